Source: an optimization exercise on an open RTL-to-GDS flow (aim: small area). Production flows keep margins and buffers that such runs may drop. At most, simulation tests tie the RTL to the original design; equivalence was not proved. The runs stand in the order in which they began. Some may have run side by side, so a run need not build on the results above it, and the first need not be the original design. Some runs may be left out. An edit can pass the tests and still lose a function that they never use. Function not checked in runs 6 and 7: the RTL went through the layout flow alone. The flow treats the clock pin as an ideal source, which a real chip does not have.

==> run.sh <==
#!/bin/bash
# synth_recipe.tcl (not shown) runs the flow's synth.tcl, then flattens the netlist and writes it again
# the make line also repeats each setting of config.mk as NAME=value (left out here)
make -C /OpenROAD-flow-scripts/flow DESIGN_CONFIG=/design/flow/config.mk WORK_HOME=/design/flow/orfs CLKGATE_MAP_FILE= SYNTH_SCRIPT=/design/flow/synth_recipe.tcl finish
==> config.mk <==
export PLATFORM = sky130hd
export DESIGN_NAME = wiegand_core
export DESIGN_NICKNAME = wiegand_core
export VERILOG_FILES = /design/flow/design.v
export SDC_FILE = /design/flow/constraint.sdc
export NUM_CORES = 4
export LEC_CHECK = 0
export CAP_MARGIN = 20
export CORE_MARGIN = 2
export CORE_UTILIZATION = 40
export SLEW_MARGIN = 20
==> constraint.sdc <==
create_clock -name core_clock -period 20.0 [get_ports {clk}]
set_input_delay 4.0000 -clock core_clock [delete_from_list [all_inputs] [get_ports {clk}]]
set_output_delay 4.0000 -clock core_clock [all_outputs]
set_load 0.01 [all_outputs]
==> design.v <==
module wg_age_counter #(
    parameter [31:0] RESET_VALUE = 32'd0
) (
    input             clk,
    input             rst,
    input             clr,
    input             tick,
    output reg [31:0] age
);
    wire [31:0] base = clr ? 32'd0 : age;
    always @(posedge clk) begin
        if (rst)
            age <= RESET_VALUE;
        else if (tick && base != 32'hFFFFFFFF)
            age <= base + 32'd1;
        else
            age <= base;
    end
endmodule
module wg_tag_queue #(
    parameter DEPTH = 32,
    parameter AW    = 5
) (
    input             clk,
    input             rst,
    input             policy_reject,
    input             pop,           
    input             push,
    input      [15:0] push_id,
    output            empty,
    output     [15:0] tail_data,     
    output            push_ok,       
    output            push_evict,    
    output            push_reject    
);
    reg [15:0]   mem [0:DEPTH-1];
    reg [AW-1:0] head;
    reg [AW-1:0] tail;
    reg [AW:0]   count;
    wire [AW:0]   count_after_pop = count - {{AW{1'b0}}, pop};
    wire          full_after_pop  = (count_after_pop == DEPTH);
    assign empty       = (count == 0);
    assign tail_data   = mem[tail];
    assign push_ok     = push && !full_after_pop;
    assign push_evict  = push && full_after_pop && !policy_reject;
    assign push_reject = push && full_after_pop && policy_reject;
    wire store = push_ok || push_evict;
    always @(posedge clk) begin
        if (rst) begin
            head  <= 0;
            tail  <= 0;
            count <= 0;
        end else begin
            if (store)
                head <= (head == DEPTH - 1) ? {AW{1'b0}} : head + 1'b1;
            if (pop || push_evict)
                tail <= (tail == DEPTH - 1) ? {AW{1'b0}} : tail + 1'b1;
            count <= count_after_pop + {{AW{1'b0}}, push_ok};
        end
    end
    always @(posedge clk) begin
        if (store)
            mem[head] <= push_id;
    end
endmodule
module wg_dec_ascii (
    input      [15:0] id,
    output reg [55:0] msg,
    output reg [2:0]  len
);
    reg [35:0] s;
    reg [3:0]  digit [0:4];
    reg [2:0]  nd;
    integer i, k;
    always @* begin
        s = {20'd0, id};
        for (i = 0; i < 16; i = i + 1) begin
            for (k = 0; k < 5; k = k + 1)
                if (s[16 + 4*k +: 4] >= 4'd5)
                    s[16 + 4*k +: 4] = s[16 + 4*k +: 4] + 4'd3;
            s = s << 1;
        end
        for (k = 0; k < 5; k = k + 1)
            digit[k] = s[16 + 4*k +: 4];
        if (id >= 16'd10000)     nd = 3'd5;
        else if (id >= 16'd1000) nd = 3'd4;
        else if (id >= 16'd100)  nd = 3'd3;
        else if (id >= 16'd10)   nd = 3'd2;
        else                     nd = 3'd1;
        msg = 56'd0;
        for (k = 0; k < 7; k = k + 1) begin
            if (k < nd)
                msg[8*k +: 8] = {4'h3, digit[nd - 1 - k]};
            else if (k == nd)
                msg[8*k +: 8] = 8'h0D;
            else if (k == nd + 1)
                msg[8*k +: 8] = 8'h0A;
        end
        len = nd + 3'd2;
    end
endmodule
module wiegand_core (
    input             clk,
    input             rst,
    input             tick_us,
    input             edge_d0,
    input             edge_d1,
    input             cfg_deadtime_en,
    input      [31:0] cfg_dead_time_us,
    input      [31:0] cfg_partial_timeout_us,
    input      [31:0] cfg_gap_us,
    input      [31:0] cfg_dup_window_us,
    input      [31:0] cfg_cadence_us,
    input             cfg_overflow_policy,
    output reg        tx_valid,
    output reg [15:0] tx_id,
    output reg [55:0] tx_msg,
    output reg [2:0]  tx_len,
    output reg        ev_cap_ok,
    output reg        ev_cap_err,
    output reg        ev_q_ovf,
    output reg [15:0] ev_push_id,
    output reg        ev_evict,
    output reg [15:0] ev_evict_id
);
    localparam FRAME_BITS = 26;
    localparam QDEPTH     = 32;
    reg [FRAME_BITS-1:0] fbit;       
    reg [4:0]            fcnt;
    reg                  dup_valid;
    reg [15:0]           dup_id;
    wire [31:0] age_bit, age_edge, age_dup, age_tx;
    wire        q_empty;
    wire [15:0] q_tail_data;
    wire        attempt = (age_tx >= cfg_cadence_us);
    wire        pop     = attempt && !q_empty;
    wire abandon  = (fcnt != 5'd0) && (fcnt < FRAME_BITS) && (age_bit > cfg_partial_timeout_us);
    wire complete = (fcnt == FRAME_BITS) && (age_bit > cfg_gap_us);
    wire [25:0] raw;
    genvar g;
    generate
        for (g = 0; g < FRAME_BITS; g = g + 1) begin : g_raw
            assign raw[FRAME_BITS-1-g] = fbit[g];
        end
    endgenerate
    wire [15:0] card_id = raw[16:1];
    wire suppress = dup_valid && (dup_id == card_id) && (age_dup < cfg_dup_window_us);
    wire forward  = complete && !suppress;
    wire push_ok, push_evict, push_reject;
    wg_tag_queue #(.DEPTH(QDEPTH), .AW(5)) u_queue (
        .clk          (clk),
        .rst          (rst),
        .policy_reject(cfg_overflow_policy),
        .pop          (pop),
        .push         (forward),
        .push_id      (card_id),
        .empty        (q_empty),
        .tail_data    (q_tail_data),
        .push_ok      (push_ok),
        .push_evict   (push_evict),
        .push_reject  (push_reject)
    );
    wire [4:0] fcnt_after_poll = (abandon || complete) ? 5'd0 : fcnt;
    wire       edge_in = edge_d0 || edge_d1;
    wire       edge_bit = edge_d1;
    wire       accept  = edge_in && (!cfg_deadtime_en || (age_edge > cfg_dead_time_us));
    wire       append  = accept && (fcnt_after_poll < FRAME_BITS);
    always @(posedge clk) begin
        if (rst) begin
            fbit <= {FRAME_BITS{1'b0}};
            fcnt <= 5'd0;
        end else begin
            if (abandon || complete)
                fbit <= {FRAME_BITS{1'b0}};
            if (append)
                fbit[fcnt_after_poll] <= edge_bit;
            fcnt <= fcnt_after_poll + {4'd0, append};
        end
    end
    always @(posedge clk) begin
        if (rst) begin
            dup_valid <= 1'b0;
            dup_id    <= 16'd0;
        end else if (forward) begin
            dup_valid <= 1'b1;
            dup_id    <= card_id;
        end
    end
    wg_age_counter #(.RESET_VALUE(32'd0)) u_age_bit (
        .clk(clk), .rst(rst), .clr(append), .tick(tick_us), .age(age_bit));
    wg_age_counter #(.RESET_VALUE(32'hFFFFFFFF)) u_age_edge (
        .clk(clk), .rst(rst), .clr(accept), .tick(tick_us), .age(age_edge));
    wg_age_counter #(.RESET_VALUE(32'hFFFFFFFF)) u_age_dup (
        .clk(clk), .rst(rst), .clr(forward), .tick(tick_us), .age(age_dup));
    wg_age_counter #(.RESET_VALUE(32'd0)) u_age_tx (
        .clk(clk), .rst(rst), .clr(attempt), .tick(tick_us), .age(age_tx));
    wire [55:0] msg;
    wire [2:0]  msg_len;
    wg_dec_ascii u_dec_ascii (
        .id (q_tail_data),
        .msg(msg),
        .len(msg_len)
    );
    always @(posedge clk) begin
        if (rst) begin
            tx_valid   <= 1'b0;
            ev_cap_ok  <= 1'b0;
            ev_cap_err <= 1'b0;
            ev_q_ovf   <= 1'b0;
            ev_evict   <= 1'b0;
        end else begin
            tx_valid   <= pop;
            ev_cap_ok  <= push_ok || push_evict;
            ev_cap_err <= abandon;
            ev_q_ovf   <= push_reject;
            ev_evict   <= push_evict;
        end
    end
    always @(posedge clk) begin
        tx_id       <= q_tail_data;
        tx_msg      <= msg;
        tx_len      <= msg_len;
        ev_push_id  <= card_id;
        ev_evict_id <= q_tail_data;
    end
endmodule
==> impl_metrics.yaml, run 1 <==
routing:
  wl_met1_um: 44600
  drc: 0
  vias_per_cell: 5.47
  wl_per_cell_um: 19.6
  wirelength_um: 101000
  route.vias.total: 28100
  antenna_left: 0
  dr_wl_met3_um: 5320
  first_pass_iters: 6
  dr.max_layer_used: "met4"
  drt-initial-drc-count: 2009
  routed-wl-met2_um: 48600
synth:
  synth_top_area_share_pct: 38.1
  netlist_top_cells_count: "edfxtp_1 (512), nor2_1 (271), dfxtp_1 (262), inv_1 (253), nand2_1 (250)"
  synth.cell_area_um2: 40400
  avgSynthCellArea_um2: 11.5
  ys.flop_type: "edfxtp_1"
  synthDistinctLibCells: 116
  synthTopCellsByArea: "edfxtp_1 (38%), dfxtp_1 (13%), mux4_2 (7.5%)"
  yosys_warnings: 6
  synth_largest_area_cell: "edfxtp_1"
  async_flop_share_pct: 0
  ys_seq_area_share_pct: 51.0
  synth.most_common_cell: "edfxtp_1"
  synth-edff-count: 512
  syn-instance-count: 3505
  synth-seq-cells: 774
die:
  dieArea_um2: 104000
  die_y_um: 322
  rows: 116
  die_w_um: 322
  core_area_um2: 100000
  start_util_pct: 40.3
  io_pins: 279
cts:
  cts_buffers: 86
  root_buffer: "clkbuf_16"
  cts_tree: "built"
  post-cts-setup-buffer-count: 0
  cts-resized-gates: 0
  cts_num_sinks: 774
  cts_buffer_depth: 3
  insertion_delay_ns: 0.65
  h-tree-depth: 3
  cts_hold_buffers: 0
  clkTransAtPathRegs_ns: 0.06
critical_path:
  critical_path_required_ns: 20.51
  cp.arrival_ns: 16.42
  cp-end-kind: "flop"
  slowest_delay_ns: 0.75
  startpoint_type: "flop"
  reg2reg_slack_ns: 4.10
  cp_max_fo: 105
  path_class: "flop to flop"
  critPathSlowestCell: "dfxtp_4"
  cpMostUsedCell: "ha_1"
outcome:
  status: "finished clean"
sta:
  rsz0062_at_grt: "false"
  fmax_mhz: 62.9
  hold_viol_final: 0
  final_min_period_over_clock_period_pct: 79.5
  slew_viol_final: 0
  skew_ns: 0.0295
  fin_crit_ns: 15.90
  setup_violations: 0
  setup_tns_ns: 0
  tightestPinTransition_ns: 1.06
  maxSlewHeadroom_pct: 29.7
global_routing:
  antenna_found_initial: 1
  grt_pass1_vias: 27400
  grt.total_usage_pct: 19.2
  grt_pass1_wl_um: 156000
  grt_overflow_total: 0
  grt_max_degree: 106
finish:
  syn_to_final_growth_pct: 17.3
  drive_above_1_share_pct: 12.4
  fill_cells: 9047
  num-nets-final: 4147
  antenna_cells: 0
hold_path:
  hold_class: "flop to flop"
placed_design:
  globalplace.congestion: 0.869
  port_buffers: 264
  hpwl_um: 66300
job:
  maxCapViolations: 0
cell type report:
cell class              count  area [µm²]  area share [%]
clock inverters            55         619            1.31
multi-input cells        2315       18100            38.3
well taps                1298        1620            3.43
repair buffers            323        3100            6.53
inverters                 265         996            2.10
flip-flops and latches    774       20600            43.6
clock buffers             103        2270            4.79
worst paths after layout:
kind / start / cells after the start / end
worst max-delay path: flop / 62 / tx_msg[3]$_DFF_P_
worst min-delay path: dup_valid$_SDFFE_PP0P_ / 2 / dup_valid$_SDFFE_PP0P_
worst max register to register: flop / 62 / tx_msg[3]$_DFF_P_
worst min register to register: dup_valid$_SDFFE_PP0P_ / 2 / dup_valid$_SDFFE_PP0P_
worst max-delay path, delay by kind of cell (launching register included):
family / cells / cell delay, ns
adders and majority gates: 10 / 2.64
xor gates and xnor gates: 3 / 0.69
and+or+nand+nor: 17 / 3.63
muxes: 6 / 1.64
AOI/OAI and AO/OA: 20 / 4.89
buffers and inverters: 6 / 1.45
DFF: 1 / 0.75
cell families (layout without fill, tap and decap cells):
family                   Yosys count  count (layout)  synth area share [%]
XOR/XNOR                         154             154                  3.53
AO/OA/AOI/OAI                    642             642                  11.0
multiplexers                     240             240                  10.4
AND/OR/NAND/NOR                 1046            1046                  12.8
adder cells (fa/ha/maj)          215             215                  6.66
buffers and inverters            433             746                  4.60
flip-flops                       774             774                  51.0
other                              1              18               0.00928
sequential cells by signal, indices dropped and copies added (netlist names), 32 cells and up, named ones only:
register        count
u_queue.mem       512
tx_msg             35
u_age_bit.age      32
u_age_dup.age      32
u_age_edge.age     32
u_age_tx.age       32
metrics by stage:
stage | instances | area [µm²] | util, % | setup WS, ns | hold slack [ns]
after floorplan | 3522 | 40500 | - | 6.37 | 0.427
after global placement | 4975 | 44500 | 44.4 | 4.69 | 0.454
after detailed placement | 4975 | 44500 | 44.4 | 4.21 | 0.460
after CTS | 5133 | 47400 | 47.3 | 4.17 | 0.468
after global routing | 5133 | 47400 | 47.3 | 2.52 | 0.478
final | 5133 | 47400 | 47.3 | 4.10 | 0.464
per-layer routing:
layer	vias up	track usage [%]
li1	13500	-
met1	13700	25.7
met2	772	32.7
met3	134	2.89
met4	0	4.62
met5	-	0
placed cells by master, fill, tap and decap left out, types with 52 or more instances in the layout:
master	count
a21o_1	80
a21oi_1	158
buf_4	59
clkbuf_16	87
clkdlybuf4s50_1	263
dfxtp_1	252
edfxtp_1	512
ha_1	215
inv_1	253
mux2i_1	75
mux4_2	135
nand2_1	250
nand2b_1	59
nand3_1	112
nand4_1	63
nor2_1	239
nor2b_1	52
nor3_1	61
o21ai_0	85
xnor2_1	77
xor2_1	70
Power of run 1 is not shown: the default activity estimate is doubtful for this run.
==> run 2: changes to the inputs <==
==> design.v (replaced) <==
module wg_age_counter #(
    parameter [31:0] RESET_VALUE = 32'd0
) (
    input             clk,
    input             rst,
    input             clr,
    input             tick,
    output reg [31:0] age
);
    wire [31:0] base = clr ? 32'd0 : age;
    always @(posedge clk) begin
        if (rst)
            age <= RESET_VALUE;
        else if (tick && base != 32'hFFFFFFFF)
            age <= base + 32'd1;
        else
            age <= base;
    end
endmodule
module wg_dec_ascii (
    input      [15:0] id,
    output reg [55:0] msg,
    output reg [2:0]  len
);
    reg [35:0] s;
    reg [3:0]  digit [0:4];
    reg [2:0]  nd;
    integer i, k;
    always @* begin
        s = {20'd0, id};
        for (i = 0; i < 16; i = i + 1) begin
            for (k = 0; k < 5; k = k + 1)
                if (s[16 + 4*k +: 4] >= 4'd5)
                    s[16 + 4*k +: 4] = s[16 + 4*k +: 4] + 4'd3;
            s = s << 1;
        end
        for (k = 0; k < 5; k = k + 1)
            digit[k] = s[16 + 4*k +: 4];
        if (digit[4] != 4'd0)      nd = 3'd5;
        else if (digit[3] != 4'd0) nd = 3'd4;
        else if (digit[2] != 4'd0) nd = 3'd3;
        else if (digit[1] != 4'd0) nd = 3'd2;
        else                       nd = 3'd1;
        msg = 56'd0;
        for (k = 0; k < 7; k = k + 1) begin
            if (k < nd)
                msg[8*k +: 8] = {4'h3, digit[nd - 1 - k]};
            else if (k == nd)
                msg[8*k +: 8] = 8'h0D;
            else
                msg[8*k +: 8] = 8'h0A;
        end
        len = nd + 3'd2;
    end
endmodule
module wiegand_core (
    input             clk,
    input             rst,
    input             tick_us,
    input             edge_d0,
    input             edge_d1,
    input             cfg_deadtime_en,
    input      [31:0] cfg_dead_time_us,
    input      [31:0] cfg_partial_timeout_us,
    input      [31:0] cfg_gap_us,
    input      [31:0] cfg_dup_window_us,
    input      [31:0] cfg_cadence_us,
    input             cfg_overflow_policy,
    output reg        tx_valid,
    output     [15:0] tx_id,
    output     [55:0] tx_msg,
    output     [2:0]  tx_len,
    output reg        ev_cap_ok,
    output reg        ev_cap_err,
    output reg        ev_q_ovf,
    output     [15:0] ev_push_id,
    output reg        ev_evict,
    output     [15:0] ev_evict_id
);
    localparam FRAME_BITS = 26;
    reg [4:0]  fcnt;
    reg [15:0] idsr;        
    reg [15:0] dup_id;      
    reg        pend;        
    reg [4:0]  head_p;      
    reg [4:0]  tail_p;      
    reg [5:0]  count;
    reg [15:0] ring [0:31];
    reg [15:0] out_id;
    wire [31:0] age_bit, age_edge, age_dup, age_tx;
    wire        q_empty = (count == 6'd0);
    wire        attempt = (age_tx >= cfg_cadence_us);
    wire        pop     = attempt && !q_empty;
    wire abandon  = (fcnt != 5'd0) && (fcnt < FRAME_BITS) && (age_bit > cfg_partial_timeout_us);
    wire complete = (fcnt == FRAME_BITS) && (age_bit > cfg_gap_us);
    wire suppress = (dup_id == idsr) && (age_dup < cfg_dup_window_us);
    wire forward  = complete && !suppress;
    wire [5:0] count_after_pop = count - {5'd0, pop};
    wire       full_after_pop  = count_after_pop[5];
    wire       push_ok     = forward && !full_after_pop;
    wire       push_evict  = forward && full_after_pop && !cfg_overflow_policy;
    wire       push_reject = forward && full_after_pop && cfg_overflow_policy;
    wire       store       = push_ok || push_evict;
    wire [4:0] pend_p = head_p - 5'd1;                
    wire       inj    = pend && (pend_p[3:0] == 4'd0);
    wire [15:0] q_tail_data = (pend && tail_p == pend_p) ? dup_id : ring[tail_p];
    integer i;
    always @(posedge clk) begin
        for (i = 0; i < 31; i = i + 1)
            ring[i] <= ring[i + 1];
        ring[31] <= ring[0];
        if (inj && !pend_p[4]) ring[31] <= dup_id;
        if (inj &&  pend_p[4]) ring[15] <= dup_id;
    end
    always @(posedge clk) begin
        if (rst) begin
            head_p <= 5'd0;
            tail_p <= 5'd0;
            count  <= 6'd0;
            pend   <= 1'b0;
        end else begin
            head_p <= head_p - {4'd0, !store};
            tail_p <= tail_p - {4'd0, !(pop || push_evict)};
            count  <= count_after_pop + {5'd0, push_ok};
            pend   <= store || (pend && !inj);
        end
    end
    wire       clear_frame     = abandon || complete;
    wire [4:0] fcnt_after_poll = clear_frame ? 5'd0 : fcnt;
    wire       edge_in  = edge_d0 || edge_d1;
    wire       accept   = edge_in && (!cfg_deadtime_en || (age_edge > cfg_dead_time_us));
    wire       append   = accept && (fcnt_after_poll < FRAME_BITS);
    wire       id_shift = accept && !clear_frame && (fcnt >= 5'd9) && (fcnt <= 5'd24);
    always @(posedge clk) begin
        if (rst)
            fcnt <= 5'd0;
        else
            fcnt <= fcnt_after_poll + {4'd0, append};
    end
    always @(posedge clk) begin
        if (id_shift)
            idsr <= {idsr[14:0], edge_d1};
    end
    always @(posedge clk) begin
        if (forward)
            dup_id <= idsr;
    end
    wg_age_counter #(.RESET_VALUE(32'd0)) u_age_bit (
        .clk(clk), .rst(rst), .clr(append), .tick(tick_us), .age(age_bit));
    wg_age_counter #(.RESET_VALUE(32'hFFFFFFFF)) u_age_edge (
        .clk(clk), .rst(rst), .clr(accept), .tick(tick_us), .age(age_edge));
    wg_age_counter #(.RESET_VALUE(32'hFFFFFFFF)) u_age_dup (
        .clk(clk), .rst(rst), .clr(forward), .tick(tick_us), .age(age_dup));
    wg_age_counter #(.RESET_VALUE(32'd0)) u_age_tx (
        .clk(clk), .rst(rst), .clr(attempt), .tick(tick_us), .age(age_tx));
    always @(posedge clk) begin
        if (rst) begin
            tx_valid   <= 1'b0;
            ev_cap_ok  <= 1'b0;
            ev_cap_err <= 1'b0;
            ev_q_ovf   <= 1'b0;
            ev_evict   <= 1'b0;
        end else begin
            tx_valid   <= pop;
            ev_cap_ok  <= store;
            ev_cap_err <= abandon;
            ev_q_ovf   <= push_reject;
            ev_evict   <= push_evict;
        end
    end
    always @(posedge clk)
        out_id <= q_tail_data;
    assign tx_id       = out_id;
    assign ev_evict_id = out_id;
    assign ev_push_id  = idsr;
    wg_dec_ascii u_dec_ascii (
        .id (out_id),
        .msg(tx_msg),
        .len(tx_len)
    );
endmodule
==> impl_metrics.yaml, run 2 <==
sta:
  maxSlewHeadroom_pct: 24.8
  fin_crit_ns: 19.02
  hold_viol_final: 0
  final_min_period_over_clock_period_pct: 95.1
  skew_ns: 0.0265
  fmax_mhz: 52.6
  slew_viol_final: 0
  tightestPinTransition_ns: 1.13
  setup_violations: 0
synth:
  yosys_warnings: 6
  synthDistinctLibCells: 112
  async_flop_share_pct: 0
  avgSynthCellArea_um2: 9.59
  syn-instance-count: 3458
  ys.flop_type: "dfxtp_1"
  synth_top_area_share_pct: 41.2
  synthTopCellsByArea: "dfxtp_1 (41%), ha_1 (8.1%), edfxtp_1 (2.9%)"
  ys_seq_area_share_pct: 44.1
  synth.cell_area_um2: 33200
  synth-simple-area-share_pct: 14.5
  muxShareOfSynthArea_pct: 2.55
  synth-seq-cells: 715
  synth_compound_area_share_pct: 20.2
  synth_xor_area_share_pct: 5.16
  synth.most_common_cell: "dfxtp_1"
  synth-adder-area-share_pct: 8.15
  netlist_top_cells_count: "dfxtp_1 (683), nor2_1 (237), inv_1 (235), ha_1 (216), nand2_1 (211)"
  synth_largest_area_cell: "dfxtp_1"
  synth_comb_area_leader: "compound AO/OA/AOI/OAI gates"
  synth-edff-count: 32
die:
  dieArea_um2: 85200
  die_w_um: 292
  io_pins: 279
  start_util_pct: 40.4
  rows: 105
  die_y_um: 292
  core_area_um2: 82100
routing:
  wl_per_cell_um: 19.9
  wirelength_um: 96100
  antenna_left: 0
  first_pass_iters: 5
  drc: 0
  drt-initial-drc-count: 2073
  vias_per_cell: 5.59
  route.vias.total: 26900
hold_path:
  hold_class: "flop to flop"
  hp-start: "ring[31][9]$_DFF_P_"
placed_design:
  port_buffers: 258
  globalplace.congestion: 0.877
  hpwl_um: 66700
  dpl_cell_area_um2: 36800
  placed_cells: 4689
finish:
  final_util_pct: 47.9
  layout_commonest_cell: "dfxtp_1"
  syn_to_final_growth_pct: 18.6
  num-nets-final: 4077
  largest_reg_flops: 512
  antenna_cells: 0
  fill_cells: 7714
  final_cell_mix: "dfxtp_1 (680), clkdlybuf4s50_1 (257), inv_1 (234), nor2_1 (229), ha_1 (214)"
  drive_above_1_share_pct: 8.56
  instances_no_fill: 4819
  regMostFlops: "ring"
  final_area_um2: 39300
job:
  maxCapViolations: 0
critical_path:
  critical_path_required_ns: 16.00
  crit_path_start: "out_id[14]$_DFF_P_"
  critPathSlowestCell: "xnor3_2"
  cp-end-kind: "output pin"
  timing.rr.start: "u_age_tx.age[0]$_SDFF_PP0_"
  slowest_delay_ns: 0.51
  cp_max_fo: 11
  startpoint_type: "flop"
  cpMostUsedCell: "ha_1"
  cp.arrival_ns: 15.02
  reg2reg_slack_ns: 13.22
  path_class: "flop to output pin"
outcome:
  status: "finished clean"
cts:
  clkTransAtPathRegs_ns: 0.06
  root_buffer: "clkbuf_16"
  cts_hold_buffers: 0
  cts_tree: "built"
  cts_buffer_depth: 3
  h-tree-depth: 3
  cts_buffers: 72
  cts_num_sinks: 715
  insertion_delay_ns: 0.62
global_routing:
  grt_overflow_total: 0
  grt_pass1_vias: 26000
  grt_max_degree: 71
  antenna_found_initial: 6
  grt.total_usage_pct: 21.9
  grt_pass1_wl_um: 148000
==> run 2: cell count changes after synthesis, sizes merged, moves of 29 or more <==
| cell | previous run | this run |
|---|---|---|
| nor2 | 277 | 237 |
| mux4 | 135 | 0 |
| a21oi | 168 | 123 |
| a22o | 5 | 85 |
| a221oi | 12 | 97 |
| nand2 | 250 | 215 |
| edfxtp | 512 | 32 |
| o21ai | 111 | 140 |
| a22oi | 20 | 82 |
| mux2i | 83 | 35 |
| nand4 | 63 | 95 |
| o21bai | 32 | 3 |
| dfxtp | 262 | 683 |
==> run 2: kinds of logic after synthesis <==
| group | after synthesis |
|---|---|
| other | 2 |
| buffers and inverters | 415 |
| flip-flops | 715 |
| adder cells (fa/ha/maj) | 216 |
| XOR/XNOR | 183 |
| AND/OR/NAND/NOR | 960 |
| AO/OA/AOI/OAI | 890 |
| multiplexers | 77 |
==> run 2: routing by layer <==
layer  global-route usage [%]  wire [µm]  part of all wire, %  up-vias
met2                     35.0      43000                   45      884
li1                         -          -                    -    13100
met4                     6.47       2370                  2.5       12
met5                        0         80                0.083        -
met1                     29.9      43700                   46    12800
met3                     4.58       6870                  7.2      176
==> run 2: timing repair <==
action / in CTS / in global routing
endpoints found under the setup margin: 26 / 30
setup buffers: 1 / 0
resized for setup: 7 / 23
pin swaps: 2 / 0
==> run 2: worst max-delay path, delay by kind of cell, from the launching register on <==
family,cells,cell delay [ns]
AOI/OAI and AO/OA,19,4.16
xor gates and xnor gates,7,2.04
adders and majority gates,13,2.98
buffers and inverters,11,1.54
DFF,1,0.42
muxes,3,0.63
and+or+nand+nor,14,2.57
==> run 2: final timing paths <==
path	depth (start not counted)	end
max	67	tx_msg[9]
min reg2reg	0	ring[30][9]$_DFF_P_
max reg2reg	34	u_age_tx.age[12]$_SDFF_PP0_
min	0	ring[30][9]$_DFF_P_
==> run 2: stage by stage <==
stage	hold slack (ns)	setup TNS [ns]	setup slack [ns]
after global placement	0.332	0	0.479
final	0.334	0	0.979
after detailed placement	0.336	0	0.0369
after global routing	0.336	-0.0806	-0.0478
after CTS	0.332	0	0.157
after floorplan	0.326	0	1.95
==> run 2: layout make-up <==
cell class / count / area [µm²] / share of cell area (%)
multi-input cells: 2346 / 17000 / 43.3
clock inverters: 28 / 353 / 0.897
repair buffers: 313 / 2990 / 7.60
inverters: 246 / 923 / 2.35
well taps: 1070 / 1340 / 3.40
clock buffers: 101 / 2050 / 5.21
flip-flops and latches: 715 / 14600 / 37.2
Power of run 2 is not shown: default switching activity piles up to over one toggle a cycle in this logic, so the estimate is an artifact.
==> run 3: changes to the inputs <==
--- a/design.v
+++ b/design.v
@@ -1,19 +1,99 @@
-module wg_age_counter #(
-    parameter [31:0] RESET_VALUE = 32'd0
-) (
-    input             clk,
-    input             rst,
-    input             clr,
-    input             tick,
-    output reg [31:0] age
-);
-    wire [31:0] base = clr ? 32'd0 : age;
-    always @(posedge clk) begin
-        if (rst)
-            age <= RESET_VALUE;
-        else if (tick && base != 32'hFFFFFFFF)
-            age <= base + 32'd1;
-        else
-            age <= base;
-    end
+module wg_dn_bit (
+    input  r,
+    input  t,
+    input  load,
+    input  p,
+    output rn,
+    output pn
+);
+    wire b = load ? t : r;
+    assign rn = b ^ p;
+    assign pn = p & ~b;
+endmodule
+module wg_dn_step (
+    input  [31:0] r,
+    input  [31:0] t,
+    input         load,
+    input         dec,
+    output [31:0] rn,
+    output        zd
+);
+    wire [32:0] p;
+    assign p[0] = dec;
+    genvar i;
+    generate
+        for (i = 0; i < 32; i = i + 1) begin : g_bit
+            wg_dn_bit u_bit (.r(r[i]), .t(t[i]), .load(load), .p(p[i]),
+                             .rn(rn[i]), .pn(p[i + 1]));
+        end
+    endgenerate
+    assign zd = p[32];
+endmodule
+module wg_aoi222 (
+    input  a0, b0, a1, b1, a2, b2,
+    output y
+);
+    assign y = ~((a0 & b0) | (a1 & b1) | (a2 & b2));
+endmodule
+module wg_onehot_mux33 (
+    input  [527:0] d,
+    input  [32:0]  sel,
+    output [15:0]  y
+);
+    genvar b, j;
+    generate
+        for (b = 0; b < 16; b = b + 1) begin : g_b
+            wire [10:0] t;
+            for (j = 0; j < 11; j = j + 1) begin : g_j
+                wg_aoi222 u_aoi (
+                    .a0(d[16*(3*j) + b]),     .b0(sel[3*j]),
+                    .a1(d[16*(3*j + 1) + b]), .b1(sel[3*j + 1]),
+                    .a2(d[16*(3*j + 2) + b]), .b2(sel[3*j + 2]),
+                    .y(t[j]));
+            end
+            assign y[b] = ~&t;
+        end
+    endgenerate
+endmodule
+module wg_dec5 (
+    input  [4:0]  s,
+    output [31:0] oh
+);
+    genvar g;
+    generate
+        for (g = 0; g < 32; g = g + 1) begin : g_oh
+            assign oh[g] = (s == g);
+        end
+    endgenerate
+endmodule
+module wg_add3 (
+    input  [3:0] a,
+    output [3:0] y
+);
+    assign y[3] = a[3] | (a[2] & a[1]) | (a[2] & a[0]);
+    assign y[2] = (a[3] & a[0]) | (a[2] & ~a[1] & ~a[0]);
+    assign y[1] = (a[3] & ~a[0]) | (~a[2] & a[1]) | (a[1] & a[0]);
+    assign y[0] = (a[3] & ~a[0]) | (~a[3] & ~a[2] & a[0]) | (a[2] & a[1] & ~a[0]);
+endmodule
+module wg_bin2bcd (
+    input  [15:0] id,
+    output [19:0] bcd
+);
+    wire [19:0] st [0:16];
+    assign st[0] = 20'd0;
+    genvar i, k;
+    generate
+        for (i = 0; i < 16; i = i + 1) begin : g_st
+            wire [19:0] c;
+            for (k = 0; k < 5; k = k + 1) begin : g_d
+                if ((1 << i) > 5 * (10 ** k) && k < 4) begin : g_fix
+                    wg_add3 u_add3 (.a(st[i][4*k +: 4]), .y(c[4*k +: 4]));
+                end else begin : g_pass
+                    assign c[4*k +: 4] = st[i][4*k +: 4];
+                end
+            end
+            assign st[i + 1] = {c[18:0], id[15 - i]};
+        end
+    endgenerate
+    assign bcd = st[16];
 endmodule
@@ -24,16 +104,10 @@
 );
-    reg [35:0] s;
-    reg [3:0]  digit [0:4];
-    reg [2:0]  nd;
-    integer i, k;
+    wire [19:0] bcd;
+    wg_bin2bcd u_bcd (.id(id), .bcd(bcd));
+    reg [3:0] digit [0:4];
+    reg [2:0] nd;
+    integer k;
     always @* begin
-        s = {20'd0, id};
-        for (i = 0; i < 16; i = i + 1) begin
-            for (k = 0; k < 5; k = k + 1)
-                if (s[16 + 4*k +: 4] >= 4'd5)
-                    s[16 + 4*k +: 4] = s[16 + 4*k +: 4] + 4'd3;
-            s = s << 1;
-        end
         for (k = 0; k < 5; k = k + 1)
-            digit[k] = s[16 + 4*k +: 4];
+            digit[k] = bcd[4*k +: 4];
         if (digit[4] != 4'd0)      nd = 3'd5;
@@ -89,10 +163,13 @@
     reg [15:0] out_id;
-    wire [31:0] age_bit, age_edge, age_dup, age_tx;
+    reg [31:0] r_bit, r_edge, r_dup, r_tx;
+    reg        x_bit, x_edge, x_dup, x_tx;
     wire        q_empty = (count == 6'd0);
-    wire        attempt = (age_tx >= cfg_cadence_us);
+    wire        attempt = x_tx || (r_tx == 32'd0);           
     wire        pop     = attempt && !q_empty;
-    wire abandon  = (fcnt != 5'd0) && (fcnt < FRAME_BITS) && (age_bit > cfg_partial_timeout_us);
-    wire complete = (fcnt == FRAME_BITS) && (age_bit > cfg_gap_us);
-    wire suppress = (dup_id == idsr) && (age_dup < cfg_dup_window_us);
-    wire forward  = complete && !suppress;
+    wire fcnt_partial = (fcnt != 5'd0) && (fcnt < FRAME_BITS);
+    wire abandon  = fcnt_partial && x_bit;                   
+    wire complete = (fcnt == FRAME_BITS) && x_bit;           
+    wire in_window = !x_dup && (r_dup != 32'd0);
+    wire suppress  = (dup_id == idsr) && in_window;
+    wire forward   = complete && !suppress;
     wire [5:0] count_after_pop = count - {5'd0, pop};
@@ -105,3 +182,18 @@
     wire       inj    = pend && (pend_p[3:0] == 4'd0);
-    wire [15:0] q_tail_data = (pend && tail_p == pend_p) ? dup_id : ring[tail_p];
+    wire       bypass = pend && (tail_p == pend_p);
+    wire [31:0] tail_oh;
+    wg_dec5 u_dec5 (.s(tail_p), .oh(tail_oh));
+    wire [527:0] rd_words;
+    genvar g;
+    generate
+        for (g = 0; g < 32; g = g + 1) begin : g_rd
+            assign rd_words[16*g +: 16] = ring[g];
+        end
+    endgenerate
+    assign rd_words[527:512] = dup_id;
+    wire [15:0] q_tail_data;
+    wg_onehot_mux33 u_rd (
+        .d  (rd_words),
+        .sel({bypass, tail_oh & {32{!bypass}}}),
+        .y  (q_tail_data));
     integer i;
@@ -130,3 +222,3 @@
     wire       edge_in  = edge_d0 || edge_d1;
-    wire       accept   = edge_in && (!cfg_deadtime_en || (age_edge > cfg_dead_time_us));
+    wire       accept   = edge_in && (!cfg_deadtime_en || x_edge);    
     wire       append   = accept && (fcnt_after_poll < FRAME_BITS);
@@ -147,10 +239,49 @@
     end
-    wg_age_counter #(.RESET_VALUE(32'd0)) u_age_bit (
-        .clk(clk), .rst(rst), .clr(append), .tick(tick_us), .age(age_bit));
-    wg_age_counter #(.RESET_VALUE(32'hFFFFFFFF)) u_age_edge (
-        .clk(clk), .rst(rst), .clr(accept), .tick(tick_us), .age(age_edge));
-    wg_age_counter #(.RESET_VALUE(32'hFFFFFFFF)) u_age_dup (
-        .clk(clk), .rst(rst), .clr(forward), .tick(tick_us), .age(age_dup));
-    wg_age_counter #(.RESET_VALUE(32'd0)) u_age_tx (
-        .clk(clk), .rst(rst), .clr(attempt), .tick(tick_us), .age(age_tx));
+    wire        ld_bit  = append;
+    wire        bx_bit  = !ld_bit && x_bit;
+    wire        dec_bit = tick_us && !bx_bit;
+    wire [31:0] t_bit   = (fcnt_after_poll == 5'd25) ? cfg_gap_us : cfg_partial_timeout_us;
+    wire [31:0] rn_bit;
+    wire        zd_bit;
+    wg_dn_step u_bit (.r(r_bit), .t(t_bit), .load(ld_bit), .dec(dec_bit),
+                      .rn(rn_bit), .zd(zd_bit));
+    always @(posedge clk) begin
+        r_bit <= rn_bit;
+        x_bit <= bx_bit || zd_bit;
+    end
+    wire        ld_edge  = accept;
+    wire        bx_edge  = !ld_edge && x_edge;
+    wire        dec_edge = tick_us && !bx_edge;
+    wire [31:0] rn_edge;
+    wire        zd_edge;
+    wg_dn_step u_edge (.r(r_edge), .t(cfg_dead_time_us), .load(ld_edge), .dec(dec_edge),
+                       .rn(rn_edge), .zd(zd_edge));
+    always @(posedge clk) begin
+        r_edge <= rn_edge;
+        if (rst) x_edge <= 1'b1;
+        else     x_edge <= bx_edge || zd_edge;
+    end
+    wire        ld_dup  = forward;
+    wire        bx_dup  = !ld_dup && x_dup;
+    wire        dec_dup = tick_us && !bx_dup;
+    wire [31:0] rn_dup;
+    wire        zd_dup;
+    wg_dn_step u_dup (.r(r_dup), .t(cfg_dup_window_us), .load(ld_dup), .dec(dec_dup),
+                      .rn(rn_dup), .zd(zd_dup));
+    always @(posedge clk) begin
+        r_dup <= rn_dup;
+        if (rst) x_dup <= 1'b1;
+        else     x_dup <= bx_dup || zd_dup;
+    end
+    wire        ld_tx  = attempt || rst;
+    wire        bx_tx  = !ld_tx && x_tx;
+    wire        dec_tx = tick_us && !rst && !bx_tx;
+    wire [31:0] rn_tx;
+    wire        zd_tx;
+    wg_dn_step u_tx (.r(r_tx), .t(cfg_cadence_us), .load(ld_tx), .dec(dec_tx),
+                     .rn(rn_tx), .zd(zd_tx));
+    always @(posedge clk) begin
+        r_tx <= rn_tx;
+        x_tx <= bx_tx || zd_tx;
+    end
     always @(posedge clk) begin
--- a/config.mk
+++ b/config.mk
@@ -11 +11,2 @@
 export SLEW_MARGIN = 20
+export SYNTH_HIERARCHICAL = 1
==> impl_metrics.yaml, run 3 <==
outcome:
  status: "finished clean"
routing:
  route.vias.total: 18800
  wirelength_um: 68400
  vias_per_cell: 5.37
  drc: 0
  wl_per_cell_um: 19.6
  antenna_left: 0
  first_pass_iters: 8
  drt-initial-drc-count: 1908
critical_path:
  cp-end-kind: "output pin"
  r2r-end: "x_dup$_SDFF_PP1_"
  path_class: "flop to output pin"
  critical_path_required_ns: 16.00
  worstRegToRegCells: 40
  cp_max_fo: 21
  cp.arrival_ns: 9.58
  cpMostUsedCell: "nand2b_1"
  timing.rr.start: "r_dup[25]$_DFF_P_"
  slowest_delay_ns: 0.78
  crit_family: "compound AO/OA/AOI/OAI gates"
  startpoint_type: "flop"
  critPathSlowestCell: "nor4_4"
  path_buf_inv: 4
  reg2reg_slack_ns: 10.74
sta:
  hold_viol_final: 0
  slew_viol_final: 0
  setup_tns_ns: 0
  tightestPinTransition_ns: 1.29
  fin_crit_ns: 13.58
  maxSlewHeadroom_pct: 13.4
  setup_violations: 0
  fmax_mhz: 73.7
  rsz0062_at_grt: "false"
  skew_ns: 0.0183
  final_min_period_over_clock_period_pct: 67.9
synth:
  synthDistinctLibCells: 75
  async_flop_share_pct: 0
  synth_top_area_share_pct: 52.4
  synth-edff-count: 32
  synth.cell_area_um2: 26200
  synth.most_common_cell: "dfxtp_1"
  synthTopCellsByArea: "dfxtp_1 (52%), ha_1 (7.0%), a222oi_1 (6.7%)"
  synth_largest_area_cell: "dfxtp_1"
  synth-seq-cells: 719
  ys.flop_type: "dfxtp_1"
  avgSynthCellArea_um2: 11.6
  netlist_top_cells_count: "dfxtp_1 (687), inv_1 (181), a222oi_1 (176), ha_1 (146), mux2i_1 (130)"
  syn-instance-count: 2256
  yosys_warnings: 11
  ys_seq_area_share_pct: 56.1
finish:
  largest_reg_flops: 512
  final_area_um2: 32300
  syn_to_final_growth_pct: 23.3
  regMostFlops: "ring"
  num-nets-final: 2893
  fill_cells: 5771
  antenna_cells: 0
  drive_above_1_share_pct: 10.7
  layout_commonest_cell: "dfxtp_1"
  final_cell_mix: "dfxtp_1 (687), clkdlybuf4s50_1 (258), inv_1 (181), a222oi_1 (176), ha_1 (146)"
cts:
  cts_hold_buffers: 0
  insertion_delay_ns: 0.61
  cts_tree: "built"
  clkTransAtPathRegs_ns: 0.06
  post-cts-setup-buffer-count: 0
  root_buffer: "clkbuf_16"
  cts_num_sinks: 719
  h-tree-depth: 3
  cts-resized-gates: 0
  cts_buffer_depth: 3
  cts_buffers: 71
global_routing:
  grt_overflow_total: 0
  grt_pass1_vias: 18600
  grt.total_usage_pct: 19.8
  antenna_found_initial: 2
  grt_pass1_wl_um: 104000
  grt_max_degree: 49
die:
  core_area_um2: 64700
  die_w_um: 260
  rows: 93
  io_pins: 279
  die_y_um: 260
  start_util_pct: 40.5
  dieArea_um2: 67600
hold_path:
  holdPathEnd: "ring[26][13]$_DFF_P_"
  hp-start: "ring[27][13]$_DFF_P_"
  worstHoldPathCells: 0
  hold_class: "flop to flop"
placed_design:
  dpl_cell_area_um2: 29900
  port_buffers: 258
  hpwl_um: 45300
  globalplace.congestion: 0.843
job:
  maxCapViolations: 0
[run 3: cell types whose count changed after synthesis, sizes merged, moves of 88 or more]
| cell | previous run | this run |
|---|---|---|
| nand2 | 215 | 53 |
| a222oi | 2 | 176 |
| mux2i | 35 | 130 |
| nor2 | 237 | 69 |
| clkbuf | 112 | 15 |
| a221oi | 97 | 9 |
[run 3: worst max path at each step]
stage	from	endpoint	slack [ns]	cells after the start
2_1_floorplan	edge_d1	x_bit$_DFF_P_	5.84	37
3_3_place_gp	out_id[15]$_DFF_P_	tx_msg[18]	7.53	37
3_5_place_dp	out_id[15]$_DFF_P_	tx_msg[16]	7.13	35
4_1_cts	out_id[15]$_DFF_P_	tx_msg[16]	6.43	36
5_1_grt	out_id[15]$_DFF_P_	tx_msg[16]	5.34	36
6_report	out_id[15]$_DFF_P_	tx_msg[16]	6.42	37
[run 3: layout make-up]
type / instances / area, µm² / share of cell area, %
repair buffers: 291 / 2830 / 8.76
multi-input cells: 1315 / 10600 / 32.7
inverters: 182 / 688 / 2.13
clock buffers: 90 / 1970 / 6.10
flip-flops and latches: 719 / 14700 / 45.5
well taps: 855 / 1070 / 3.31
clock inverters: 41 / 473 / 1.46
[run 3: logic make-up (layout without fill, tap and decap cells)]
family | Yosys count | after routing | synth area share, %
other | 3 | 36 | 0.0429
AOI/OAI and AO/OA | 455 | 455 | 13.4
adders and majority gates | 146 | 146 | 6.96
muxes | 195 | 195 | 7.81
xor gates and xnor gates | 41 | 41 | 1.40
and+or+nand+nor | 442 | 442 | 9.74
buffers and inverters | 255 | 604 | 4.51
DFF | 719 | 719 | 56.1
[run 3: metal layers]
layer  global-route usage [%]  wire (µm)
met1                     24.7      28500
met2                     33.6      32900
met3                     4.19       5220
met4                     6.92       1770
met5                        0         21
[run 3: worst register-to-register path, delay by kind of cell (launching register included)]
family | cells | cell delay, ns
AND/OR/NAND/NOR | 5 | 1.30
flip-flops | 1 | 0.31
multiplexers | 1 | 0.22
adder cells (fa/ha/maj) | 32 | 6.42
AO/OA/AOI/OAI | 1 | 0.30
buffers and inverters | 1 | 0.59
[run 3: metrics by stage]
step / util (%) / std cells / setup slack [ns] / hold WS, ns
after floorplan: - / 2289 / 5.84 / 0.330
after global placement: 46.2 / 3361 / 7.53 / 0.333
after detailed placement: 46.2 / 3361 / 7.13 / 0.336
after CTS: 49.9 / 3492 / 6.43 / 0.339
after global routing: 50.0 / 3493 / 5.34 / 0.341
final: 50.0 / 3493 / 6.42 / 0.338
[run 3: modules after synthesis, one instance, submodules excluded, a selection]
module,copies in the design,cells,area [µm²],flops+latches
wg_add3,33,11,62.6,0
wg_aoi222,176,1,10.0,0
wg_bin2bcd,1,3,18.8,0
wg_dec5,1,47,221,0
wg_dec_ascii,1,181,1190,0
wg_dn_bit,128,3,26.3,0
wg_onehot_mux33,1,64,380,0
wiegand_core,1,1038,17200,719
Power of run 3 is not shown: the default activity estimate is doubtful for this run.
==> run 4: changes to the inputs <==
--- a/design.v
+++ b/design.v
@@ -12,2 +12,39 @@
 endmodule
+module wg_dn2_bit (
+    input  r,
+    input  a,
+    input  b,
+    input  keep,
+    input  ld_a,
+    input  ld_b,
+    input  p,
+    output rn,
+    output pn
+);
+    wire nbase = ~((r & keep) | (a & ld_a) | (b & ld_b));
+    assign rn = ~(nbase ^ p);
+    assign pn = p & nbase;
+endmodule
+module wg_dn2_step (
+    input  [31:0] r,
+    input  [31:0] a,
+    input  [31:0] b,
+    input         ld_a,
+    input         ld_b,
+    input         dec,
+    output [31:0] rn,
+    output        zd
+);
+    wire keep = ~(ld_a | ld_b);
+    wire [32:0] p;
+    assign p[0] = dec;
+    genvar i;
+    generate
+        for (i = 0; i < 32; i = i + 1) begin : g_bit
+            wg_dn2_bit u_bit (.r(r[i]), .a(a[i]), .b(b[i]), .keep(keep), .ld_a(ld_a),
+                              .ld_b(ld_b), .p(p[i]), .rn(rn[i]), .pn(p[i + 1]));
+        end
+    endgenerate
+    assign zd = p[32];
+endmodule
 module wg_dn_step (
@@ -59,2 +96,3 @@
     input  [4:0]  s,
+    input         en,
     output [31:0] oh
@@ -64,3 +102,3 @@
         for (g = 0; g < 32; g = g + 1) begin : g_oh
-            assign oh[g] = (s == g);
+            assign oh[g] = en && (s == g);
         end
@@ -101,4 +139,4 @@
     input      [15:0] id,
-    output reg [55:0] msg,
-    output reg [2:0]  len
+    output     [55:0] msg,
+    output     [2:0]  len
 );
@@ -106,24 +144,25 @@
     wg_bin2bcd u_bcd (.id(id), .bcd(bcd));
-    reg [3:0] digit [0:4];
-    reg [2:0] nd;
-    integer k;
-    always @* begin
-        for (k = 0; k < 5; k = k + 1)
-            digit[k] = bcd[4*k +: 4];
-        if (digit[4] != 4'd0)      nd = 3'd5;
-        else if (digit[3] != 4'd0) nd = 3'd4;
-        else if (digit[2] != 4'd0) nd = 3'd3;
-        else if (digit[1] != 4'd0) nd = 3'd2;
-        else                       nd = 3'd1;
-        msg = 56'd0;
-        for (k = 0; k < 7; k = k + 1) begin
-            if (k < nd)
-                msg[8*k +: 8] = {4'h3, digit[nd - 1 - k]};
-            else if (k == nd)
-                msg[8*k +: 8] = 8'h0D;
-            else
-                msg[8*k +: 8] = 8'h0A;
-        end
-        len = nd + 3'd2;
-    end
+    wire [3:0] d4 = bcd[19:16], d3 = bcd[15:12], d2 = bcd[11:8], d1 = bcd[7:4], d0 = bcd[3:0];
+    wire z4 = (d4 == 4'd0), z3 = (d3 == 4'd0), z2 = (d2 == 4'd0), z1 = (d1 == 4'd0);
+    wire s5 = !z4;
+    wire s4 = z4 && !z3;
+    wire s3 = z4 && z3 && !z2;
+    wire s2 = z4 && z3 && z2 && !z1;
+    wire s1 = z4 && z3 && z2 && z1;
+    localparam [3:0] CR = 4'hD, LF = 4'hA;
+    wire [3:0] n0 = ({4{s5}} & d4) | ({4{s4}} & d3) | ({4{s3}} & d2) | ({4{s2}} & d1) | ({4{s1}} & d0);
+    wire [3:0] n1 = ({4{s5}} & d3) | ({4{s4}} & d2) | ({4{s3}} & d1) | ({4{s2}} & d0) | ({4{s1}} & CR);
+    wire [3:0] n2 = ({4{s5}} & d2) | ({4{s4}} & d1) | ({4{s3}} & d0) | ({4{s2}} & CR) | ({4{s1}} & LF);
+    wire [3:0] n3 = ({4{s5}} & d1) | ({4{s4}} & d0) | ({4{s3}} & CR) | ({4{!(s5|s4|s3)}} & LF);
+    wire [3:0] n4 = ({4{s5}} & d0) | ({4{s4}} & CR) | ({4{!(s5|s4)}} & LF);
+    wire [3:0] n5 = s5 ? CR : LF;
+    wire g1 = !s1, g2 = s5 | s4 | s3, g3 = s5 | s4, g4 = s5;
+    assign msg[7:0]   = {4'h3, n0};
+    assign msg[15:8]  = {2'b00, g1, g1, n1};
+    assign msg[23:16] = {2'b00, g2, g2, n2};
+    assign msg[31:24] = {2'b00, g3, g3, n3};
+    assign msg[39:32] = {2'b00, g4, g4, n4};
+    assign msg[47:40] = {4'h0, n5};
+    assign msg[55:48] = 8'h0A;
+    assign len = {!s1, s5 | s4 | s1, s5 | s3 | s1};
 endmodule
@@ -184,3 +223,3 @@
     wire [31:0] tail_oh;
-    wg_dec5 u_dec5 (.s(tail_p), .oh(tail_oh));
+    wg_dec5 u_dec5 (.s(tail_p), .en(!bypass), .oh(tail_oh));
     wire [527:0] rd_words;
@@ -196,3 +235,3 @@
         .d  (rd_words),
-        .sel({bypass, tail_oh & {32{!bypass}}}),
+        .sel({bypass, tail_oh}),
         .y  (q_tail_data));
@@ -240,9 +279,10 @@
     wire        ld_bit  = append;
+    wire        ld_gap  = append && (fcnt_after_poll == 5'd25);
+    wire        ld_pt   = append && (fcnt_after_poll != 5'd25);
     wire        bx_bit  = !ld_bit && x_bit;
     wire        dec_bit = tick_us && !bx_bit;
-    wire [31:0] t_bit   = (fcnt_after_poll == 5'd25) ? cfg_gap_us : cfg_partial_timeout_us;
     wire [31:0] rn_bit;
     wire        zd_bit;
-    wg_dn_step u_bit (.r(r_bit), .t(t_bit), .load(ld_bit), .dec(dec_bit),
-                      .rn(rn_bit), .zd(zd_bit));
+    wg_dn2_step u_bit (.r(r_bit), .a(cfg_gap_us), .b(cfg_partial_timeout_us),
+                       .ld_a(ld_gap), .ld_b(ld_pt), .dec(dec_bit), .rn(rn_bit), .zd(zd_bit));
     always @(posedge clk) begin
==> impl_metrics.yaml, run 4 <==
cts:
  cts-resized-gates: 0
  root_buffer: "clkbuf_16"
  h-tree-depth: 3
  cts_num_sinks: 719
  post-cts-setup-buffer-count: 0
  clkTransAtPathRegs_ns: 0.06
  cts_tree: "built"
  cts_buffer_depth: 3
  insertion_delay_ns: 0.61
  cts_hold_buffers: 0
  cts_buffers: 70
synth:
  avgSynthCellArea_um2: 11.8
  synth-edff-count: 32
  ys_seq_area_share_pct: 58.3
  synth.cell_area_um2: 25200
  synthDistinctLibCells: 62
  synth_largest_area_cell: "dfxtp_1"
  syn-instance-count: 2131
  yosys_warnings: 9
  ys.flop_type: "dfxtp_1"
  synth.most_common_cell: "dfxtp_1"
  async_flop_share_pct: 0
  synth_top_area_share_pct: 54.5
  netlist_top_cells_count: "dfxtp_1 (687), a222oi_1 (208), inv_1 (182), ha_1 (140), nand2b_1 (108)"
  synth-seq-cells: 719
  synthTopCellsByArea: "dfxtp_1 (55%), a222oi_1 (8.3%), ha_1 (6.9%)"
die:
  start_util_pct: 40.2
  io_pins: 279
  rows: 92
  core_area_um2: 62700
  die_w_um: 255
  dieArea_um2: 65100
  die_y_um: 255
routing:
  routed-wl-met2_um: 32000
  drc: 0
  dr_wl_met3_um: 5280
  route.vias.total: 17900
  antenna_left: 0
  first_pass_iters: 13
  drt-initial-drc-count: 1795
  wirelength_um: 66300
  vias_per_cell: 5.35
  wl_per_cell_um: 19.8
  dr.max_layer_used: "met4"
  wl_met1_um: 27500
sta:
  skew_ns: 0.0157
  tightestPinTransition_ns: 1.26
  slew_viol_final: 0
  maxSlewHeadroom_pct: 15.8
  hold_viol_final: 0
  setup_violations: 0
  final_min_period_over_clock_period_pct: 61.9
  rsz0062_at_grt: "false"
  setup_tns_ns: 0
  fin_crit_ns: 12.38
  fmax_mhz: 80.8
finish:
  largest_reg_flops: 512
  drive_above_1_share_pct: 8.55
  antenna_cells: 0
  final_cell_mix: "dfxtp_1 (687), clkdlybuf4s50_1 (253), a222oi_1 (208), inv_1 (180), ha_1 (140)"
  syn_to_final_growth_pct: 23.2
  layout_commonest_cell: "dfxtp_1"
  regMostFlops: "ring"
  fill_cells: 5557
  num-nets-final: 2756
placed_design:
  port_buffers: 253
  globalplace.congestion: 0.900
  hpwl_um: 45600
critical_path:
  reg2reg_slack_ns: 10.42
  path_class: "flop to output pin"
  critPathSlowestCell: "or4_1"
  cpMostUsedCell: "nand2b_1"
  cp-end-kind: "output pin"
  slowest_delay_ns: 0.88
  cp_max_fo: 23
  startpoint_type: "flop"
  critical_path_required_ns: 16.00
  cp.arrival_ns: 8.38
global_routing:
  grt_overflow_total: 0
  antenna_found_initial: 1
  grt.total_usage_pct: 20.1
  grt_max_degree: 41
  grt_pass1_wl_um: 101000
  grt_pass1_vias: 18100
hold_path:
  hold_class: "flop to flop"
outcome:
  status: "finished clean"
job:
  maxCapViolations: 0
[run 4: changes by cell type in the layout (fill, tap and decap cells not counted), sizes merged, moves of 11 or more]
cell and delta:
xnor2 -19, a222oi +32, mux2 -32, xor2 +20, clkinv -11, a21oi -12
mux2i -34, nor2b -38, clkbuf +12
[run 4: logic make-up (layout without fill, tap and decap cells)]
kind of cell             Yosys count  in the layout  share of synthesized area, %
flip-flops                       719            719                          58.3
AO/OA/AOI/OAI                    463            463                          14.6
AND/OR/NAND/NOR                  381            381                          8.38
buffers and inverters            254            588                          4.79
adder cells (fa/ha/maj)          140            140                          6.95
multiplexers                     129            129                          5.45
XOR/XNOR                          42             42                          1.46
other                              3             41                        0.0447
[run 4: area by class of cell]
type	instances	area, µm²	share of cell area, %
well taps	846	1060	3.41
flip-flops and latches	719	14700	47.4
inverters	182	683	2.20
repair buffers	280	2750	8.85
clock buffers	102	2080	6.68
multi-input cells	1196	9550	30.7
clock inverters	24	239	0.769
[run 4: path summary, 6_finish.rpt]
check,from,endpoint,cells past startpoint
worst max-delay path,out_id[15]$_DFF_P_,tx_msg[19],29
worst max register to register,dup_id[5]$_DFFE_PP_,x_dup$_SDFF_PP1_,40
worst min-delay path,ring[8][6]$_DFF_P_,ring[7][6]$_DFF_P_,0
worst min register to register,ring[8][6]$_DFF_P_,ring[7][6]$_DFF_P_,0
[run 4: per-layer routing]
layer  vias to the layer above  global-route usage (%)
li1                       8537                       -
met1                      8685                    24.8
met2                       592                    34.4
met3                       116                    4.69
met4                         0                    6.53
met5                         -                       0
[run 4: through the flow]
step | worst slack [ns] | util (%) | area (µm²) | instances | hold WS, ns
3_3_place_gp | 7.51 | 45.7 | 28700 | 3220 | 0.333
4_1_cts | 7.61 | 49.5 | 31000 | 3347 | 0.336
6_report | 7.62 | 49.5 | 31100 | 3349 | 0.343
2_1_floorplan | 7.65 | - | 25400 | 2169 | 0.330
5_1_grt | 6.58 | 49.5 | 31100 | 3349 | 0.346
3_5_place_dp | 7.33 | 45.8 | 28700 | 3221 | 0.335
[run 4: critical path, delay by kind of cell (launching register included)]
family / cells / cell delay, ns
flip-flops: 1 / 0.47
AND/OR/NAND/NOR: 10 / 2.30
buffers and inverters: 3 / 1.34
AO/OA/AOI/OAI: 16 / 3.66
[run 4: per-module statistics from Yosys, one instance, submodules excluded, a selection]
module           cell area, µm²  copies in the design  cells  flops+latches
wg_dn2_bit                 26.3                    32      3              0
wg_dec5                     234                     1     47              0
wg_onehot_mux33             380                     1     64              0
wg_aoi222                  10.0                   176      1              0
wg_dec_ascii                796                     1    125              0
wg_dn2_step                3.75                     1      1              0
wg_dn_bit                  26.3                    96      3              0
wg_add3                    62.6                    33     11              0
wiegand_core              16600                     1    968            719
wg_bin2bcd                 18.8                     1      3              0
Power of run 4 is not shown: the default activity estimate is doubtful for this run.
==> run 5: changes to the inputs <==
==> flow/run.sh (new file) <==
#!/bin/bash
set -euo pipefail
bash standard.sh \
  "BUFFER_PORTS_ARGS=-buffer_cell sky130_fd_sc_hd__buf_1" \
  "CTS_ARGS=-sink_clustering_enable -repair_clock_nets -dont_use_dummy_load -buf_list sky130_fd_sc_hd__clkbuf_8 -sink_clustering_size 30" \
  finish > flow.log 2>&1
==> standard.sh (new file) <==
#!/bin/bash
# synth_recipe.tcl (not shown) runs the flow's synth.tcl, then flattens the netlist and writes it again
# the make line also repeats each setting of config.mk as NAME=value (left out here)
make -C /OpenROAD-flow-scripts/flow DESIGN_CONFIG=/design/flow/config.mk WORK_HOME=/design/flow/orfs CLKGATE_MAP_FILE= SYNTH_SCRIPT=/design/flow/synth_recipe.tcl "${@:-finish}"
removed: run.sh
==> impl_metrics.yaml, run 5 <==
finish:
  regMostFlops: "ring"
  num-nets-final: 2780
  final_cell_mix: "dfxtp_1 (687), buf_1 (253), a222oi_1 (208), inv_1 (181), ha_1 (140)"
  syn_to_final_growth_pct: 13.2
  layout_commonest_cell: "dfxtp_1"
  antenna_cells: 0
  drive_above_1_share_pct: 8.05
  multi_input_area_um2: 9560
  ff_latch_area_um2: 14700
  largest_reg_flops: 512
  fill_cells: 5829
  final_util_pct: 45.5
routing:
  wl_per_cell_um: 19.3
  antenna_left: 0
  route.vias.total: 17800
  wirelength_um: 63900
  drc: 0
  drt-initial-drc-count: 1691
  vias_per_cell: 5.37
  first_pass_iters: 9
die:
  dieArea_um2: 65100
  core_area_um2: 62700
  io_pins: 279
  rows: 92
  start_util_pct: 40.2
  die_w_um: 255
  die_y_um: 255
sta:
  final_min_period_over_clock_period_pct: 59.9
  setup_violations: 0
  timing.final.ws_setup_ns: 8.03
  setup_tns_ns: 0
  hold_viol_final: 0
  skew_ns: 0.0734
  fin_crit_ns: 11.97
  rsz0062_at_grt: "false"
  maxSlewHeadroom_pct: 15.2
  tightestPinTransition_ns: 1.27
  slew_viol_final: 0
  fmax_mhz: 83.5
global_routing:
  grt_overflow_total: 0
  grt.total_usage_pct: 19.4
  grt_pass1_wl_um: 97800
  grt_max_degree: 49
  antenna_found_initial: 3
  grt_pass1_vias: 17900
critical_path:
  reg2reg_slack_ns: 10.58
  timing.rr.start: "dup_id[5]$_DFFE_PP_"
  r2r-end: "x_dup$_SDFF_PP1_"
  worstRegToRegCells: 40
  cp-end-kind: "output pin"
  slowest_delay_ns: 0.87
  path_class: "flop to output pin"
  cp.arrival_ns: 7.97
  cpMostUsedCell: "nand2b_1"
  critical_path_required_ns: 16.00
  critPathSlowestCell: "or4_1"
  cp_max_fo: 23
  startpoint_type: "flop"
cts:
  cts_buffer_depth: 3
  h-tree-depth: 3
  cts-resized-gates: 0
  cts_hold_buffers: 0
  clkTransAtPathRegs_ns: 0.06
  post-cts-setup-buffer-count: 0
  cts_tree: "built"
  insertion_delay_ns: 0.72
  cts_buffers: 104
  root_buffer: "clkbuf_8"
  cts_num_sinks: 719
job:
  maxCapViolations: 0
placed_design:
  globalplace.congestion: 0.862
  hpwl_um: 43400
  port_buffers: 253
  place_ws_ns: 7.75
hold_path:
  hold_class: "flop to flop"
  hp-start: "ring[31][6]$_DFF_P_"
  worstHoldPathCells: 0
  holdPathEnd: "ring[30][6]$_DFF_P_"
synth:
  ys.flop_type: "dfxtp_1"
  avgSynthCellArea_um2: 11.8
  synthTopCellsByArea: "dfxtp_1 (55%), a222oi_1 (8.3%), ha_1 (6.9%)"
  synth-seq-cells: 719
  synth_largest_area_cell: "dfxtp_1"
  syn-instance-count: 2131
  synthDistinctLibCells: 62
  netlist_top_cells_count: "dfxtp_1 (687), a222oi_1 (208), inv_1 (182), ha_1 (140), nand2b_1 (108)"
  async_flop_share_pct: 0
  synth_top_area_share_pct: 54.5
  yosys_warnings: 9
  synth.cell_area_um2: 25200
  ys_seq_area_share_pct: 58.3
  synth.most_common_cell: "dfxtp_1"
  synth-edff-count: 32
outcome:
  status: "finished clean"
-- run 5: area by class of cell --
class	count	area share (%)
multi-input combinational	1196	33.5
clock buffer	104	5.01
timing repair buffer	270	3.84
inverter	182	2.39
tap	846	3.71
sequential	719	51.5
-- run 5: logic make-up after synthesis --
logic type / count (synthesis) / synth area share, %
AOI/OAI and AO/OA: 463 / 14.6
DFF: 719 / 58.3
and+or+nand+nor: 381 / 8.38
muxes: 129 / 5.45
buffers and inverters: 254 / 4.79
xor gates and xnor gates: 42 / 1.46
other: 3 / 0.0447
adders and majority gates: 140 / 6.95
-- run 5: worst max path at each step --
stage                  startpoint       endpoint  slack [ns]  depth (start not counted)
3_5_place_dp              edge_d1  x_bit$_DFF_P_        7.75                         42
6_report       out_id[15]$_DFF_P_     tx_msg[33]        8.03                         30
4_1_cts        out_id[15]$_DFF_P_     tx_msg[33]        7.97                         29
5_1_grt        out_id[15]$_DFF_P_     tx_msg[33]        7.02                         29
3_3_place_gp              edge_d1  x_bit$_DFF_P_        7.92                         42
2_1_floorplan             edge_d1  x_bit$_DFF_P_        7.65                         39
-- run 5: per-module statistics from Yosys, one instance, submodules excluded, excerpt --
| module | area, µm² | cells inside |
|---|---|---|
| wg_dn2_step | 3.75 | 1 |
| wg_dec5 | 234 | 47 |
| wg_dn_bit | 26.3 | 3 |
| wg_bin2bcd | 18.8 | 3 |
| wiegand_core | 16600 | 968 |
| wg_add3 | 62.6 | 11 |
| wg_dec_ascii | 796 | 125 |
-- run 5: critical path: cells and delay by family (launching register included) --
kind,cells,cell delay [ns]
flip-flops,1,0.46
AND/OR/NAND/NOR,12,2.45
buffers and inverters,2,0.82
AO/OA/AOI/OAI,16,3.54
-- run 5: routing by layer --
layer | part of all wire, % | up-vias | global-route usage, %
met3 | 8.5 | 109 | 5.14
met5 | 0.013 | - | 0
li1 | - | 8509 | -
met4 | 2.2 | 2 | 6.78
met2 | 48 | 613 | 33.1
met1 | 41 | 8569 | 23.7
-- run 5: per-stage QoR --
step           instance area (µm²)  cells  hold slack (ns)
6_report                     28500   3317            0.296
5_1_grt                      28500   3317            0.301
4_1_cts                      28500   3315            0.298
3_5_place_dp                 27100   3211            0.336
3_3_place_gp                 27000   3209            0.332
2_1_floorplan                25400   2169            0.330
Power of run 5 is not shown: the default activity estimate is doubtful for this run.
==> run 6: changes to the inputs <==
--- a/design.v
+++ b/design.v
@@ -107,9 +107,31 @@
 module wg_add3 (
-    input  [3:0] a,
+    input      [3:0] a,
+    output reg [3:0] y
+);
+    always @* begin
+        case (a)
+            4'd0: y = 4'd0;
+            4'd1: y = 4'd1;
+            4'd2: y = 4'd2;
+            4'd3: y = 4'd3;
+            4'd4: y = 4'd4;
+            4'd5: y = 4'd8;
+            4'd6: y = 4'd9;
+            4'd7: y = 4'd10;
+            4'd8: y = 4'd11;
+            4'd9: y = 4'd12;
+            4'd10: y = 4'd11;
+            4'd11: y = 4'd8;
+            4'd12: y = 4'd5;
+            4'd13: y = 4'd6;
+            4'd14: y = 4'd9;
+            4'd15: y = 4'd2;
+        endcase
+    end
+endmodule
+module wg_add3_lo (
+    input  [2:0] a,
     output [3:0] y
 );
-    assign y[3] = a[3] | (a[2] & a[1]) | (a[2] & a[0]);
-    assign y[2] = (a[3] & a[0]) | (a[2] & ~a[1] & ~a[0]);
-    assign y[1] = (a[3] & ~a[0]) | (~a[2] & a[1]) | (a[1] & a[0]);
-    assign y[0] = (a[3] & ~a[0]) | (~a[3] & ~a[2] & a[0]) | (a[2] & a[1] & ~a[0]);
+    assign y = (a == 3'd5) ? 4'd8 : (a == 3'd6) ? 4'd9 : (a == 3'd7) ? 4'd10 : {1'b0, a};
 endmodule
@@ -126,3 +148,5 @@
             for (k = 0; k < 5; k = k + 1) begin : g_d
-                if ((1 << i) > 5 * (10 ** k) && k < 4) begin : g_fix
+                if ((1 << i) > 5 * (10 ** k) && (1 << (i - 1)) <= 5 * (10 ** k) && (1 << i) <= 8 * (10 ** k)) begin : g_first
+                    wg_add3_lo u_add3 (.a(st[i][4*k +: 3]), .y(c[4*k +: 4]));
+                end else if ((1 << i) > 5 * (10 ** k) && k < 4) begin : g_fix
                     wg_add3 u_add3 (.a(st[i][4*k +: 4]), .y(c[4*k +: 4]));
@@ -199,8 +223,7 @@
     reg [4:0]  tail_p;      
-    reg [5:0]  count;
+    reg        full;        
     reg [15:0] ring [0:31];
-    reg [15:0] out_id;
     reg [31:0] r_bit, r_edge, r_dup, r_tx;
     reg        x_bit, x_edge, x_dup, x_tx;
-    wire        q_empty = (count == 6'd0);
+    wire        q_empty = (head_p == tail_p) && !full;
     wire        attempt = x_tx || (r_tx == 32'd0);           
@@ -213,4 +236,3 @@
     wire forward   = complete && !suppress;
-    wire [5:0] count_after_pop = count - {5'd0, pop};
-    wire       full_after_pop  = count_after_pop[5];
+    wire       full_after_pop  = full && !pop;
     wire       push_ok     = forward && !full_after_pop;
@@ -221,3 +243,3 @@
     wire       inj    = pend && (pend_p[3:0] == 4'd0);
-    wire       bypass = pend && (tail_p == pend_p);
+    wire       bypass = pend && (head_p == tail_p) && !full;
     wire [31:0] tail_oh;
@@ -228,3 +250,3 @@
         for (g = 0; g < 32; g = g + 1) begin : g_rd
-            assign rd_words[16*g +: 16] = ring[g];
+            assign rd_words[16*g +: 16] = ring[(g + 31) % 32];
         end
@@ -232,3 +254,3 @@
     assign rd_words[527:512] = dup_id;
-    wire [15:0] q_tail_data;
+    wire [15:0] removed_id;
     wg_onehot_mux33 u_rd (
@@ -236,3 +258,5 @@
         .sel({bypass, tail_oh}),
-        .y  (q_tail_data));
+        .y  (removed_id));
+    wire [4:0] head_p_next = head_p - {4'd0, !store};
+    wire [4:0] tail_p_next = tail_p - {4'd0, !(pop || push_evict)};
     integer i;
@@ -249,8 +273,8 @@
             tail_p <= 5'd0;
-            count  <= 6'd0;
+            full   <= 1'b0;
             pend   <= 1'b0;
         end else begin
-            head_p <= head_p - {4'd0, !store};
-            tail_p <= tail_p - {4'd0, !(pop || push_evict)};
-            count  <= count_after_pop + {5'd0, push_ok};
+            head_p <= head_p_next;
+            tail_p <= tail_p_next;
+            full   <= full ? (!pop || push_ok) : (push_ok && !pop && head_p_next == tail_p_next);
             pend   <= store || (pend && !inj);
@@ -341,9 +365,7 @@
     end
-    always @(posedge clk)
-        out_id <= q_tail_data;
-    assign tx_id       = out_id;
-    assign ev_evict_id = out_id;
+    assign tx_id       = removed_id;
+    assign ev_evict_id = removed_id;
     assign ev_push_id  = idsr;
     wg_dec_ascii u_dec_ascii (
-        .id (out_id),
+        .id (removed_id),
         .msg(tx_msg),
==> flow/run.sh (replaced) <==
#!/bin/bash
set -euo pipefail
bash standard.sh \
  "BUFFER_PORTS_ARGS=-buffer_cell sky130_fd_sc_hd__buf_1" \
  "CTS_ARGS=-sink_clustering_enable -repair_clock_nets -dont_use_dummy_load -buf_list sky130_fd_sc_hd__clkbuf_8 -sink_clustering_size 20 -sink_clustering_max_diameter 100" \
  "RECOVER_POWER=100" \
  finish > flow.log 2>&1
==> impl_metrics.yaml, run 6 <==
global_routing:
  grt_pass1_wl_um: 98200
  grt_overflow_total: 0
  grt_max_degree: 43
  antenna_found_initial: 1
  grt.total_usage_pct: 20.1
  grt_pass1_vias: 17400
finish:
  ff_latch_area_um2: 14300
  largest_reg_flops: 512
  layout_commonest_cell: "dfxtp_1"
  antenna_cells: 0
  regMostFlops: "ring"
  drive_above_1_share_pct: 7.87
  final_cell_mix: "dfxtp_1 (666), buf_1 (251), a222oi_1 (208), inv_1 (147), ha_1 (134)"
  num-nets-final: 2617
  fill_cells: 5661
  multi_input_area_um2: 9300
  syn_to_final_growth_pct: 9.68
sta:
  maxSlewHeadroom_pct: -85.2
  slew_viol_final: 109
  final_min_period_over_clock_period_pct: 83.3
  tightestPinTransition_ns: 2.78
  setup_tns_ns: 0
  skew_ns: 0.0500
  fmax_mhz: 60.0
  setup_violations: 0
  hold_viol_final: 0
  fin_crit_ns: 16.66
  rsz0062_at_grt: "false"
die:
  dieArea_um2: 63300
  die_w_um: 252
  start_util_pct: 40.6
  rows: 90
  io_pins: 279
  core_area_um2: 60500
  die_y_um: 252
critical_path:
  crit_path_start: "tail_p[2]$_SDFF_PP0_"
  cp-end-kind: "output pin"
  startpoint_type: "flop"
  path_class: "flop to output pin"
  critical_path_required_ns: 16.00
  slowest_delay_ns: 0.81
  reg2reg_slack_ns: 9.68
  r2r-end: "r_bit[31]$_DFF_P_"
  timing.rr.start: "fcnt[4]$_SDFF_PP0_"
  critPathCapture: "tx_msg[17]"
  cpMostUsedCell: "nand2_1"
  critPathSlowestCell: "or4_1"
  worstRegToRegCells: 42
  cp_max_fo: 19
  cp.arrival_ns: 12.66
synth:
  synthDistinctLibCells: 69
  synth_largest_area_cell: "dfxtp_1"
  syn-instance-count: 2028
  ys.flop_type: "dfxtp_1"
  synth.cell_area_um2: 24500
  synth_xor_area_share_pct: 1.29
  synth_top_area_share_pct: 54.3
  synth_comb_area_leader: "compound AO/OA/AOI/OAI gates"
  netlist_top_cells_count: "dfxtp_1 (666), a222oi_1 (208), inv_1 (147), ha_1 (134), mux2i_1 (96)"
  synth-simple-area-share_pct: 9.00
  synth-seq-cells: 698
  yosys_warnings: 10
  synth_compound_area_share_pct: 14.8
  ys_seq_area_share_pct: 58.3
  muxShareOfSynthArea_pct: 5.39
  async_flop_share_pct: 0
  synth.most_common_cell: "dfxtp_1"
  avgSynthCellArea_um2: 12.1
  synth-edff-count: 32
  synth-adder-area-share_pct: 6.83
  synthTopCellsByArea: "dfxtp_1 (54%), a222oi_1 (8.5%), ha_1 (6.8%)"
cts:
  cts_buffer_depth: 3
  insertion_delay_ns: 0.66
  root_buffer: "clkbuf_8"
  post-cts-setup-buffer-count: 0
  h-tree-depth: 2
  cts_hold_buffers: 0
  cts-resized-gates: 0
  cts_num_sinks: 698
  cts_tree: "built"
  clkTransAtPathRegs_ns: 0.12
  cts_buffers: 40
placed_design:
  port_buffers: 253
  globalplace.congestion: 0.828
  hpwl_um: 45600
job:
  maxCapViolations: 3
routing:
  drt-initial-drc-count: 2153
  route.vias.total: 17400
  vias_per_cell: 5.61
  drc: 0
  wl_per_cell_um: 20.9
  wirelength_um: 64800
  antenna_left: 0
  first_pass_iters: 12
outcome:
  so_faults: "max-capacitance violations, max-slew violations"
  status: "failed layout checks"
hold_path:
  hold_class: "flop to flop"
-- run 6: cell types whose count changed after synthesis, sizes merged, moves of 21 or more --
cell    change
nand2b     -41
nor2b      +26
or2        +28
o22ai      +30
a22o       -33
dfxtp      -21
o221a      +30
inv        -32
o21a       -30
o21ai      -61
a31o       +31
-- run 6: cell families after synthesis --
logic type | Yosys count
mux | 128
buf+inv | 220
other cells | 3
flops | 698
simple gates | 385
fa+ha+maj | 134
xor+xnor | 36
compound gates | 424
-- run 6: metal layers --
metal | track usage (%) | vias to the layer above | share of wire (%)
met2 | 34.2 | 670 | 48
met4 | 7.21 | 0 | 3.0
met5 | 0 | - | 0
met3 | 5.13 | 122 | 9.4
li1 | - | 8181 | -
met1 | 24.6 | 8394 | 40
-- run 6: critical path, delay by kind of cell, from the launching register on --
kind / cells / cell delay [ns]
DFF: 1 / 0.57
xor gates and xnor gates: 1 / 0.12
buffers and inverters: 4 / 0.99
AOI/OAI and AO/OA: 14 / 4.37
and+or+nand+nor: 23 / 5.96
-- run 6: worst min path at each step --
| stage | cells past startpoint | start | end | slack (ns) |
|---|---|---|---|---|
| finish | 0 | ring[31][3]$_DFF_P_ | ring[30][3]$_DFF_P_ | 0.32 |
| floorplan | 0 | ring[11][0]$_DFF_P_ | ring[10][0]$_DFF_P_ | 0.33 |
| CTS | 0 | ring[6][1]$_DFF_P_ | ring[5][1]$_DFF_P_ | 0.33 |
| global placement | 0 | ring[12][3]$_DFF_P_ | ring[11][3]$_DFF_P_ | 0.33 |
| global route | 0 | ring[31][3]$_DFF_P_ | ring[30][3]$_DFF_P_ | 0.32 |
| detailed placement | 0 | ring[26][14]$_DFF_P_ | ring[25][14]$_DFF_P_ | 0.34 |
-- run 6: layout make-up --
type / count / share of cell area [%]
clock buffers: 40 / 2.05
inverters: 150 / 2.09
multi-input cells: 1133 / 34.6
flip-flops and latches: 698 / 53.1
well taps: 782 / 3.64
repair buffers: 293 / 4.56
-- run 6: metrics by stage --
| stage | setup WS (ns) | instance area (µm²) | utilization [%] | instances | hold WS [ns] |
|---|---|---|---|---|---|
| floorplan | 5.38 | 24600 | - | 2051 | 0.330 |
| global placement | 5.42 | 26400 | 43.7 | 3056 | 0.333 |
| detailed placement | 5.02 | 26400 | 43.7 | 3056 | 0.337 |
| CTS | 4.24 | 27000 | 44.6 | 3096 | 0.327 |
| global route | 2.04 | 26900 | 44.5 | 3096 | 0.324 |
| finish | 3.34 | 26900 | 44.5 | 3096 | 0.320 |
-- run 6: per-module statistics from Yosys (local to each module, per instance), excerpt --
module	flip-flops and latches	times used
wg_add3	0	30
wg_add3_lo	0	3
wg_aoi222	0	176
wg_bin2bcd	0	1
wg_dec5	0	1
wg_dn2_bit	0	32
wg_dn2_step	0	1
wg_dn_bit	0	96
wg_onehot_mux33	0	1
wiegand_core	698	1
Power of run 6 is not shown: the default activity estimate is doubtful for this run.
==> run 7: changes to the inputs <==
==> flow/run.sh (replaced) <==
#!/bin/bash
set -euo pipefail
bash standard.sh \
  "BUFFER_PORTS_ARGS=-buffer_cell sky130_fd_sc_hd__buf_1" \
  "CTS_ARGS=-sink_clustering_enable -repair_clock_nets -dont_use_dummy_load -buf_list sky130_fd_sc_hd__clkbuf_16 -sink_clustering_size 32 -sink_clustering_max_diameter 120" \
  "RECOVER_POWER=100" \
  finish > flow.log 2>&1
--- a/config.mk
+++ b/config.mk
@@ -9,3 +9,3 @@
 export CORE_MARGIN = 2
-export CORE_UTILIZATION = 40
+export CORE_UTILIZATION = 60
 export SLEW_MARGIN = 20
==> impl_metrics.yaml, run 7 <==
outcome:
  status: "failed layout checks"
  so_faults: "max-capacitance violations, max-slew violations"
critical_path:
  cpMostUsedCell: "nand2_1"
  slowest_delay_ns: 0.82
  cp-end-kind: "output pin"
  crit_path_start: "tail_p[2]$_SDFF_PP0_"
  path_buf_inv: 5
  critical_path_required_ns: 16.00
  cp.arrival_ns: 12.75
  cp_max_fo: 19
  startpoint_type: "flop"
  timing.rr.start: "x_edge$_SDFF_PP1_"
  path_class: "flop to output pin"
  critPathSlowestCell: "or4_1"
  crit_family: "simple AND/OR/NAND/NOR gates"
cts:
  root_buffer: "clkbuf_16"
  h-tree-depth: 1
  cts_hold_buffers: 0
  insertion_delay_ns: 0.60
  cts_tree: "built"
  cts_num_sinks: 698
  cts-resized-gates: 0
  clkTransAtPathRegs_ns: 0.12
  cts_buffer_depth: 3
  post-cts-setup-buffer-count: 0
  cts_buffers: 25
die:
  dieArea_um2: 42500
  die_y_um: 206
  start_util_pct: 60.5
  core_area_um2: 40600
  die_w_um: 206
  rows: 74
  io_pins: 279
synth:
  ys_seq_area_share_pct: 58.3
  synth.cell_area_um2: 24500
  netlist_top_cells_count: "dfxtp_1 (666), a222oi_1 (208), inv_1 (147), ha_1 (134), mux2i_1 (96)"
  ys.flop_type: "dfxtp_1"
  async_flop_share_pct: 0
  synth-seq-cells: 698
  synth-edff-count: 32
  syn-instance-count: 2028
  synthDistinctLibCells: 69
  synth.most_common_cell: "dfxtp_1"
  yosys_warnings: 10
  synth_largest_area_cell: "dfxtp_1"
  synthTopCellsByArea: "dfxtp_1 (54%), a222oi_1 (8.5%), ha_1 (6.8%)"
  synth_top_area_share_pct: 54.3
  avgSynthCellArea_um2: 12.1
placed_design:
  port_buffers: 253
  hpwl_um: 42400
  globalplace.congestion: 0.855
routing:
  drc: 0
  wirelength_um: 60600
  drt-initial-drc-count: 2382
  wl_per_cell_um: 21.4
  first_pass_iters: 13
  vias_per_cell: 6.07
  route.vias.total: 17200
  antenna_left: 0
hold_path:
  hp-start: "ring[25][1]$_DFF_P_"
  hold_class: "flop to flop"
sta:
  setup_violations: 0
  fin_crit_ns: 16.75
  setup_tns_ns: 0
  hold_viol_final: 0
  maxSlewHeadroom_pct: -93.2
  slew_viol_final: 114
  final_min_period_over_clock_period_pct: 83.8
  skew_ns: 0.0222
  holdWs_ns: 0.339
  fmax_mhz: 59.7
  tightestPinTransition_ns: 2.90
  rsz0062_at_grt: "false"
global_routing:
  grt_max_degree: 45
  grt_pass1_vias: 16400
  grt_overflow_total: 0
  antenna_found_initial: 0
  grt_pass1_wl_um: 90300
  grt.total_usage_pct: 27.7
finish:
  final_cell_mix: "dfxtp_1 (666), buf_1 (253), a222oi_1 (208), inv_1 (147), ha_1 (134)"
  num-nets-final: 2604
  fill_cells: 3246
  antenna_cells: 0
  largest_reg_flops: 512
  drive_above_1_share_pct: 6.78
  syn_to_final_growth_pct: 8.68
  layout_commonest_cell: "dfxtp_1"
  regMostFlops: "ring"
job:
  maxCapViolations: 3
-- run 7: cell counts after synthesis --
No cell type changed its count.
-- run 7: per-module statistics from Yosys, one instance, submodules excluded, a selection --
module	flops+latches	cells inside	copies in the design	cell area, µm²
wg_aoi222	0	1	176	10.0
wg_bin2bcd	0	3	1	18.8
wg_dn2_bit	0	3	32	26.3
wg_dn2_step	0	1	1	3.75
wg_dn_bit	0	3	96	26.3
wg_onehot_mux33	0	64	1	380
wiegand_core	698	910	1	15900
-- run 7: layout make-up --
class / instances / area [µm²] / area share, %
flip-flops and latches: 698 / 14300 / 53.6
multi-input cells: 1133 / 9280 / 34.8
repair buffers: 295 / 1230 / 4.63
inverters: 150 / 563 / 2.11
well taps: 532 / 666 / 2.50
clock buffers: 25 / 626 / 2.35
-- run 7: metal layers --
layer  track usage (%)  vias up  wire length [µm]
met5                 0        -                 0
met4              8.24        0              1640
met3              5.98      101              4890
met2              45.6      597             28400
met1              36.8     8331             25700
li1                  -     8157                 -
-- run 7: worst register-to-register path, delay by kind of cell, from the launching register on --
family	cells	cell delay, ns
compound gates	3	0.96
fa+ha+maj	32	6.47
buf+inv	3	2.78
flops	1	0.37
simple gates	2	0.36
-- run 7: path summary, 6_finish.rpt --
| path | to | slack, ns | cells after the start |
|---|---|---|---|
| worst max-delay path | tx_msg[17] | 3.25 | 43 |
| worst min-delay path | ring[24][1]$_DFF_P_ | 0.34 | 0 |
| worst max register to register | x_bit$_DFF_P_ | 8.99 | 40 |
| worst min register to register | ring[24][1]$_DFF_P_ | 0.34 | 0 |
-- run 7: through the flow --
stage / area, µm² / setup WS, ns / std cells / utilization (%)
after floorplan: 24600 / 5.38 / 2051 / -
after global placement: 26100 / 5.41 / 2808 / 64.4
after detailed placement: 26100 / 4.81 / 2808 / 64.4
after CTS: 26700 / 4.17 / 2833 / 65.9
after global routing: 26700 / 2.23 / 2833 / 65.8
final: 26700 / 3.25 / 2833 / 65.8
-- run 7: cell families after synthesis --
family          Yosys count  share of synthesized area [%]
simple gates            385                           9.00
fa+ha+maj               134                           6.83
flops                   698                           58.3
buf+inv                 220                           4.36
xor+xnor                 36                           1.29
mux                     128                           5.39
compound gates          424                           14.8
other cells               3                         0.0459
Power of run 7 is not shown: the default activity estimate is doubtful for this run.
==> run 8: changes to the inputs <==
--- a/design.v
+++ b/design.v
@@ -1,34 +1,36 @@
-module wg_dn_bit (
-    input  r,
-    input  t,
-    input  load,
-    input  p,
-    output rn,
-    output pn
-);
-    wire b = load ? t : r;
-    assign rn = b ^ p;
-    assign pn = p & ~b;
-endmodule
-module wg_dn2_bit (
-    input  r,
-    input  a,
-    input  b,
-    input  keep,
-    input  ld_a,
-    input  ld_b,
-    input  p,
-    output rn,
-    output pn
+module wg_g_inv (input a, output y);
+    assign y = ~a;
+endmodule
+module wg_g_nand2 (input a, b, output y);
+    assign y = ~(a & b);
+endmodule
+module wg_g_nor2 (input a, b, output y);
+    assign y = ~(a | b);
+endmodule
+module wg_g_xor2 (input a, b, output y);
+    assign y = a ^ b;
+endmodule
+module wg_g_xnor2 (input a, b, output y);
+    assign y = ~(a ^ b);
+endmodule
+module wg_g_mux2i (input a0, a1, s, output y);
+    assign y = ~(s ? a1 : a0);
+endmodule
+module wg_dn_pair (
+    input  [1:0] nb,
+    input        qi,
+    output [1:0] rn,
+    output       qo
 );
-    wire nbase = ~((r & keep) | (a & ld_a) | (b & ld_b));
-    assign rn = ~(nbase ^ p);
-    assign pn = p & nbase;
+    wire b0, pm;
+    wg_g_xor2  u_s0 (.a(nb[0]), .b(qi), .y(rn[0]));       
+    wg_g_inv   u_i0 (.a(nb[0]), .y(b0));
+    wg_g_nor2  u_c0 (.a(b0), .b(qi), .y(pm));             
+    wg_g_xnor2 u_s1 (.a(nb[1]), .b(pm), .y(rn[1]));       
+    wg_g_nand2 u_c1 (.a(nb[1]), .b(pm), .y(qo));          
 endmodule
-module wg_dn2_step (
+module wg_dn_step (
     input  [31:0] r,
-    input  [31:0] a,
-    input  [31:0] b,
-    input         ld_a,
-    input         ld_b,
+    input  [31:0] t,
+    input         load,
     input         dec,
@@ -37,5 +39,5 @@
 );
-    wire keep = ~(ld_a | ld_b);
-    wire [32:0] p;
-    assign p[0] = dec;
+    wire [31:0] nb;
+    wire [16:0] q;
+    assign q[0] = ~dec;
     genvar i;
@@ -43,12 +45,16 @@
         for (i = 0; i < 32; i = i + 1) begin : g_bit
-            wg_dn2_bit u_bit (.r(r[i]), .a(a[i]), .b(b[i]), .keep(keep), .ld_a(ld_a),
-                              .ld_b(ld_b), .p(p[i]), .rn(rn[i]), .pn(p[i + 1]));
+            wg_g_mux2i u_base (.a0(r[i]), .a1(t[i]), .s(load), .y(nb[i]));
+        end
+        for (i = 0; i < 16; i = i + 1) begin : g_pair
+            wg_dn_pair u_pair (.nb(nb[2*i +: 2]), .qi(q[i]), .rn(rn[2*i +: 2]), .qo(q[i + 1]));
         end
     endgenerate
-    assign zd = p[32];
+    assign zd = ~q[16];
 endmodule
-module wg_dn_step (
+module wg_dn2_step (
     input  [31:0] r,
-    input  [31:0] t,
-    input         load,
+    input  [31:0] a,
+    input  [31:0] b,
+    input         ld_a,
+    input         ld_b,
     input         dec,
@@ -57,4 +63,6 @@
 );
-    wire [32:0] p;
-    assign p[0] = dec;
+    wire keep = ~(ld_a | ld_b);
+    wire [31:0] nb;
+    wire [16:0] q;
+    assign q[0] = ~dec;
     genvar i;
@@ -62,7 +70,10 @@
         for (i = 0; i < 32; i = i + 1) begin : g_bit
-            wg_dn_bit u_bit (.r(r[i]), .t(t[i]), .load(load), .p(p[i]),
-                             .rn(rn[i]), .pn(p[i + 1]));
+            wg_aoi222 u_base (.a0(r[i]), .b0(keep), .a1(a[i]), .b1(ld_a),
+                              .a2(b[i]), .b2(ld_b), .y(nb[i]));
+        end
+        for (i = 0; i < 16; i = i + 1) begin : g_pair
+            wg_dn_pair u_pair (.nb(nb[2*i +: 2]), .qi(q[i]), .rn(rn[2*i +: 2]), .qo(q[i + 1]));
         end
     endgenerate
-    assign zd = p[32];
+    assign zd = ~q[16];
 endmodule
==> flow/run.sh (replaced) <==
#!/bin/bash
set -euo pipefail
bash standard.sh \
  "BUFFER_PORTS_ARGS=-buffer_cell sky130_fd_sc_hd__buf_1" \
  "CTS_ARGS=-sink_clustering_enable -repair_clock_nets -dont_use_dummy_load -buf_list sky130_fd_sc_hd__clkbuf_8 -sink_clustering_size 16 -sink_clustering_max_diameter 80" \
  finish > flow.log 2>&1
--- a/config.mk
+++ b/config.mk
@@ -9,3 +9,3 @@
 export CORE_MARGIN = 2
-export CORE_UTILIZATION = 60
+export CORE_UTILIZATION = 40
 export SLEW_MARGIN = 20
==> impl_metrics.yaml, run 8 <==
sta:
  setup_tns_ns: 0
  fmax_mhz: 62.6
  setup_violations: 0
  final_min_period_over_clock_period_pct: 79.9
  maxSlewHeadroom_pct: 32.3
  slew_viol_final: 0
  hold_viol_final: 0
  fin_crit_ns: 15.99
  tightestPinTransition_ns: 1.02
  skew_ns: 0.0277
  rsz0062_at_grt: "false"
routing:
  drt-initial-drc-count: 1909
  drc: 0
  first_pass_iters: 9
  route.vias.total: 17600
  vias_per_cell: 5.55
  wl_per_cell_um: 20.3
  antenna_left: 0
  wirelength_um: 64600
global_routing:
  use_met3_pct: 4.53
  use_met2_pct: 33.6
  grt_use_met1_pct: 25.8
  antenna_found_initial: 2
  grt.total_usage_pct: 20.1
  grt_pass1_wl_um: 98800
  grt_pass1_vias: 17500
  grt_max_degree: 40
  grt_overflow_total: 0
  busiest_layer: "met2"
cts:
  insertion_delay_ns: 0.66
  h-tree-depth: 2
  cts_buffers: 49
  cts_hold_buffers: 0
  clkTransAtPathRegs_ns: 0.10
  cts_buffer_depth: 3
  root_buffer: "clkbuf_8"
  cts_num_sinks: 698
  cts-resized-gates: 0
  post-cts-setup-buffer-count: 0
  cts_tree: "built"
synth:
  yosys_warnings: 10
  avgSynthCellArea_um2: 11.6
  netlist_top_cells_count: "dfxtp_1 (666), a222oi_1 (208), nor2_1 (130), nand2_1 (112), mux2i_1 (96)"
  synthDistinctLibCells: 69
  synth-seq-cells: 698
  synth_top_area_share_pct: 54.8
  synthTopCellsByArea: "dfxtp_1 (55%), a222oi_1 (8.6%), mux2i_1 (4.0%)"
  syn-instance-count: 2100
  synth-edff-count: 32
  synth_largest_area_cell: "dfxtp_1"
  ys.flop_type: "dfxtp_1"
  async_flop_share_pct: 0
  synth.most_common_cell: "dfxtp_1"
  synth.cell_area_um2: 24300
  ys_seq_area_share_pct: 58.8
die:
  core_area_um2: 60200
  rows: 90
  die_w_um: 251
  die_y_um: 251
  start_util_pct: 40.4
  io_pins: 279
  dieArea_um2: 62800
critical_path:
  critPathSlowestCell: "or4_1"
  cpMostUsedCell: "nand2_1"
  cp_max_fo: 23
  startpoint_type: "flop"
  critical_path_required_ns: 16.00
  slowest_delay_ns: 0.84
  cp-end-kind: "output pin"
  path_class: "flop to output pin"
  cp.arrival_ns: 11.99
finish:
  num-nets-final: 2569
  final_util_pct: 44.6
  fill_cells: 5612
  largest_reg_flops: 512
  layout_commonest_cell: "dfxtp_1"
  drive_above_1_share_pct: 8.48
  regMostFlops: "ring"
  final_cell_mix: "dfxtp_1 (666), buf_1 (253), a222oi_1 (208), nand2_1 (112), nor2_1 (102)"
  ff_latch_area_um2: 14300
  multi_input_area_um2: 9340
  syn_to_final_growth_pct: 10.5
  antenna_cells: 0
job:
  maxCapViolations: 0
outcome:
  status: "finished clean"
placed_design:
  globalplace.congestion: 0.835
  hpwl_um: 44600
  port_buffers: 253
hold_path:
  hold_class: "flop to flop"
[run 8: cell type report]
type	instances	area share (%)
repair buffers	292	4.62
well taps	782	3.64
inverters	94	1.31
multi-input cells	1261	34.8
clock buffers	49	2.51
flip-flops and latches	698	53.2
[run 8: Yosys stat by module (local to each module, per instance), a selection]
module / cells / area, µm² / copies in the design
wg_g_inv: 1 / 3.75 / 64
wg_add3_lo: 6 / 43.8 / 3
wg_g_nand2: 1 / 3.75 / 64
wiegand_core: 910 / 15900 / 1
wg_g_xor2: 1 / 8.76 / 64
wg_aoi222: 1 / 10.0 / 208
wg_add3: 10 / 65.1 / 30
wg_onehot_mux33: 64 / 380 / 1
wg_g_nor2: 1 / 3.75 / 64
wg_bin2bcd: 3 / 18.8 / 1
wg_dn_step: 2 / 7.51 / 3
[run 8: critical path, delay by kind of cell (launching register included)]
kind,cells,cell delay (ns)
and+or+nand+nor,22,5.22
AOI/OAI and AO/OA,14,4.28
buffers and inverters,4,1.13
DFF,1,0.55
xor gates and xnor gates,1,0.13
[run 8: logic make-up after synthesis]
| family | after synthesis | share of synthesized area (%) |
|---|---|---|
| buf+inv | 164 | 3.53 |
| compound gates | 424 | 15.0 |
| fa+ha+maj | 6 | 0.309 |
| flops | 698 | 58.8 |
| mux | 128 | 5.43 |
| xor+xnor | 164 | 5.90 |
| simple gates | 513 | 11.0 |
| other cells | 3 | 0.0463 |
[run 8: per-stage QoR]
step           hold slack [ns]  std cells  area, µm²  setup slack [ns]
2_1_floorplan            0.330       2123      24400              6.35
3_3_place_gp             0.332       3127      26200              5.30
3_5_place_dp             0.336       3127      26200              4.87
4_1_cts                  0.338       3176      26900              4.07
5_1_grt                  0.328       3176      26900              2.80
6_report                 0.333       3176      26900              4.01
[run 8: final timing paths]
kind	from	endpoint	slack (ns)	cells after the start
setup / recovery	tail_p[2]$_SDFF_PP0_	tx_msg[33]	4.01	41
hold / removal	ring[21][12]$_DFF_P_	ring[20][12]$_DFF_P_	0.33	0
setup reg to reg	fcnt[3]$_SDFF_PP0_	x_bit$_DFF_P_	12.23	43
hold reg to reg	ring[21][12]$_DFF_P_	ring[20][12]$_DFF_P_	0.33	0
[run 8: layer usage]
layer  wire length, µm  vias to the layer above
met5                13                        -
met4              1760                        2
met3              5570                      109
met2             30100                      637
met1             27100                     8537
li1                  -                     8338
Power of run 8 is not shown: the default activity estimate is doubtful for this run.
==> run 9: changes to the inputs <==
--- a/config.mk
+++ b/config.mk
@@ -9,3 +9,3 @@
 export CORE_MARGIN = 2
-export CORE_UTILIZATION = 40
+export CORE_UTILIZATION = 50
 export SLEW_MARGIN = 20
==> impl_metrics.yaml, run 9 <==
outcome:
  status: "finished clean"
sta:
  fin_crit_ns: 15.94
  setup_violations: 0
  setup_tns_ns: 0
  tightestPinTransition_ns: 1.04
  holdWs_ns: 0.268
  fmax_mhz: 62.7
  skew_ns: 0.103
  slew_viol_final: 0
  final_min_period_over_clock_period_pct: 79.7
  maxSlewHeadroom_pct: 30.7
  rsz0062_at_grt: "false"
  hold_viol_final: 0
hold_path:
  hold_class: "flop to flop"
  hp-start: "ring[2][4]$_DFF_P_"
synth:
  synth_top_area_share_pct: 54.8
  synth.most_common_cell: "dfxtp_1"
  synthTopCellsByArea: "dfxtp_1 (55%), a222oi_1 (8.6%), mux2i_1 (4.0%)"
  synth-seq-cells: 698
  synth-edff-count: 32
  synth.cell_area_um2: 24300
  ys_seq_area_share_pct: 58.8
  netlist_top_cells_count: "dfxtp_1 (666), a222oi_1 (208), nor2_1 (130), nand2_1 (112), mux2i_1 (96)"
  synthDistinctLibCells: 69
  ys.flop_type: "dfxtp_1"
  synth_largest_area_cell: "dfxtp_1"
  async_flop_share_pct: 0
  yosys_warnings: 10
  avgSynthCellArea_um2: 11.6
  syn-instance-count: 2100
cts:
  clkTransAtPathRegs_ns: 0.10
  cts_tree: "built"
  h-tree-depth: 2
  cts_buffers: 49
  cts_hold_buffers: 0
  root_buffer: "clkbuf_8"
  cts_num_sinks: 698
  cts_buffer_depth: 3
  post-cts-setup-buffer-count: 0
  insertion_delay_ns: 0.70
  cts-resized-gates: 0
critical_path:
  startpoint_type: "flop"
  path_buf_inv: 4
  cp.arrival_ns: 11.94
  crit_path_start: "tail_p[2]$_SDFF_PP0_"
  cpMostUsedCell: "nand2_1"
  slowest_delay_ns: 0.82
  path_class: "flop to output pin"
  timing.rr.start: "fcnt[1]$_SDFF_PP0_"
  critPathSlowestCell: "or4_1"
  critical_path_required_ns: 16.00
  cp_max_fo: 23
  crit_family: "simple AND/OR/NAND/NOR gates"
  cp-end-kind: "output pin"
finish:
  fill_cells: 4180
  regMostFlops: "ring"
  antenna_cells: 0
  final_area_um2: 26700
  final_util_pct: 55.7
  syn_to_final_growth_pct: 9.64
  drive_above_1_share_pct: 8.44
  layout_commonest_cell: "dfxtp_1"
  num-nets-final: 2568
  multi_input_area_um2: 9350
  ff_latch_area_um2: 14300
  largest_reg_flops: 512
  final_cell_mix: "dfxtp_1 (666), buf_1 (253), a222oi_1 (208), nand2_1 (112), nor2_1 (103)"
routing:
  wirelength_um: 63200
  first_pass_iters: 10
  antenna_left: 0
  drc: 0
  drt-initial-drc-count: 1935
  vias_per_cell: 5.85
  wl_per_cell_um: 21.0
  route.vias.total: 17600
job:
  maxCapViolations: 0
global_routing:
  grt_pass1_vias: 17300
  grt_pass1_wl_um: 96800
  grt_overflow_total: 0
  grt.total_usage_pct: 24.6
  antenna_found_initial: 0
  grt_max_degree: 45
placed_design:
  port_buffers: 253
  globalplace.congestion: 0.856
  hpwl_um: 44200
  dpl_cell_area_um2: 26000
die:
  core_area_um2: 47800
  rows: 80
  dieArea_um2: 50400
  io_pins: 279
  start_util_pct: 50.8
  die_w_um: 225
  die_y_um: 225
-- run 9: cell counts after synthesis --
No cell type changed its count.
-- run 9: Yosys stat by module, one instance, submodules excluded, a selection --
module	flops+latches	copies in the design	cell area, µm²
wg_add3	0	30	65.1
wg_dec_ascii	0	1	796
wg_g_nor2	0	64	3.75
wg_add3_lo	0	3	43.8
wg_dec5	0	1	234
wg_dn2_step	0	1	11.3
wg_g_nand2	0	64	3.75
wg_g_xor2	0	64	8.76
wg_bin2bcd	0	1	18.8
-- run 9: per-stage QoR --
stage	setup slack [ns]	cells
6_report	4.06	3008
5_1_grt	2.88	3008
4_1_cts	4.14	3008
3_5_place_dp	4.91	2959
3_3_place_gp	5.24	2959
2_1_floorplan	6.35	2123
-- run 9: area by class of cell --
cell class | count | area share (%)
flip-flops and latches | 698 | 53.6
multi-input cells | 1261 | 35.0
well taps | 615 | 2.89
clock buffers | 49 | 2.53
repair buffers | 291 | 4.63
inverters | 94 | 1.32
-- run 9: cell families (layout without fill, tap and decap cells) --
family / count (synthesis) / after routing / synth area share [%]
buffers and inverters: 164 / 434 / 3.53
other: 3 / 26 / 0.0463
xor gates and xnor gates: 164 / 164 / 5.90
AOI/OAI and AO/OA: 424 / 424 / 15.0
adders and majority gates: 6 / 6 / 0.309
DFF: 698 / 698 / 58.8
and+or+nand+nor: 513 / 513 / 11.0
muxes: 128 / 128 / 5.43
-- run 9: worst paths after layout --
path                                            to  slack [ns]  depth (start not counted)
worst min register to register  ring[1][4]$_DFF_P_        0.27                          0
worst max-delay path                    tx_msg[33]        4.06                         41
worst max register to register       x_bit$_DFF_P_       11.95                         45
worst min-delay path            ring[1][4]$_DFF_P_        0.27                          0
-- run 9: layer usage --
layer  wire, µm  global-route usage [%]  part of all wire [%]  vias up
met3       4900                    5.89                   7.7      113
li1           -                       -                     -     8350
met4       1800                    7.69                   2.8        0
met5          0                       0                     0        -
met2      28900                    39.4                    46      606
met1      27700                    33.1                    44     8531
Power of run 9 is not shown: the default activity estimate is doubtful for this run.
==> run 10: changes to the inputs <==
--- a/design.v
+++ b/design.v
@@ -135,6 +135,6 @@
             4'd11: y = 4'd8;
-            4'd12: y = 4'd5;
-            4'd13: y = 4'd6;
+            4'd12: y = 4'd13;
+            4'd13: y = 4'd14;
             4'd14: y = 4'd9;
-            4'd15: y = 4'd2;
+            4'd15: y = 4'd10;
         endcase
==> impl_metrics.yaml, run 10 <==
synth:
  synth_top_area_share_pct: 55.4
  yosys_warnings: 10
  synth.cell_area_um2: 24100
  synth-seq-cells: 698
  netlist_top_cells_count: "dfxtp_1 (666), a222oi_1 (208), nor2_1 (130), nand2_1 (112), mux2i_1 (96)"
  synthTopCellsByArea: "dfxtp_1 (55%), a222oi_1 (8.7%), mux2i_1 (4.0%)"
  ys.flop_type: "dfxtp_1"
  synthDistinctLibCells: 69
  ys_seq_area_share_pct: 59.4
  syn-instance-count: 2070
  synth-edff-count: 32
  synth.most_common_cell: "dfxtp_1"
  synth_largest_area_cell: "dfxtp_1"
  avgSynthCellArea_um2: 11.6
  async_flop_share_pct: 0
finish:
  layout_commonest_cell: "dfxtp_1"
  final_util_pct: 55.5
  final_area_um2: 26400
  instances_no_fill: 2981
  syn_to_final_growth_pct: 9.83
  regMostFlops: "ring"
  drive_above_1_share_pct: 8.66
  final_cell_mix: "dfxtp_1 (666), buf_1 (253), a222oi_1 (208), nand2_1 (112), nor2_1 (102)"
  num-nets-final: 2541
  antenna_cells: 0
  largest_reg_flops: 512
  fill_cells: 4242
global_routing:
  grt.total_usage_pct: 24.9
  antenna_found_initial: 0
  grt_pass1_wl_um: 96300
  grt_overflow_total: 0
  grt_max_degree: 45
  grt_pass1_vias: 17100
sta:
  fmax_mhz: 66.1
  setup_tns_ns: 0
  maxSlewHeadroom_pct: 43.9
  rsz0062_at_grt: "false"
  setup_violations: 0
  slew_viol_final: 0
  skew_ns: 0.0756
  tightestPinTransition_ns: 0.841
  fin_crit_ns: 15.12
  hold_viol_final: 0
  final_min_period_over_clock_period_pct: 75.6
critical_path:
  r2r-end: "x_bit$_DFF_P_"
  startpoint_type: "flop"
  path_class: "flop to output pin"
  timing.rr.start: "fcnt[1]$_SDFF_PP0_"
  cp.arrival_ns: 11.12
  cp_max_fo: 16
  critical_path_required_ns: 16.00
  worstRegToRegCells: 45
  cpMostUsedCell: "o21ai_0"
  critPathSlowestCell: "o21ai_0"
  reg2reg_slack_ns: 12.04
  slowest_delay_ns: 0.66
  cp-end-kind: "output pin"
die:
  io_pins: 279
  start_util_pct: 50.5
  die_y_um: 223
  rows: 80
  core_area_um2: 47600
  dieArea_um2: 49900
  die_w_um: 223
hold_path:
  hp-start: "ring[3][1]$_DFF_P_"
  worstHoldPathCells: 0
  hold_class: "flop to flop"
  holdPathEnd: "ring[2][1]$_DFF_P_"
cts:
  insertion_delay_ns: 0.69
  cts_buffer_depth: 3
  cts_hold_buffers: 0
  root_buffer: "clkbuf_8"
  clkTransAtPathRegs_ns: 0.10
  post-cts-setup-buffer-count: 0
  h-tree-depth: 2
  cts-resized-gates: 0
  cts_num_sinks: 698
  cts_buffers: 49
  cts_tree: "built"
job:
  maxCapViolations: 0
routing:
  wirelength_um: 63000
  vias_per_cell: 5.83
  antenna_left: 0
  route.vias.total: 17400
  first_pass_iters: 11
  wl_per_cell_um: 21.1
  drt-initial-drc-count: 2023
  drc: 0
placed_design:
  port_buffers: 253
  globalplace.congestion: 0.853
  placed_cells: 2932
  dpl_cell_area_um2: 25800
  hpwl_um: 44000
outcome:
  status: "finished clean"
[run 10: per-module statistics from Yosys, one instance, submodules excluded, a selection]
module        times used  area (µm²)  flops+latches  cells
wg_add3               30        56.3              0      9
wg_add3_lo             3        43.8              0      6
wg_dec_ascii           1         796              0    125
wg_dn2_step            1        11.3              0      3
wg_dn_step             3        7.51              0      2
wg_g_xor2             64        8.76              0      1
[run 10: cells by family after synthesis]
family	synth area share [%]
compound gates	14.5
xor+xnor	5.97
fa+ha+maj	0.312
buf+inv	3.57
flops	59.4
mux	5.49
other cells	0.0468
simple gates	10.7
[run 10: how the worst max path moves through the flow]
stage,slack (ns),endpoint,startpoint,cells after the start
finish,4.88,tx_msg[1],tail_p[2]$_SDFF_PP0_,42
global placement,6.09,tx_msg[19],tail_p[2]$_SDFF_PP0_,41
global route,3.87,tx_msg[33],tail_p[2]$_SDFF_PP0_,42
floorplan,6.35,x_bit$_DFF_P_,edge_d1,41
CTS,4.92,tx_msg[1],tail_p[2]$_SDFF_PP0_,41
detailed placement,5.67,tx_msg[1],tail_p[2]$_SDFF_PP0_,41
[run 10: stage by stage]
step	setup WS (ns)	hold WS (ns)
after floorplan	6.35	0.330
after global placement	6.09	0.333
after detailed placement	5.67	0.337
after CTS	4.92	0.301
after global routing	3.87	0.304
final	4.88	0.293
[run 10: critical path: cells and delay by family (launching register included)]
| kind | cells | cell delay [ns] |
|---|---|---|
| DFF | 1 | 0.58 |
| and+or+nand+nor | 15 | 3.65 |
| AOI/OAI and AO/OA | 23 | 5.67 |
| xor gates and xnor gates | 1 | 0.12 |
| buffers and inverters | 3 | 0.46 |
[run 10: cell type report]
type	instances	area [µm²]	share of cell area, %
flip-flops and latches	698	14300	54.1
inverters	94	353	1.34
clock buffers	49	674	2.55
repair buffers	294	1260	4.76
multi-input cells	1231	9080	34.4
well taps	615	769	2.91
[run 10: metal layers]
metal,GRT usage [%],up-vias,wire length [µm],part of all wire (%)
met5,0,-,0,0
met4,6.90,0,1490,2.4
met3,6.03,100,5160,8.2
met2,41.0,593,29500,47
met1,32.6,8456,26800,43
li1,-,8240,-,-
Power of run 10 is not shown: the default activity estimate is doubtful for this run.
==> run 11: changes to the inputs <==
--- a/config.mk
+++ b/config.mk
@@ -10,2 +10,3 @@
 export CORE_UTILIZATION = 50
+export GPL_TIMING_DRIVEN = 0
 export SLEW_MARGIN = 20
==> impl_metrics.yaml, run 11 <==
die:
  start_util_pct: 50.5
  io_pins: 279
  die_y_um: 223
  dieArea_um2: 49900
  die_w_um: 223
  rows: 80
  core_area_um2: 47600
finish:
  regMostFlops: "ring"
  syn_to_final_growth_pct: 12.0
  fill_cells: 4179
  largest_reg_flops: 512
  num-nets-final: 2582
  antenna_cells: 0
  drive_above_1_share_pct: 10.3
  final_cell_mix: "dfxtp_1 (666), buf_1 (254), a222oi_1 (208), nand2_1 (112)"
  layout_commonest_cell: "dfxtp_1"
sta:
  fmax_mhz: 65.5
  timing.final.ws_setup_ns: 4.72
  skew_ns: 0.0869
  tightestPinTransition_ns: 1.07
  final_min_period_over_clock_period_pct: 76.4
  hold_viol_final: 0
  rsz0062_at_grt: "false"
  setup_violations: 0
  fin_crit_ns: 15.28
  setup_tns_ns: 0
  maxSlewHeadroom_pct: 28.5
  slew_viol_final: 0
critical_path:
  worstRegToRegCells: 43
  cp.arrival_ns: 11.28
  critical_path_required_ns: 16.00
  critPathCapture: "tx_msg[12]"
  crit_path_start: "tail_p[2]$_SDFF_PP0_"
  cp-end-kind: "output pin"
  path_class: "flop to output pin"
  timing.rr.start: "fcnt[1]$_SDFF_PP0_"
  critPathSlowestCell: "or4_4"
  reg2reg_slack_ns: 11.63
  startpoint_type: "flop"
  slowest_delay_ns: 0.66
  r2r-end: "x_bit$_DFF_P_"
  cpMostUsedCell: "o21ai_0"
  cp_max_fo: 12
synth:
  avgSynthCellArea_um2: 11.6
  netlist_top_cells_count: "dfxtp_1 (666), a222oi_1 (208), nor2_1 (130), nand2_1 (112), mux2i_1 (96)"
  yosys_warnings: 10
  ys_seq_area_share_pct: 59.4
  synth_top_area_share_pct: 55.4
  synth.most_common_cell: "dfxtp_1"
  synthDistinctLibCells: 69
  syn-instance-count: 2070
  ys.flop_type: "dfxtp_1"
  synth_largest_area_cell: "dfxtp_1"
  synthTopCellsByArea: "dfxtp_1 (55%), a222oi_1 (8.7%), mux2i_1 (4.0%)"
  synth.cell_area_um2: 24100
  async_flop_share_pct: 0
  synth-seq-cells: 698
  synth-edff-count: 32
hold_path:
  hold_class: "flop to flop"
global_routing:
  grt_pass1_vias: 17200
  grt_max_degree: 49
  grt.total_usage_pct: 25.1
  grt_overflow_total: 0
  grt_pass1_wl_um: 96900
  antenna_found_initial: 0
cts:
  cts_hold_buffers: 0
  cts_buffers: 49
  cts-resized-gates: 0
  insertion_delay_ns: 0.68
  cts_buffer_depth: 3
  clkTransAtPathRegs_ns: 0.10
  root_buffer: "clkbuf_8"
  cts_tree: "built"
  h-tree-depth: 2
  post-cts-setup-buffer-count: 0
  cts_num_sinks: 698
placed_design:
  port_buffers: 253
  place_ws_ns: 5.38
  hpwl_um: 42400
  globalplace.congestion: 0.830
routing:
  drc: 0
  wirelength_um: 63300
  antenna_left: 0
  first_pass_iters: 9
  drt-initial-drc-count: 1936
  vias_per_cell: 5.79
  route.vias.total: 17500
  wl_per_cell_um: 21.0
job:
  maxCapViolations: 0
outcome:
  status: "finished clean"
## run 11: area by class of cell
class / count / area, µm² / share of cell area [%]
plain buffers: 70 / 507 / 1.88
clock buffers: 49 / 674 / 2.50
inverters: 94 / 355 / 1.32
multi-input cells: 1231 / 9230 / 34.3
flip-flops and latches: 698 / 14300 / 53.0
well taps: 615 / 769 / 2.85
repair buffers: 265 / 1120 / 4.16
## run 11: kinds of logic (layout without fill, tap and decap cells)
family,count (synthesis),in the layout,share of synthesized area [%]
and+or+nand+nor,483,483,10.7
buffers and inverters,164,478,3.57
muxes,128,128,5.49
AOI/OAI and AO/OA,424,424,14.5
DFF,698,698,59.4
other,3,26,0.0468
adders and majority gates,6,6,0.312
xor gates and xnor gates,164,164,5.97
## run 11: worst min-delay path by stage
stage	start	to	slack, ns	depth (start not counted)
5_1_grt	ring[5][13]$_DFF_P_	ring[4][13]$_DFF_P_	0.28	0
3_3_place_gp	ring[31][7]$_DFF_P_	ring[30][7]$_DFF_P_	0.33	0
4_1_cts	ring[27][15]$_DFF_P_	ring[26][15]$_DFF_P_	0.27	0
2_1_floorplan	ring[11][0]$_DFF_P_	ring[10][0]$_DFF_P_	0.33	0
6_report	ring[27][15]$_DFF_P_	ring[26][15]$_DFF_P_	0.27	0
3_5_place_dp	ring[26][1]$_DFF_P_	ring[25][1]$_DFF_P_	0.33	0
## run 11: modules after synthesis, one instance, submodules excluded, a selection
module / times used / cell area, µm² / cells / flip-flops and latches
wg_add3: 30 / 56.3 / 9 / 0
wg_g_xor2: 64 / 8.76 / 1 / 0
wg_g_mux2i: 96 / 10.0 / 1 / 0
wg_dn_step: 3 / 7.51 / 2 / 0
wiegand_core: 1 / 15900 / 910 / 698
wg_g_nand2: 64 / 3.75 / 1 / 0
wg_dec_ascii: 1 / 796 / 125 / 0
wg_g_inv: 64 / 3.75 / 1 / 0
wg_bin2bcd: 1 / 18.8 / 3 / 0
wg_g_xnor2: 64 / 8.76 / 1 / 0
## run 11: layer usage
layer	wire, µm	part of all wire [%]	GRT usage, %	vias up
met3	5400	8.5	6.44	106
met1	27000	43	33.4	8474
met5	0	0	0	-
met4	2020	3.2	8.09	0
met2	28900	46	39.9	597
li1	-	-	-	8329
## run 11: through the flow
stage / hold slack (ns) / cells / util, % / instance area [µm²]
finish: 0.273 / 3022 / 56.6 / 27000
detailed placement: 0.334 / 2973 / 55.1 / 26300
global route: 0.276 / 3022 / 56.6 / 27000
floorplan: 0.330 / 2093 / - / 24100
CTS: 0.271 / 3022 / 56.6 / 26900
global placement: 0.332 / 2961 / 54.3 / 25900
## run 11: critical path, delay by kind of cell, from the launching register on
kind	cells	cell delay (ns)
buffers and inverters	5	0.68
XOR/XNOR	1	0.12
AND/OR/NAND/NOR	15	4.07
flip-flops	1	0.57
AO/OA/AOI/OAI	21	5.19
Power of run 11 is not shown: the default activity estimate is doubtful for this run.
==> run 12: changes to the inputs <==
==> flow/run.sh (replaced) <==
#!/bin/bash
set -euo pipefail
bash standard.sh \
  "BUFFER_PORTS_ARGS=-buffer_cell sky130_fd_sc_hd__buf_1" \
  "CTS_ARGS=-sink_clustering_enable -repair_clock_nets -dont_use_dummy_load -buf_list sky130_fd_sc_hd__clkbuf_8 -sink_clustering_size 18 -sink_clustering_max_diameter 90" \
  finish > flow.log 2>&1
--- a/config.mk
+++ b/config.mk
@@ -10,3 +10,2 @@
 export CORE_UTILIZATION = 50
-export GPL_TIMING_DRIVEN = 0
 export SLEW_MARGIN = 20
==> impl_metrics.yaml, run 12 <==
outcome:
  status: "finished clean"
cts:
  h-tree-depth: 2
  cts_tree: "built"
  clkTransAtPathRegs_ns: 0.12
  cts_buffers: 45
  cts_hold_buffers: 0
  cts_buffer_depth: 3
  cts-resized-gates: 0
  insertion_delay_ns: 0.69
  root_buffer: "clkbuf_8"
  post-cts-setup-buffer-count: 0
  cts_num_sinks: 698
finish:
  syn_to_final_growth_pct: 9.61
  layout_commonest_cell: "dfxtp_1"
  fill_cells: 4233
  final_util_pct: 55.4
  drive_above_1_share_pct: 8.51
  largest_reg_flops: 512
  regMostFlops: "ring"
  num-nets-final: 2537
  final_cell_mix: "dfxtp_1 (666), buf_1 (253), a222oi_1 (208), nand2_1 (112), nor2_1 (102)"
die:
  die_w_um: 223
  rows: 80
  io_pins: 279
  core_area_um2: 47600
  dieArea_um2: 49900
  start_util_pct: 50.5
  die_y_um: 223
global_routing:
  use_met2_pct: 41.2
  busiest_layer: "met2"
  antenna_found_initial: 1
  grt_pass1_vias: 17100
  grt_max_degree: 45
  grt.total_usage_pct: 24.9
  grt_pass1_wl_um: 96400
  grt_overflow_total: 0
  grt_use_met1_pct: 33.0
  use_met3_pct: 5.16
critical_path:
  slowest_delay_ns: 0.68
  timing.rr.start: "fcnt[1]$_SDFF_PP0_"
  path_class: "flop to output pin"
  startpoint_type: "flop"
  critical_path_required_ns: 16.00
  cp.arrival_ns: 11.15
  r2r-end: "x_bit$_DFF_P_"
  worstRegToRegCells: 45
  cpMostUsedCell: "o21ai_0"
  cp_max_fo: 16
  reg2reg_slack_ns: 11.97
  cp-end-kind: "output pin"
  critPathSlowestCell: "o21ai_0"
synth:
  synthTopCellsByArea: "dfxtp_1 (55%), a222oi_1 (8.7%), mux2i_1 (4.0%)"
  syn-instance-count: 2070
  netlist_top_cells_count: "dfxtp_1 (666), a222oi_1 (208), nor2_1 (130), nand2_1 (112), mux2i_1 (96)"
  synth-seq-cells: 698
  synth-edff-count: 32
  avgSynthCellArea_um2: 11.6
  synthDistinctLibCells: 69
  synth.cell_area_um2: 24100
  ys.flop_type: "dfxtp_1"
  synth.most_common_cell: "dfxtp_1"
  async_flop_share_pct: 0
  synth_top_area_share_pct: 55.4
  yosys_warnings: 10
  synth_largest_area_cell: "dfxtp_1"
  ys_seq_area_share_pct: 59.4
sta:
  final_min_period_over_clock_period_pct: 75.8
  skew_ns: 0.0694
  maxSlewHeadroom_pct: 43.8
  tightestPinTransition_ns: 0.835
  fin_crit_ns: 15.15
  slew_viol_final: 0
  rsz0062_at_grt: "false"
  setup_tns_ns: 0
  setup_violations: 0
  fmax_mhz: 66.0
  hold_viol_final: 0
routing:
  wl_per_cell_um: 21.2
  vias_per_cell: 5.83
  route.vias.total: 17400
  antenna_left: 0
  drt-initial-drc-count: 2131
  drc: 0
  first_pass_iters: 9
  wirelength_um: 63100
hold_path:
  hp-start: "ring[25][7]$_DFF_P_"
  holdPathEnd: "ring[24][7]$_DFF_P_"
  hold_class: "flop to flop"
  worstHoldPathCells: 0
placed_design:
  globalplace.congestion: 0.853
  hpwl_um: 44000
  port_buffers: 253
job:
  maxCapViolations: 0
## run 12: cell count changes in the layout (fill, tap and decap cells not counted), sizes merged
cell    before  now
buf        329  294
clkbuf      55   45
diode        0    1
## run 12: logic make-up (layout without fill, tap and decap cells)
| kind of cell | Yosys count | in the layout | share of synthesized area, % |
|---|---|---|---|
| flops | 698 | 698 | 59.4 |
| simple gates | 483 | 483 | 10.7 |
| compound gates | 424 | 424 | 14.5 |
| xor+xnor | 164 | 164 | 5.97 |
| buf+inv | 164 | 433 | 3.57 |
| mux | 128 | 128 | 5.49 |
| fa+ha+maj | 6 | 6 | 0.312 |
| other cells | 3 | 27 | 0.0468 |
## run 12: per-stage QoR
step	worst slack [ns]	cells	cell area, µm²	hold slack, ns
final	4.85	2978	26400	0.290
after global routing	3.86	2977	26400	0.303
after CTS	4.90	2977	26400	0.290
after detailed placement	5.67	2932	25800	0.337
after global placement	6.09	2932	25800	0.333
after floorplan	6.35	2093	24100	0.330
## run 12: worst max-delay path by stage
stage                                    start  slack [ns]            end
after floorplan                        edge_d1        6.35  x_bit$_DFF_P_
after global placement    tail_p[2]$_SDFF_PP0_        6.09     tx_msg[19]
after global routing      tail_p[2]$_SDFF_PP0_        3.86     tx_msg[33]
final                     tail_p[2]$_SDFF_PP0_        4.85      tx_msg[1]
after detailed placement  tail_p[2]$_SDFF_PP0_        5.67      tx_msg[1]
after CTS                 tail_p[2]$_SDFF_PP0_        4.90      tx_msg[1]
## run 12: final cells by class
type	instances	area [µm²]	share of cell area [%]
repair buffers	294	1260	4.77
clock buffers	45	619	2.35
well taps	615	769	2.92
inverters	94	353	1.34
multi-input cells	1231	9080	34.4
flip-flops and latches	698	14300	54.2
diodes	1	2.50	0.00949
## run 12: Yosys stat by module (local to each module, per instance), a selection
module | flip-flops and latches | copies in the design | cells
wg_add3 | 0 | 30 | 9
wg_aoi222 | 0 | 208 | 1
wg_bin2bcd | 0 | 1 | 3
wg_dec5 | 0 | 1 | 47
wg_dec_ascii | 0 | 1 | 125
wg_dn2_step | 0 | 1 | 3
wg_dn_step | 0 | 3 | 2
wg_g_inv | 0 | 64 | 1
wg_g_nor2 | 0 | 64 | 1
wg_g_xnor2 | 0 | 64 | 1
wg_g_xor2 | 0 | 64 | 1
wg_onehot_mux33 | 0 | 1 | 64
## run 12: worst max-delay path: cells and delay by family (launching register included)
family	cells	cell delay, ns
compound gates	23	5.73
simple gates	15	3.58
flops	1	0.59
buf+inv	3	0.47
xor+xnor	1	0.12
## run 12: layer usage
metal | part of all wire (%) | wire [µm] | vias up
met5 | 0 | 0 | -
met4 | 2.5 | 1560 | 0
met3 | 7.8 | 4890 | 92
met2 | 47 | 29500 | 589
met1 | 43 | 27200 | 8446
li1 | - | - | 8237
Power of run 12 is not shown: the default activity estimate is doubtful for this run.

[static timing again, ports no longer ideal]
In the flow no input, the clock included, has a driving cell. The finished layouts below were timed again as built, in two steps.
Step 1 sets driving cells, clkbuf_16 on the clock port and buf_2 on the other inputs (assumed; they add their load-dependent delay and slew).
Step 2 moves the port delays by t, midway between the first and last clock arrival at a register: inputs arrive t later, outputs are due t later. That takes back most of the time a late clock gives input paths.
Three values: no drivers, after step 1, after step 2; two values: the first two.
run | t, ns | setup WS [ns] | worst setup path at the end
run 1 | 0.698 | 4.099 / 4.099 / 4.099 | register to register
run 2 | 0.677 | 0.979 / 0.911 / 1.588 | register to output
run 3 | 0.656 | 6.425 / 6.368 / 7.024 | register to output
run 4 | 0.657 | 7.622 / 7.562 / 7.263 | input to register
run 5 | 0.724 | 8.028 / 7.977 / 7.692 | input to register
run 6 | 0.681 | 3.337 / 3.285 / 3.966 | register to output
run 7 | 0.641 | 3.249 / 3.190 / 3.831 | register to output
run 8 | 0.691 | 4.015 / 3.967 / 4.658 | register to output
run 9 | 0.702 | 4.056 / 4.000 / 4.701 | register to output
run 10 | 0.705 | 4.876 / 4.823 / 5.527 | register to output
run 11 | 0.694 | 4.723 / 4.668 / 5.361 | register to output
run 12 | 0.704 | 4.848 / 4.790 / 5.494 | register to output
For run 4, which loses most, drivers alone change the setup slack by -0.060 ns; drivers and shift together by -0.359 ns.
